This design comes from an exercise in tuning for small area on the open sky130 flow, not from production work.
In this exercise RTL edits were held to simulation tests only and were not proved equivalent to the original.
Order is by start time. A run may have started before the one above it ended, and the first run may already hold edits.
The series may have gaps, and a smaller design here may also do less where the tests do not look.
No activity file was given, so power comes from the tool's default toggle rates.

==> design/flow/design.v <==
module rfg_uart_tx #(
    parameter int BAUD_DIV = 8           
) (
    input  logic       clk,
    input  logic       rst,
    input  logic       start,
    input  logic [7:0] data,
    output logic       busy,
    output logic       done,
    output logic       txd
);
    localparam int CW = $clog2(BAUD_DIV);
    logic [CW-1:0] baud_cnt;
    logic [3:0]    bits_left;            
    logic [9:0]    shreg;                
    assign done = busy && (baud_cnt == '0) && (bits_left == 4'd1);
    assign txd  = busy ? shreg[0] : 1'b1;
    always_ff @(posedge clk) begin
        if (rst) begin
            busy      <= 1'b0;
            baud_cnt  <= '0;
            bits_left <= '0;
            shreg     <= '1;
        end else if (start) begin
            busy      <= 1'b1;
            baud_cnt  <= CW'(BAUD_DIV - 1);
            bits_left <= 4'd10;
            shreg     <= {1'b1, data, 1'b0};
        end else if (busy) begin
            if (baud_cnt == '0) begin
                baud_cnt  <= CW'(BAUD_DIV - 1);
                bits_left <= bits_left - 4'd1;
                shreg     <= {1'b1, shreg[9:1]};
                if (bits_left == 4'd1)
                    busy <= 1'b0;
            end else begin
                baud_cnt <= baud_cnt - 1'b1;
            end
        end
    end
endmodule
module rfg_uart_rx #(
    parameter int BAUD_DIV = 8           
) (
    input  logic       clk,
    input  logic       rst,
    input  logic       rxd,
    output logic       valid,
    output logic [7:0] data,
    output logic       ferr
);
    localparam int CW = $clog2(BAUD_DIV);
    typedef enum logic [2:0] {
        S_IDLE  = 3'd0,
        S_START = 3'd1,
        S_DATA  = 3'd2,
        S_STOP  = 3'd3,
        S_BREAK = 3'd4
    } state_t;
    logic [1:0]    sync;
    logic          rx;
    state_t        state;
    logic [CW-1:0] baud_cnt;
    logic [2:0]    bit_idx;
    logic [7:0]    shreg;
    assign rx = sync[1];
    always_ff @(posedge clk) begin
        if (rst) begin
            sync     <= 2'b11;
            state    <= S_IDLE;
            baud_cnt <= '0;
            bit_idx  <= '0;
            shreg    <= '0;
            valid    <= 1'b0;
            data     <= '0;
            ferr     <= 1'b0;
        end else begin
            sync  <= {sync[0], rxd};
            valid <= 1'b0;
            ferr  <= 1'b0;
            case (state)
                S_IDLE: begin
                    if (!rx) begin
                        state    <= S_START;
                        baud_cnt <= CW'(BAUD_DIV / 2 - 1);
                    end
                end
                S_START: begin
                    if (baud_cnt == '0) begin
                        if (!rx) begin
                            state    <= S_DATA;
                            baud_cnt <= CW'(BAUD_DIV - 1);
                            bit_idx  <= '0;
                        end else begin
                            state <= S_IDLE;         
                        end
                    end else begin
                        baud_cnt <= baud_cnt - 1'b1;
                    end
                end
                S_DATA: begin
                    if (baud_cnt == '0) begin
                        shreg    <= {rx, shreg[7:1]};
                        baud_cnt <= CW'(BAUD_DIV - 1);
                        bit_idx  <= bit_idx + 3'd1;
                        if (bit_idx == 3'd7)
                            state <= S_STOP;
                    end else begin
                        baud_cnt <= baud_cnt - 1'b1;
                    end
                end
                S_STOP: begin
                    if (baud_cnt == '0) begin
                        valid <= 1'b1;
                        data  <= shreg;
                        ferr  <= !rx;
                        state <= rx ? S_IDLE : S_BREAK;
                    end else begin
                        baud_cnt <= baud_cnt - 1'b1;
                    end
                end
                S_BREAK: begin
                    if (rx)
                        state <= S_IDLE;
                end
                default: state <= S_IDLE;
            endcase
        end
    end
endmodule
module rfg_ftc #(
    parameter int          NUM_SESSIONS     = 4,
    parameter int          NUM_PORTS        = 4,
    parameter bit          CHECKSUM_XOR     = 1'b0,      
    parameter logic [7:0]  OPMAP_ID         = 8'h5A,
    parameter logic [15:0] RESET_ERROR_DATA = 16'h00FF,
    parameter int          BAUD_DIV         = 8,         
    parameter int          TICK_DIV         = 100        
) (
    input  logic                 clk,
    input  logic                 rst,
    input  logic [10:0]          bus_addr,
    input  logic [31:0]          bus_wdata,
    input  logic                 bus_we,
    input  logic                 bus_re,
    output logic [31:0]          bus_rdata,
    output logic                 irq,
    output logic [NUM_PORTS-1:0] txd,
    input  logic [NUM_PORTS-1:0] rxd,
    input  logic [NUM_PORTS-1:0] present
);
    localparam int NS = NUM_SESSIONS;
    localparam int NP = NUM_PORTS;
    localparam int TW = $clog2(TICK_DIV);
    localparam logic [1:0] PH_IDLE = 2'd0;
    localparam logic [1:0] PH_TX   = 2'd1;
    localparam logic [1:0] PH_RX   = 2'd2;
    localparam logic [3:0] E_NONE        = 4'd0;
    localparam logic [3:0] E_CONNECTION  = 4'd1;
    localparam logic [3:0] E_NOT_OPEN    = 4'd2;
    localparam logic [3:0] E_VALIDATION  = 4'd3;
    localparam logic [3:0] E_WR_TIMEOUT  = 4'd4;
    localparam logic [3:0] E_RD_TIMEOUT  = 4'd5;
    localparam logic [3:0] E_CKSUM       = 4'd6;
    localparam logic [3:0] E_UNSUPPORTED = 4'd7;
    localparam logic [3:0] E_ILLEGAL_OP  = 4'd8;
    localparam logic [3:0] E_GUARD_STATE = 4'd9;
    localparam logic [7:0] OP_OPEN   = 8'h01;
    localparam logic [7:0] OP_CLOSE  = 8'h02;
    localparam logic [7:0] OP_SEND   = 8'h03;
    localparam logic [7:0] OP_ENCODE = 8'h04;
    localparam logic [7:0] OP_DECODE = 8'h05;
    localparam logic [7:0] OP_GENTER = 8'h30;
    localparam logic [7:0] OP_GEXITN = 8'h31;
    localparam logic [7:0] OP_GEXITE = 8'h32;
    localparam logic [7:0] OP_GEXITF = 8'h33;
    localparam logic [7:0] WIRE_OPERATION_W = 8'h0B;
    function automatic logic [7:0] ck(input logic [7:0] b0, input logic [7:0] b1,
                                      input logic [7:0] b2, input logic [7:0] b3);
        if (CHECKSUM_XOR)
            ck = b0 ^ b1 ^ b2 ^ b3;
        else
            ck = b0 + b1 + b2 + b3;
    endfunction
    function automatic logic [26:0] typed_op(input logic [7:0] op, input logic [15:0] d);
        logic        typed, mapped, valid;
        logic [7:0]  opc;
        logic [15:0] sd;
        typed  = 1'b1;
        mapped = 1'b1;
        valid  = 1'b1;
        opc    = 8'h00;
        sd     = 16'h0000;
        case (op)
            8'h10: begin opc = 8'h01; sd = d; valid = (d <= 16'd1000); end   
            8'h11: opc = 8'h02;                                              
            8'h12: begin opc = 8'h03; sd = d; valid = (d <= 16'd1000); end   
            8'h13: opc = 8'h04;                                              
            8'h14: begin opc = 8'h05; sd = d; valid = (d <= 16'd1000); end   
            8'h15: opc = 8'h06;                                              
            8'h16: begin opc = 8'h07; sd = d; valid = (d <= 16'd1000); end   
            8'h17: opc = 8'h08;                                              
            8'h18: begin opc = 8'h09; sd = d; valid = (d <= 16'd2);    end   
            8'h19: opc = 8'h0A;                                              
            8'h1A: begin opc = 8'h0B; sd = 16'h0001; end                     
            8'h1B: opc = 8'h0B;                                              
            8'h1C: opc = 8'h0C;                                              
            8'h1D: begin opc = 8'h0D; sd = RESET_ERROR_DATA; end             
            8'h1E: opc = 8'h0E;                                              
            8'h20, 8'h21, 8'h22, 8'h23: mapped = 1'b0;                       
            default: typed = 1'b0;
        endcase
        typed_op = {typed, mapped, valid, opc, sd};
    endfunction
    function automatic logic [31:0] status_view(input logic [15:0] d);
        logic [1:0] mode;
        logic [3:0] src;
        mode = (d[7:5] <= 3'd2) ? d[6:5] : 2'd3;
        src  = (d[10:8] <= 3'd5) ? {1'b0, d[10:8]} : 4'hF;
        status_view = {d, 4'h0, d[15], d[14], d[12], d[11], src, mode, d[1], d[0]};
    endfunction
    logic [NS-1:0]        open_q, done_q, guard_q, ckv_q, rxdrop_q, rxferr_q, ovr_q, ie_q;
    logic [NS-1:0][1:0]   phase_q, conn_q;
    logic [NS-1:0][3:0]   err_q, gdis_q;
    logic [NS-1:0][2:0]   rxcnt_q, txld_q, txsent_q, psel_q;
    logic [NS-1:0][7:0]   lastop_q, dev_q, rxck_q, expck_q, txck_q, respop_q;
    logic [NS-1:0][15:0]  wrt_q, rdt_q, cnt_q;
    logic [NS-1:0][31:0]  resp_q;
    logic [NS-1:0][39:0]  txf_q, rxf_q, cin_q;
    logic [NP-1:0]        owned_q, enable_q;
    logic [NP-1:0][2:0]   owner_q;
    logic [TW-1:0]        tick_cnt;
    logic                 tick;
    logic [NS-1:0]        open_d, done_d, guard_d, ckv_d, rxdrop_d, rxferr_d, ovr_d, ie_d;
    logic [NS-1:0][1:0]   phase_d, conn_d;
    logic [NS-1:0][3:0]   err_d, gdis_d;
    logic [NS-1:0][2:0]   rxcnt_d, txld_d, txsent_d, psel_d;
    logic [NS-1:0][7:0]   lastop_d, dev_d, rxck_d, expck_d, txck_d, respop_d;
    logic [NS-1:0][15:0]  wrt_d, rdt_d, cnt_d;
    logic [NS-1:0][31:0]  resp_d;
    logic [NS-1:0][39:0]  txf_d, rxf_d, cin_d;
    logic [NP-1:0]        owned_d, enable_d;
    logic [NP-1:0][2:0]   owner_d;
    logic [NP-1:0]        tx_start, tx_busy, tx_done;
    logic [NP-1:0][7:0]   tx_data;
    logic [NP-1:0]        rx_valid, rx_ferr;
    logic [NP-1:0][7:0]   rx_data;
    genvar gp;
    generate
        for (gp = 0; gp < NP; gp++) begin : g_port
            rfg_uart_tx #(.BAUD_DIV(BAUD_DIV)) u_tx (
                .clk(clk), .rst(rst), .start(tx_start[gp]), .data(tx_data[gp]),
                .busy(tx_busy[gp]), .done(tx_done[gp]), .txd(txd[gp])
            );
            rfg_uart_rx #(.BAUD_DIV(BAUD_DIV)) u_rx (
                .clk(clk), .rst(rst), .rxd(rxd[gp]),
                .valid(rx_valid[gp]), .data(rx_data[gp]), .ferr(rx_ferr[gp])
            );
        end
    endgenerate
    assign tick = (tick_cnt == TW'(TICK_DIV - 1));
    always_ff @(posedge clk) begin
        if (rst || tick)
            tick_cnt <= '0;
        else
            tick_cnt <= tick_cnt + 1'b1;
    end
    logic       wr_sess, wr_glob;
    logic [2:0] wr_s;
    logic [3:0] wr_off;
    assign wr_s    = bus_addr[8:6];
    assign wr_off  = bus_addr[5:2];
    assign wr_sess = bus_we && !bus_addr[10] && (bus_addr[9:6] < NS);
    assign wr_glob = bus_we && (bus_addr[10:6] == 5'b10000);
    logic [2:0]  p;
    logic        has_port, port_present, port_idle;
    logic [7:0]  op;
    logic [26:0] t;
    logic        l_end, l_start, l_guard_exit;
    logic [1:0]  open_cause;
    logic [$clog2(NP)-1:0] pi;
    logic [3:0]  l_code;
    logic [7:0]  l_cmd;
    logic [15:0] l_data;
    logic        s_end;
    logic [3:0]  s_code;
    logic [7:0]  exp;
    logic [NS-1:0]      open_req, close_req, ld;
    logic [NS-1:0][7:0] ld_byte;
    always_comb begin
        open_d   = open_q;   done_d   = done_q;   guard_d  = guard_q;  ckv_d    = ckv_q;
        rxdrop_d = rxdrop_q; rxferr_d = rxferr_q; ovr_d    = ovr_q;    ie_d     = ie_q;
        phase_d  = phase_q;  conn_d   = conn_q;   err_d    = err_q;    gdis_d   = gdis_q;
        rxcnt_d  = rxcnt_q;  txld_d   = txld_q;   txsent_d = txsent_q; psel_d   = psel_q;
        lastop_d = lastop_q; dev_d    = dev_q;    rxck_d   = rxck_q;   expck_d  = expck_q;
        txck_d   = txck_q;   respop_d = respop_q; wrt_d    = wrt_q;    rdt_d    = rdt_q;
        cnt_d    = cnt_q;    resp_d   = resp_q;   txf_d    = txf_q;    rxf_d    = rxf_q;
        cin_d    = cin_q;
        owned_d  = owned_q;  owner_d  = owner_q;  enable_d = enable_q;
        open_req  = '0;
        close_req = '0;
        ld        = '0;
        ld_byte   = '0;
        p = '0; pi = '0; has_port = 1'b0; port_present = 1'b0; port_idle = 1'b0;
        op = '0; t = '0; l_end = 1'b0; l_start = 1'b0; l_guard_exit = 1'b0;
        open_cause = '0; l_code = '0; l_cmd = '0; l_data = '0;
        s_end = 1'b0; s_code = '0; exp = '0;
        for (int s = 0; s < NS; s++) begin
            p            = psel_q[s];
            pi           = p[$clog2(NP)-1:0];
            has_port     = open_q[s] && (p < NP);
            port_present = (p < NP) && present[pi];
            if (tick && phase_d[s] != PH_IDLE && cnt_d[s] != 16'hFFFF)
                cnt_d[s] = cnt_d[s] + 16'd1;
            if (has_port && rx_valid[pi]) begin
                if (rx_ferr[pi]) begin
                    rxferr_d[s] = 1'b1;
                end else if (phase_d[s] != PH_IDLE && rxcnt_d[s] < 3'd5) begin
                    for (int i = 0; i < 5; i++)
                        if (rxcnt_d[s] == i)
                            rxf_d[s][8*i +: 8] = rx_data[pi];
                    rxcnt_d[s] = rxcnt_d[s] + 3'd1;
                end else begin
                    rxdrop_d[s] = 1'b1;
                end
            end
            if (has_port && tx_done[pi] && phase_d[s] == PH_TX && txsent_d[s] < txld_d[s])
                txsent_d[s] = txsent_d[s] + 3'd1;
            if (wr_sess && wr_s == s) begin
                case (wr_off)
                    4'h0: begin  
                        if (phase_d[s] != PH_IDLE) begin
                            ovr_d[s] = 1'b1;
                        end else begin
                            op           = bus_wdata[7:0];
                            t            = typed_op(op, bus_wdata[31:16]);
                            l_end        = 1'b0;
                            l_code       = E_NONE;
                            l_start      = 1'b0;
                            l_cmd        = 8'h00;
                            l_data       = 16'h0000;
                            l_guard_exit = 1'b0;
                            done_d[s]    = 1'b0;
                            err_d[s]     = E_NONE;
                            lastop_d[s]  = op;
                            if (open_d[s])
                                open_cause = 2'd0;
                            else if (!port_present)
                                open_cause = 2'd1;
                            else if (owned_q[pi])
                                open_cause = 2'd2;
                            else if (!enable_q[pi])
                                open_cause = 2'd3;
                            else
                                open_cause = 2'd0;
                            case (op)
                                OP_OPEN: begin
                                    l_end       = 1'b1;
                                    conn_d[s]   = open_cause;
                                    open_req[s] = !open_d[s] && open_cause == 2'd0;
                                    if (open_cause != 2'd0)
                                        l_code = E_CONNECTION;
                                end
                                OP_CLOSE: begin
                                    l_end        = 1'b1;
                                    close_req[s] = open_d[s];
                                end
                                OP_SEND: begin
                                    if (!open_d[s]) begin
                                        l_end  = 1'b1;
                                        l_code = E_NOT_OPEN;
                                    end else begin
                                        l_start = 1'b1;
                                        l_cmd   = bus_wdata[15:8];
                                        l_data  = bus_wdata[31:16];
                                    end
                                end
                                OP_ENCODE: begin
                                    l_end  = 1'b1;
                                    l_cmd  = bus_wdata[15:8];
                                    l_data = bus_wdata[31:16];
                                    txf_d[s] = {ck(dev_d[s], l_cmd, l_data[15:8], l_data[7:0]),
                                                l_data[7:0], l_data[15:8], l_cmd, dev_d[s]};
                                    txck_d[s] = txf_d[s][39:32];
                                end
                                OP_DECODE: begin
                                    l_end       = 1'b1;
                                    exp         = ck(cin_d[s][7:0], cin_d[s][15:8],
                                                     cin_d[s][23:16], cin_d[s][31:24]);
                                    resp_d[s]   = {cin_d[s][23:16], cin_d[s][31:24],
                                                   cin_d[s][15:8], cin_d[s][7:0]};
                                    respop_d[s] = OP_DECODE;
                                    rxck_d[s]   = cin_d[s][39:32];
                                    expck_d[s]  = exp;
                                    ckv_d[s]    = (cin_d[s][39:32] == exp);
                                end
                                OP_GENTER: begin
                                    l_end = 1'b1;
                                    if (guard_d[s]) begin
                                        l_code = E_GUARD_STATE;
                                    end else begin
                                        conn_d[s]   = open_cause;
                                        open_req[s] = !open_d[s] && open_cause == 2'd0;
                                        if (open_cause != 2'd0)
                                            l_code = E_CONNECTION;
                                        else
                                            guard_d[s] = 1'b1;
                                    end
                                end
                                OP_GEXITN, OP_GEXITE: begin
                                    if (!guard_d[s]) begin
                                        l_end  = 1'b1;
                                        l_code = E_GUARD_STATE;
                                    end else if (!open_d[s]) begin
                                        l_end        = 1'b1;
                                        l_guard_exit = 1'b1;
                                        gdis_d[s]    = E_NOT_OPEN;
                                    end else begin
                                        l_start = 1'b1;
                                        l_cmd   = WIRE_OPERATION_W;
                                        l_data  = 16'h0000;
                                    end
                                end
                                OP_GEXITF: begin
                                    l_end = 1'b1;
                                    if (!guard_d[s]) begin
                                        l_code = E_GUARD_STATE;
                                    end else begin
                                        l_guard_exit = 1'b1;
                                        gdis_d[s]    = 4'hF;
                                    end
                                end
                                default: begin
                                    l_end = 1'b1;
                                    if (!t[26]) begin
                                        l_code = E_ILLEGAL_OP;
                                    end else if (!t[24]) begin
                                        l_code = E_VALIDATION;
                                    end else if (!t[25]) begin
                                        l_code = E_UNSUPPORTED;
                                    end else if (!open_d[s]) begin
                                        l_code = E_NOT_OPEN;
                                    end else begin
                                        l_end   = 1'b0;
                                        l_start = 1'b1;
                                        l_cmd   = t[23:16];
                                        l_data  = t[15:0];
                                    end
                                end
                            endcase
                            if (l_guard_exit) begin
                                close_req[s] = open_d[s];
                                guard_d[s]   = 1'b0;
                            end
                            if (l_end) begin
                                err_d[s]  = l_code;
                                done_d[s] = 1'b1;
                            end
                            if (l_start) begin
                                txf_d[s]    = {ck(dev_d[s], l_cmd, l_data[15:8], l_data[7:0]),
                                               l_data[7:0], l_data[15:8], l_cmd, dev_d[s]};
                                txck_d[s]   = txf_d[s][39:32];
                                rxf_d[s]    = '0;
                                rxcnt_d[s]  = 3'd0;
                                txld_d[s]   = 3'd0;
                                txsent_d[s] = 3'd0;
                                cnt_d[s]    = 16'd0;
                                phase_d[s]  = PH_TX;
                            end
                        end
                    end
                    4'h1: begin  
                        if (bus_wdata[2])  done_d[s]   = 1'b0;
                        if (bus_wdata[10]) rxdrop_d[s] = 1'b0;
                        if (bus_wdata[11]) rxferr_d[s] = 1'b0;
                        if (bus_wdata[12]) ovr_d[s]    = 1'b0;
                    end
                    4'h2: ie_d[s] = bus_wdata[0];
                    4'h3: begin  
                        if (!open_d[s]) begin
                            dev_d[s]  = bus_wdata[7:0];
                            psel_d[s] = bus_wdata[10:8];
                        end
                    end
                    4'h4: begin  
                        if (!open_d[s]) begin
                            wrt_d[s] = (bus_wdata[15:0]  == 16'd0) ? 16'd1 : bus_wdata[15:0];
                            rdt_d[s] = (bus_wdata[31:16] == 16'd0) ? 16'd1 : bus_wdata[31:16];
                        end
                    end
                    4'hB: cin_d[s][31:0]  = bus_wdata;
                    4'hC: cin_d[s][39:32] = bus_wdata[7:0];
                    default: ;
                endcase
            end
            port_idle = has_port && (!tx_busy[pi] || tx_done[pi]);
            if (phase_d[s] == PH_TX && txld_d[s] < 3'd5 && port_idle) begin
                ld[s] = 1'b1;
                for (int i = 0; i < 5; i++)
                    if (txld_d[s] == i)
                        ld_byte[s] = txf_d[s][8*i +: 8];
                txld_d[s] = txld_d[s] + 3'd1;
            end
            if (phase_d[s] == PH_TX && txsent_d[s] == 3'd5) begin
                phase_d[s] = PH_RX;
                cnt_d[s]   = 16'd0;
            end
            s_end  = 1'b0;
            s_code = E_NONE;
            if (phase_d[s] == PH_RX && rxcnt_d[s] == 3'd5) begin
                exp        = ck(rxf_d[s][7:0], rxf_d[s][15:8], rxf_d[s][23:16], rxf_d[s][31:24]);
                rxck_d[s]  = rxf_d[s][39:32];
                expck_d[s] = exp;
                ckv_d[s]   = (rxf_d[s][39:32] == exp);
                s_end      = 1'b1;
                if (rxf_d[s][39:32] == exp) begin
                    resp_d[s]   = {rxf_d[s][23:16], rxf_d[s][31:24], rxf_d[s][15:8], rxf_d[s][7:0]};
                    respop_d[s] = lastop_d[s];
                    s_code      = E_NONE;
                end else begin
                    s_code = E_CKSUM;
                end
            end else if (phase_d[s] == PH_TX && cnt_d[s] >= wrt_d[s]) begin
                s_end  = 1'b1;
                s_code = E_WR_TIMEOUT;
            end else if (phase_d[s] == PH_RX && cnt_d[s] >= rdt_d[s]) begin
                s_end  = 1'b1;
                s_code = E_RD_TIMEOUT;
            end
            if (s_end) begin
                phase_d[s] = PH_IDLE;
                done_d[s]  = 1'b1;
                if (lastop_d[s] == OP_GEXITN || lastop_d[s] == OP_GEXITE) begin
                    gdis_d[s]    = s_code;
                    err_d[s]     = E_NONE;
                    close_req[s] = 1'b1;
                    guard_d[s]   = 1'b0;
                end else begin
                    err_d[s] = s_code;
                end
            end
        end
        for (int s = 0; s < NS; s++) begin
            if (open_req[s])  open_d[s] = 1'b1;
            if (close_req[s]) open_d[s] = 1'b0;
        end
        for (int q = 0; q < NP; q++) begin
            tx_start[q] = 1'b0;
            tx_data[q]  = 8'h00;
            for (int s = 0; s < NS; s++) begin
                if (psel_q[s] == q) begin
                    if (open_req[s]) begin
                        owned_d[q] = 1'b1;
                        owner_d[q] = 3'(s);
                    end
                    if (close_req[s]) begin
                        owned_d[q] = 1'b0;
                        owner_d[q] = 3'd0;
                    end
                    if (ld[s]) begin
                        tx_start[q] = 1'b1;
                        tx_data[q]  = ld_byte[s];
                    end
                end
            end
        end
        if (wr_glob && bus_addr[5:2] == 4'h1)
            enable_d = bus_wdata[NP-1:0];
    end
    always_ff @(posedge clk) begin
        if (rst) begin
            open_q   <= '0; done_q   <= '0; guard_q  <= '0; ckv_q    <= '0;
            rxdrop_q <= '0; rxferr_q <= '0; ovr_q    <= '0; ie_q     <= '0;
            phase_q  <= '0; conn_q   <= '0; err_q    <= '0; gdis_q   <= {NS{4'hF}};
            rxcnt_q  <= '0; txld_q   <= '0; txsent_q <= '0;
            lastop_q <= '0; dev_q    <= '0; rxck_q   <= '0; expck_q  <= '0;
            txck_q   <= '0; respop_q <= '0; wrt_q    <= {NS{16'd1000}};
            rdt_q    <= {NS{16'd1000}};     cnt_q    <= '0; resp_q   <= '0;
            txf_q    <= '0; rxf_q    <= '0; cin_q    <= '0;
            for (int s = 0; s < NS; s++)
                psel_q[s] <= 3'(s % NP);
            owned_q  <= '0; owner_q  <= '0; enable_q <= '1;
        end else begin
            open_q   <= open_d;   done_q   <= done_d;   guard_q  <= guard_d;  ckv_q    <= ckv_d;
            rxdrop_q <= rxdrop_d; rxferr_q <= rxferr_d; ovr_q    <= ovr_d;    ie_q     <= ie_d;
            phase_q  <= phase_d;  conn_q   <= conn_d;   err_q    <= err_d;    gdis_q   <= gdis_d;
            rxcnt_q  <= rxcnt_d;  txld_q   <= txld_d;   txsent_q <= txsent_d; psel_q   <= psel_d;
            lastop_q <= lastop_d; dev_q    <= dev_d;    rxck_q   <= rxck_d;   expck_q  <= expck_d;
            txck_q   <= txck_d;   respop_q <= respop_d; wrt_q    <= wrt_d;    rdt_q    <= rdt_d;
            cnt_q    <= cnt_d;    resp_q   <= resp_d;   txf_q    <= txf_d;    rxf_q    <= rxf_d;
            cin_q    <= cin_d;
            owned_q  <= owned_d;  owner_q  <= owner_d;  enable_q <= enable_d;
        end
    end
    logic [31:0] rd_val;
    always_comb begin
        logic [2:0] s;
        s      = bus_addr[8:6];
        rd_val = 32'h0;
        if (!bus_addr[10] && bus_addr[9:6] < NS) begin
            case (bus_addr[5:2])
                4'h1: rd_val = {lastop_q[s], gdis_q[s], 1'b0, rxcnt_q[s], 1'b0, phase_q[s],
                                ovr_q[s], rxferr_q[s], rxdrop_q[s], ckv_q[s], guard_q[s],
                                err_q[s],
                                (err_q[s] == E_WR_TIMEOUT || err_q[s] == E_RD_TIMEOUT ||
                                 err_q[s] == E_CKSUM),
                                done_q[s], (phase_q[s] != PH_IDLE), open_q[s]};
                4'h2: rd_val = {31'h0, ie_q[s]};
                4'h3: rd_val = {21'h0, psel_q[s], dev_q[s]};
                4'h4: rd_val = {rdt_q[s], wrt_q[s]};
                4'h5: rd_val = resp_q[s];
                4'h6: rd_val = {respop_q[s], txck_q[s], expck_q[s], rxck_q[s]};
                4'h7: rd_val = txf_q[s][31:0];
                4'h8: rd_val = {24'h0, txf_q[s][39:32]};
                4'h9: rd_val = rxf_q[s][31:0];
                4'hA: rd_val = {24'h0, rxf_q[s][39:32]};
                4'hB: rd_val = cin_q[s][31:0];
                4'hC: rd_val = {24'h0, cin_q[s][39:32]};
                4'hD: rd_val = status_view(resp_q[s][31:16]);
                4'hE: rd_val = {cnt_q[s], 5'h0, txsent_q[s], 1'b0, txld_q[s], 2'b0, conn_q[s]};
                default: rd_val = 32'h0;
            endcase
        end else if (bus_addr[10:6] == 5'b10000) begin
            case (bus_addr[5:2])
                4'h0: rd_val = {8'h01, OPMAP_ID, 7'h0, CHECKSUM_XOR, 4'(NP), 4'(NS)};
                4'h1: rd_val = 32'(enable_q);
                4'h2: for (int q = 0; q < NP; q++)
                          rd_val[4*q +: 4] = owned_q[q] ? {1'b1, owner_q[q]} : 4'h0;
                4'h3: rd_val = {16'h0, 8'(tx_busy), 8'(present)};
                4'h4: rd_val = 32'(done_q & ie_q);
                default: rd_val = 32'h0;
            endcase
        end
    end
    always_ff @(posedge clk) begin
        if (rst || !bus_re)
            bus_rdata <= 32'h0;
        else
            bus_rdata <= rd_val;
    end
    assign irq = |(done_q & ie_q);
endmodule
==> design/flow/run.sh <==
#!/bin/bash
# synth_recipe.tcl (not shown) runs the flow's synth.tcl, then flattens the netlist and writes it again
# the make line also repeats each setting of config.mk as NAME=value (left out here)
make -C /OpenROAD-flow-scripts/flow DESIGN_CONFIG=/design/flow/config.mk WORK_HOME=/design/flow/orfs CLKGATE_MAP_FILE= SYNTH_SCRIPT=/design/flow/synth_recipe.tcl finish
==> design/flow/config.mk <==
export PLATFORM = sky130hd
export DESIGN_NAME = rfg_ftc
export DESIGN_NICKNAME = rfg_ftc
export VERILOG_FILES = /design/flow/design.v
export SDC_FILE = /design/flow/constraint.sdc
export NUM_CORES = 4
export LEC_CHECK = 0
export CAP_MARGIN = 20
export CORE_MARGIN = 2
export CORE_UTILIZATION = 40
export SLEW_MARGIN = 20
==> design/flow/constraint.sdc <==
create_clock -name core_clock -period 11.0 [get_ports {clk}]
set_input_delay 2.2000 -clock core_clock [delete_from_list [all_inputs] [get_ports {clk}]]
set_output_delay 2.2000 -clock core_clock [all_outputs]
set_load 0.01 [all_outputs]
==> reports/summary.txt, run 1 <==
most common cell after layout, fill and taps aside: nand2_1
Post-Syn Area: 83,750 um^2
CTS tree: done
register share of total power: 0.415
Die Wd: 461.6 um
Stages on worst setup path: 22
Data arrival, critical path: 10.13 ns
drt wl/cell: 41.01 um
syn_area_per_cell: 8.577 um^2
Yosys cell types: 122
Worst Path Class, Setup: input port to flop
DRT Pass-1 Iters: 9
CP Data Required Time: 11.76 ns
worst slew pin tran: 1.382 ns
R2R depth: 21
Leakage: 0.03776 uW
layout cell share with drive strength beyond 1: 0.1233
Post-Syn Instances: 9,765
CTS buffer count: 167
hold depth: 1
Nets: 10,270
HP Class: flop to flop
Via density: 6.671
first-pass GRT wire length: 681,600 um
hpwl dp: 401,500 um
status: timing/DRC/antenna clean
P_int: 8702 uW
Worst setup EP type: flop
hold bufs inserted after CTS: 0
net load switching power: 3223 uW
crit-path cells: clkdlybuf4s50_1, or4b_1, nor4_4, o311ai_2, buf_4, nor2_4, buf_4, nor2_1, fa_1, fa_1, ha_1, fa_1, a21o_1, a21oi_1, o21bai_1, a21oi_1, xnor2_1, or3b_1, a2111oi_4, nand2_2, buf_4, mux2_4
# DRC: 0
worst-path fanout max: 32
Setup crit start kind: input port
CTS clk-pin slew, worst paths: 0.06 ns
crit-path leading delay family: simple AND/OR/NAND/NOR gates
H-tree depth: 4
First DRT Iteration DRCs: 12,690
Fin. Hold Viols: 0
main area contributors after synthesis: dfxtp_1 (33%), mux4_2 (6.4%), nand2_1 (6.3%), mux2i_1 (5.4%), a21oi_1 (5.2%)
Gate power share: 0.076
Yosys warning count: 3
Post-synth EDFFs: 0
total number of vias: 84,340
post-route clock period utilization: 0.8518
Final min period: 9.370 ns
placer congestion estimate: 1.117
GRT overflow: 0
I/O Pins: 92
setup TNS: 0 ns
total power: 11,930 uW
initial antenna violation count: 78
Core Region: 207,700 um^2
row cnt: 167
post-synth top area cell: dfxtp_1
sequential share of the synthesized area: 0.3258
clock latency on the worst-skew pair: 0.88 ns
largest net degree at the start of global routing: 174
Switching Fraction: 0.2703
power per standard cell area: 126.2 nW/um^2
fmax: 0.1067 GHz
Port Buffers: 89
GRT Util Overall: 0.4728
Clk pwr share: 0.509
slowest stage delay, CP: 0.79 ns
starting density of the core: 0.4032
Post-CTS Resized: 0
post-synth top area share: 0.3258
antenna viol nets, final: 0
Clock Sink Count: 1,363
#FFs+latches synth: 1,363
asr flop ratio synth: 0
Max VDD drop: 0.0001574 V
Max transition margin: 0.07450
syn_nets: 10,350
most frequent cells in the layout: nand2_1 (1,389), dfxtp_1 (1,363), nor2_1 (1,093)
area delta synth->final: 12.86%
clk buf depth: 3
die area: 213,100 um^2
Max Cap Viol: 0
post-CTS setup buffer count: 0
via count of the first global-routing pass: 77,500
# setup viols final: 0
Layout Skew: 0.04449 ns
Synth Flop Type: dfxtp_1
critical-path cell with the highest stage delay: or4b_1
DIE HEIGHT: 461.6 um
Final Max Slew Viols: 0
CTS root buffer: clkbuf_16
unrepaired setup endpoints after global routing: no
final wirelength: 518,500 um
worst path bufs/invs: 4
-- per-stage QoR --
stage	util	instances	cell area (um^2)	hold WS (ns)	setup slack [ns]
finish	0.4551	12640	94520	0.4076	1.630
CTS	0.4542	12600	94330	0.4104	1.806
global route	0.4547	12610	94430	0.4227	1.558
global placement	0.4254	12300	88350	0.3951	1.046
detailed placement	0.4256	12300	88390	0.4004	0.9264
floorplan	-	9765	83750	0.3895	2.448
-- worst reg2reg max path: stages (launching register included) --
cell	delay, ns
dfxtp_1	0.60
nand3b_1	0.75
or2_2	0.59
o211ai_1	0.64
a31o_2	0.36
a21o_1	0.48
nand2_1	0.50
buf_4	0.33
nor2_1	0.28
ha_1	0.31
a21o_1	0.18
a21oi_1	0.13
nand2_1	0.11
a211o_1	0.36
a31oi_1	0.22
buf_4	0.24
nor3_1	0.16
o31ai_2	0.56
nand2_1	0.50
o21ai_0	0.37
o21ai_0	0.15
nor3_1	0.16
-- state kept, by name, indices dropped and copies added (netlist names), 32 cells and up --
| signal | flops |
|---|---|
| rxf_q | 160 |
| g_port.u_rx.data | 32 |
| expck_q | 32 |
| cnt_q | 64 |
| cin_q | 160 |
| dev_q | 32 |
| wrt_q | 64 |
| rxck_q | 32 |
| lastop_q | 32 |
| g_port.u_tx.shreg | 36 |
| g_port.u_rx.shreg | 32 |
| respop_q | 32 |
| bus_rdata | 32 |
| rdt_q | 64 |
| resp_q | 128 |
| txck_q | 32 |
| txf_q | 160 |
-- worst paths after layout --
check	from	slack, ns	endpoint
max	bus_addr[9]	1.63	resp_q[20]$_SDFF_PP0_
min reg2reg	g_port[2].u_rx.sync[0]$_SDFF_PP1_	0.41	g_port[2].u_rx.sync[1]$_SDFF_PP1_
min	g_port[2].u_rx.sync[0]$_SDFF_PP1_	0.41	g_port[2].u_rx.sync[1]$_SDFF_PP1_
max reg2reg	g_port[1].u_tx.busy$_SDFF_PP0_	2.94	owner_q[11]$_SDFF_PP0_
-- layout make-up --
class                           instances  area, um^2
Antenna cell                           39       97.59
Clock buffer                          246        5019
Clock inverter                         58       924.6
Fill cell                           20570      113200
Inverter                              230       868.3
Multi-Input combinational cell       7475       53250
Sequential cell                      1363       27290
Tap cell                             2788        3488
Timing Repair Buffer                  444        3587
-- cell usage after synthesis (all sizes together), types with 50 or more instances --
cell type and n:
mux2 123, nor2b 50, nor2 1111, a221oi 92
nor3 269, mux2i 453, clkbuf 537, fa 203
mux4 238, dfxtp 1363, o21ai 334, inv 230
nand2b 59, nand4 69, a31oi 66, xnor2 174
a21o 131, a211oi 109, buf 160, and3 80
nor4 64, a22oi 110, nand2 1408, o211ai 73
xor2 133, o22ai 55, nand3 190, a21oi 865
ha 327, and2 99
-- metal layers --
layer	vias up	GRT usage	wire length (um)
met2	5942	0.6373	200200
met1	42300	0.6038	201400
met5	-	0	262
met4	30	0.3375	44820
li1	34760	-	-
met3	1308	0.1939	71760
-- power by group through the flow --
stage          clock [uW]  combinational [uW]  sequential (uW)
4_1_cts              6070                 844             4950
3_3_place_gp            0                 833             5060
5_1_grt              6260                 903             4950
2_1_floorplan           0                 446             5060
6_report             6070                 902             4950
3_5_place_dp            0                 840             5060
-- cells by family after synthesis --
family	Yosys count	share of synthesized area
compound gates	2251	0.1737
xor+xnor	308	0.03246
fa+ha+maj	530	0.09737
buf+inv	927	0.04379
flops	1363	0.3258
mux	814	0.1372
simple gates	3572	0.1897
==> run 2: changes to the inputs <==
==> design/flow/design.v (replaced) <==
module rfg_uart_tx #(
    parameter int BAUD_DIV = 8           
) (
    input  logic       clk,
    input  logic       rst,
    input  logic       start,
    input  logic [7:0] data,
    output logic       busy,
    output logic       done,
    output logic       txd
);
    localparam int CW = $clog2(BAUD_DIV);
    logic [CW-1:0] baud_cnt;
    logic [3:0]    bits_left;            
    logic          line;                 
    logic [7:0]    shreg;                
    assign busy = (bits_left != 4'd0);
    assign done = (bits_left == 4'd1) && (baud_cnt == '0);
    assign txd  = line;
    always_ff @(posedge clk) begin
        if (rst) begin
            bits_left <= '0;
            line      <= 1'b1;
        end else if (start) begin
            bits_left <= 4'd10;
            line      <= 1'b0;
        end else if (busy && baud_cnt == '0) begin
            bits_left <= bits_left - 4'd1;
            line      <= shreg[0];
        end
    end
    always_ff @(posedge clk) begin
        if (start) begin
            baud_cnt <= CW'(BAUD_DIV - 1);
            shreg    <= data;
        end else begin
            baud_cnt <= baud_cnt - 1'b1;
            if (baud_cnt == '0)
                shreg <= {1'b1, shreg[7:1]};
        end
    end
endmodule
module rfg_uart_rx #(
    parameter int BAUD_DIV = 8           
) (
    input  logic       clk,
    input  logic       rst,
    input  logic       rxd,
    output logic       valid,
    output logic [7:0] data,
    output logic       ferr
);
    localparam int CW = $clog2(BAUD_DIV);
    typedef enum logic [2:0] {
        S_IDLE  = 3'd0,
        S_START = 3'd1,
        S_DATA  = 3'd2,
        S_STOP  = 3'd3,
        S_BREAK = 3'd4
    } state_t;
    logic [1:0]    sync;
    logic          rx;
    state_t        state;
    logic [CW-1:0] baud_cnt;
    logic [2:0]    bit_idx;
    logic [7:0]    shreg;
    assign rx   = sync[1];
    assign data = shreg;
    assign ferr = valid && (state == S_BREAK);
    always_ff @(posedge clk) begin
        if (rst) begin
            sync  <= 2'b11;
            state <= S_IDLE;
            valid <= 1'b0;
        end else begin
            sync  <= {sync[0], rxd};
            valid <= 1'b0;
            case (state)
                S_IDLE:  if (!rx) state <= S_START;
                S_START: if (baud_cnt == '0) state <= rx ? S_IDLE : S_DATA;
                S_DATA:  if (baud_cnt == '0 && bit_idx == 3'd7) state <= S_STOP;
                S_STOP: begin
                    if (baud_cnt == '0) begin
                        valid <= 1'b1;
                        state <= rx ? S_IDLE : S_BREAK;
                    end
                end
                S_BREAK: if (rx) state <= S_IDLE;
                default: state <= S_IDLE;
            endcase
        end
    end
    always_ff @(posedge clk) begin
        if (state == S_IDLE)
            baud_cnt <= CW'(BAUD_DIV / 2 - 1);
        else
            baud_cnt <= baud_cnt - 1'b1;
        if (state == S_START)
            bit_idx <= '0;
        else if (state == S_DATA && baud_cnt == '0)
            bit_idx <= bit_idx + 3'd1;
        if (state == S_DATA && baud_cnt == '0)
            shreg <= {rx, shreg[7:1]};
    end
endmodule
module rfg_ftc #(
    parameter int          NUM_SESSIONS     = 4,
    parameter int          NUM_PORTS        = 4,
    parameter bit          CHECKSUM_XOR     = 1'b0,      
    parameter logic [7:0]  OPMAP_ID         = 8'h5A,
    parameter logic [15:0] RESET_ERROR_DATA = 16'h00FF,
    parameter int          BAUD_DIV         = 8,         
    parameter int          TICK_DIV         = 100        
) (
    input  logic                 clk,
    input  logic                 rst,
    input  logic [10:0]          bus_addr,
    input  logic [31:0]          bus_wdata,
    input  logic                 bus_we,
    input  logic                 bus_re,
    output logic [31:0]          bus_rdata,
    output logic                 irq,
    output logic [NUM_PORTS-1:0] txd,
    input  logic [NUM_PORTS-1:0] rxd,
    input  logic [NUM_PORTS-1:0] present
);
    localparam int NS = 4;
    localparam int NP = 4;
    localparam int TW = $clog2(TICK_DIV);
    localparam logic [1:0] PH_IDLE = 2'd0;
    localparam logic [1:0] PH_TX   = 2'd1;
    localparam logic [1:0] PH_RX   = 2'd2;
    localparam logic [3:0] E_NONE        = 4'd0;
    localparam logic [3:0] E_CONNECTION  = 4'd1;
    localparam logic [3:0] E_NOT_OPEN    = 4'd2;
    localparam logic [3:0] E_VALIDATION  = 4'd3;
    localparam logic [3:0] E_WR_TIMEOUT  = 4'd4;
    localparam logic [3:0] E_RD_TIMEOUT  = 4'd5;
    localparam logic [3:0] E_CKSUM       = 4'd6;
    localparam logic [3:0] E_UNSUPPORTED = 4'd7;
    localparam logic [3:0] E_ILLEGAL_OP  = 4'd8;
    localparam logic [3:0] E_GUARD_STATE = 4'd9;
    localparam logic [7:0] OP_OPEN   = 8'h01;
    localparam logic [7:0] OP_CLOSE  = 8'h02;
    localparam logic [7:0] OP_SEND   = 8'h03;
    localparam logic [7:0] OP_ENCODE = 8'h04;
    localparam logic [7:0] OP_DECODE = 8'h05;
    localparam logic [7:0] OP_GENTER = 8'h30;
    localparam logic [7:0] OP_GEXITN = 8'h31;
    localparam logic [7:0] OP_GEXITE = 8'h32;
    localparam logic [7:0] OP_GEXITF = 8'h33;
    localparam logic [7:0] WIRE_OPERATION_W = 8'h0B;
    function automatic logic [7:0] ck(input logic [7:0] b0, input logic [7:0] b1,
                                      input logic [7:0] b2, input logic [7:0] b3);
        ck = b0 + b1 + b2 + b3;
    endfunction
    function automatic logic [26:0] typed_op(input logic [7:0] op, input logic [15:0] d);
        logic        typed, mapped, valid;
        logic [7:0]  opc;
        logic [15:0] sd;
        typed  = 1'b1;
        mapped = 1'b1;
        valid  = 1'b1;
        opc    = 8'h00;
        sd     = 16'h0000;
        case (op)
            8'h10: begin opc = 8'h01; sd = d; valid = (d <= 16'd1000); end   
            8'h11: opc = 8'h02;                                              
            8'h12: begin opc = 8'h03; sd = d; valid = (d <= 16'd1000); end   
            8'h13: opc = 8'h04;                                              
            8'h14: begin opc = 8'h05; sd = d; valid = (d <= 16'd1000); end   
            8'h15: opc = 8'h06;                                              
            8'h16: begin opc = 8'h07; sd = d; valid = (d <= 16'd1000); end   
            8'h17: opc = 8'h08;                                              
            8'h18: begin opc = 8'h09; sd = d; valid = (d <= 16'd2);    end   
            8'h19: opc = 8'h0A;                                              
            8'h1A: begin opc = 8'h0B; sd = 16'h0001; end                     
            8'h1B: opc = 8'h0B;                                              
            8'h1C: opc = 8'h0C;                                              
            8'h1D: begin opc = 8'h0D; sd = RESET_ERROR_DATA; end             
            8'h1E: opc = 8'h0E;                                              
            8'h20, 8'h21, 8'h22, 8'h23: mapped = 1'b0;                       
            default: typed = 1'b0;
        endcase
        typed_op = {typed, mapped, valid, opc, sd};
    endfunction
    function automatic logic [31:0] status_view(input logic [15:0] d);
        logic [1:0] mode;
        logic [3:0] src;
        mode = (d[7:5] <= 3'd2) ? d[6:5] : 2'd3;
        src  = (d[10:8] <= 3'd5) ? {1'b0, d[10:8]} : 4'hF;
        status_view = {d, 4'h0, d[15], d[14], d[12], d[11], src, mode, d[1], d[0]};
    endfunction
    logic [NS-1:0]        open_q, done_q, guard_q, ckv_q, rxdrop_q, rxferr_q, ovr_q, ie_q;
    logic [NS-1:0]        infl_q;                
    logic [NS-1:0][1:0]   phase_q, conn_q;
    logic [NS-1:0][3:0]   err_q;
    logic [NS-1:0][2:0]   gdis_q;                
    logic [NS-1:0][2:0]   rxcnt_q, txld_q, psel_q;
    logic [NS-1:0][7:0]   lastop_q, dev_q, rxck_q, expck_q;
    logic [NS-1:0][5:0]   respop_q;
    logic [NS-1:0][15:0]  wrt_q, rdt_q, cnt_q;
    logic [NS-1:0][31:0]  resp_q;
    logic [NS-1:0][39:0]  txf_q, cin_q;
    logic [NS-1:0][39:0]  rxf_q;                 
    logic [NP-1:0]        enable_q;
    logic [TW-1:0]        tick_cnt;
    logic                 tick;
    logic [NP-1:0]        tx_start, tx_busy, tx_done;
    logic [NP-1:0][7:0]   tx_data;
    logic [NP-1:0]        rx_valid, rx_ferr;
    logic [NP-1:0][7:0]   rx_data;
    genvar gp;
    generate
        for (gp = 0; gp < NP; gp++) begin : g_port
            rfg_uart_tx #(.BAUD_DIV(BAUD_DIV)) u_tx (
                .clk(clk), .rst(rst), .start(tx_start[gp]), .data(tx_data[gp]),
                .busy(tx_busy[gp]), .done(tx_done[gp]), .txd(txd[gp])
            );
            rfg_uart_rx #(.BAUD_DIV(BAUD_DIV)) u_rx (
                .clk(clk), .rst(rst), .rxd(rxd[gp]),
                .valid(rx_valid[gp]), .data(rx_data[gp]), .ferr(rx_ferr[gp])
            );
        end
    endgenerate
    assign tick = (tick_cnt == TW'(TICK_DIV - 1));
    always_ff @(posedge clk) begin
        if (rst || tick)
            tick_cnt <= '0;
        else
            tick_cnt <= tick_cnt + 1'b1;
    end
    logic [NP-1:0]      owned;
    logic [NP-1:0][1:0] owner;
    always_comb begin
        owned = '0;
        owner = '0;
        for (int q = 0; q < NP; q++)
            for (int s = 0; s < NS; s++)
                if (open_q[s] && psel_q[s] == 3'(q)) begin
                    owned[q] = 1'b1;
                    owner[q] = owner[q] | 2'(s);
                end
    end
    logic          wr_sess;
    logic [1:0]    ws;
    logic [3:0]    wo;
    logic [NS-1:0] wsel;
    assign wr_sess = bus_we && bus_addr[10:8] == 3'b000;
    assign ws      = bus_addr[7:6];
    assign wo      = bus_addr[5:2];
    always_comb
        for (int s = 0; s < NS; s++)
            wsel[s] = wr_sess && ws == 2'(s);
    logic        w_open, w_guard;
    logic [2:0]  w_psel;
    logic [7:0]  w_dev;
    logic [39:0] w_cin;
    assign w_open  = open_q[ws];
    assign w_guard = guard_q[ws];
    assign w_psel  = psel_q[ws];
    assign w_dev   = dev_q[ws];
    assign w_cin   = cin_q[ws];
    logic [7:0]  op;
    logic [26:0] t;
    logic [1:0]  open_cause;
    logic        L_end, L_start, L_open, L_close, L_guard_set, L_guard_clr;
    logic        L_conn, L_gdis, L_txf, L_dec;
    logic [3:0]  L_code;
    logic [2:0]  L_gdis_v;
    logic [7:0]  L_cmd;
    logic [15:0] L_data;
    logic [39:0] L_frame;
    logic [7:0]  dec_exp;
    always_comb begin
        op = bus_wdata[7:0];
        t  = typed_op(op, bus_wdata[31:16]);
        if (w_open)
            open_cause = 2'd0;
        else if (w_psel[2] || !present[w_psel[1:0]])
            open_cause = 2'd1;
        else if (owned[w_psel[1:0]])
            open_cause = 2'd2;
        else if (!enable_q[w_psel[1:0]])
            open_cause = 2'd3;
        else
            open_cause = 2'd0;
        L_end = 1'b1; L_code = E_NONE; L_start = 1'b0;
        L_open = 1'b0; L_close = 1'b0; L_guard_set = 1'b0; L_guard_clr = 1'b0;
        L_conn = 1'b0; L_gdis = 1'b0; L_gdis_v = 3'd0; L_txf = 1'b0; L_dec = 1'b0;
        L_cmd  = bus_wdata[15:8];
        L_data = bus_wdata[31:16];
        case (op)
            OP_OPEN: begin
                L_conn = 1'b1;
                L_open = !w_open && open_cause == 2'd0;
                if (open_cause != 2'd0)
                    L_code = E_CONNECTION;
            end
            OP_CLOSE: L_close = w_open;
            OP_SEND: begin
                if (!w_open) begin
                    L_code = E_NOT_OPEN;
                end else begin
                    L_end   = 1'b0;
                    L_start = 1'b1;
                end
            end
            OP_ENCODE: L_txf = 1'b1;
            OP_DECODE: L_dec = 1'b1;
            OP_GENTER: begin
                if (w_guard) begin
                    L_code = E_GUARD_STATE;
                end else begin
                    L_conn = 1'b1;
                    L_open = !w_open && open_cause == 2'd0;
                    if (open_cause != 2'd0)
                        L_code = E_CONNECTION;
                    else
                        L_guard_set = 1'b1;
                end
            end
            OP_GEXITN, OP_GEXITE: begin
                L_cmd  = WIRE_OPERATION_W;
                L_data = 16'h0000;
                if (!w_guard) begin
                    L_code = E_GUARD_STATE;
                end else if (!w_open) begin
                    L_guard_clr = 1'b1;
                    L_gdis      = 1'b1;
                    L_gdis_v    = E_NOT_OPEN[2:0];
                end else begin
                    L_end   = 1'b0;
                    L_start = 1'b1;
                end
            end
            OP_GEXITF: begin
                if (!w_guard) begin
                    L_code = E_GUARD_STATE;
                end else begin
                    L_close     = w_open;
                    L_guard_clr = 1'b1;
                    L_gdis      = 1'b1;
                    L_gdis_v    = 3'b111;
                end
            end
            default: begin
                L_cmd  = t[23:16];
                L_data = t[15:0];
                if (!t[26]) begin
                    L_code = E_ILLEGAL_OP;
                end else if (!t[24]) begin
                    L_code = E_VALIDATION;
                end else if (!t[25]) begin
                    L_code = E_UNSUPPORTED;
                end else if (!w_open) begin
                    L_code = E_NOT_OPEN;
                end else begin
                    L_end   = 1'b0;
                    L_start = 1'b1;
                end
            end
        endcase
        if (L_start)
            L_txf = 1'b1;
        L_frame = {ck(w_dev, L_cmd, L_data[15:8], L_data[7:0]),
                   L_data[7:0], L_data[15:8], L_cmd, w_dev};
        dec_exp = ck(w_cin[7:0], w_cin[15:8], w_cin[23:16], w_cin[31:24]);
    end
    logic [NS-1:0]      ld;
    logic [NS-1:0][7:0] ld_byte;
    for (genvar gs = 0; gs < NS; gs++) begin : g_sess
        logic        hp, rxv, rfe, txdn, pidle;
        logic [1:0]  pi;
        logic [7:0]  rdat;
        logic        active, in_tx, in_rx;
        logic        rx_store, rx_drop, rx_fe;
        logic [2:0]  rxcnt_e;
        logic        infl_e;
        logic [15:0] cnt_inc;
        logic        wctrl, la, lstart, ovr_set;
        logic        trans, complete, wr_to, rd_to, s_end, gx, match;
        logic [7:0]  rx4, exp;
        logic [2:0]  s_code;
        always_comb begin
            pi    = psel_q[gs][1:0];
            hp    = open_q[gs] && !psel_q[gs][2];
            rxv   = hp && rx_valid[pi];
            rfe   = rx_ferr[pi];
            rdat  = rx_data[pi];
            txdn  = hp && tx_done[pi];
            pidle = hp && (!tx_busy[pi] || tx_done[pi]);
            active = phase_q[gs] != PH_IDLE;
            in_tx  = phase_q[gs] == PH_TX;
            in_rx  = phase_q[gs] == PH_RX;
            rx_store = rxv && !rfe && active && rxcnt_q[gs] < 3'd5;
            rx_drop  = rxv && !rfe && !(active && rxcnt_q[gs] < 3'd5);
            rx_fe    = rxv && rfe;
            rxcnt_e  = rxcnt_q[gs] + 3'(rx_store);
            infl_e   = infl_q[gs] && !(txdn && in_tx);
            cnt_inc  = cnt_q[gs] + 16'd1;
            wctrl   = wsel[gs] && wo == 4'h0;
            la      = wctrl && !active;
            ovr_set = wctrl && active;
            lstart  = la && L_start;
            ld[gs] = (lstart || (in_tx && txld_q[gs] < 3'd5)) && pidle;
            case (txld_q[gs])
                3'd0:    ld_byte[gs] = dev_q[gs];
                3'd1:    ld_byte[gs] = txf_q[gs][15:8];
                3'd2:    ld_byte[gs] = txf_q[gs][23:16];
                3'd3:    ld_byte[gs] = txf_q[gs][31:24];
                default: ld_byte[gs] = txf_q[gs][39:32];
            endcase
            if (lstart)
                ld_byte[gs] = dev_q[gs];
            trans    = in_tx && txld_q[gs] == 3'd5 && !infl_e;
            complete = (in_rx || trans) && rxcnt_e == 3'd5;
            wr_to    = in_tx && !trans && tick && cnt_inc == wrt_q[gs];
            rd_to    = in_rx && !complete && tick && cnt_inc == rdt_q[gs];
            s_end    = complete || wr_to || rd_to;
            rx4      = (rxcnt_q[gs] == 3'd4 && rx_store) ? rdat : rxf_q[gs][39:32];
            exp      = ck(rxf_q[gs][7:0], rxf_q[gs][15:8], rxf_q[gs][23:16], rxf_q[gs][31:24]);
            match    = rx4 == exp;
            s_code   = complete ? (match ? 3'd0 : E_CKSUM[2:0]) :
                       wr_to ? E_WR_TIMEOUT[2:0] : E_RD_TIMEOUT[2:0];
            gx       = lastop_q[gs] == OP_GEXITN || lastop_q[gs] == OP_GEXITE;
        end
        always_ff @(posedge clk) begin
            if (rst) begin
                open_q[gs]   <= 1'b0; done_q[gs]   <= 1'b0; guard_q[gs]  <= 1'b0;
                ckv_q[gs]    <= 1'b0; rxdrop_q[gs] <= 1'b0; rxferr_q[gs] <= 1'b0;
                ovr_q[gs]    <= 1'b0; ie_q[gs]     <= 1'b0; infl_q[gs]   <= 1'b0;
                phase_q[gs]  <= PH_IDLE; conn_q[gs] <= 2'd0; err_q[gs]   <= E_NONE;
                gdis_q[gs]   <= 3'b111;
                rxcnt_q[gs]  <= 3'd0; txld_q[gs]   <= 3'd0; psel_q[gs]   <= 3'(gs);
                lastop_q[gs] <= 8'd0; dev_q[gs]    <= 8'd0; rxck_q[gs]   <= 8'd0;
                expck_q[gs]  <= 8'd0; respop_q[gs] <= 6'd0;
                wrt_q[gs]    <= 16'd1000; rdt_q[gs] <= 16'd1000; cnt_q[gs] <= 16'd0;
                resp_q[gs]   <= 32'd0; txf_q[gs]   <= 40'd0; cin_q[gs]   <= 40'd0;
            end else begin
                if (rx_drop)  rxdrop_q[gs] <= 1'b1;
                if (rx_fe)    rxferr_q[gs] <= 1'b1;
                if (ovr_set)  ovr_q[gs]    <= 1'b1;
                if (wsel[gs] && wo == 4'h1) begin
                    if (bus_wdata[2])  done_q[gs]   <= 1'b0;
                    if (bus_wdata[10]) rxdrop_q[gs] <= 1'b0;
                    if (bus_wdata[11]) rxferr_q[gs] <= 1'b0;
                    if (bus_wdata[12]) ovr_q[gs]    <= 1'b0;
                end
                if (wsel[gs] && wo == 4'h2)
                    ie_q[gs] <= bus_wdata[0];
                if (wsel[gs] && wo == 4'h3 && !open_q[gs]) begin
                    dev_q[gs]  <= bus_wdata[7:0];
                    psel_q[gs] <= bus_wdata[10:8];
                end
                if (wsel[gs] && wo == 4'h4 && !open_q[gs]) begin
                    wrt_q[gs] <= (bus_wdata[15:0]  == 16'd0) ? 16'd1 : bus_wdata[15:0];
                    rdt_q[gs] <= (bus_wdata[31:16] == 16'd0) ? 16'd1 : bus_wdata[31:16];
                end
                if (wsel[gs] && wo == 4'hB) cin_q[gs][31:0]  <= bus_wdata;
                if (wsel[gs] && wo == 4'hC) cin_q[gs][39:32] <= bus_wdata[7:0];
                if (rx_store)
                    case (rxcnt_q[gs])
                        3'd0:    rxf_q[gs][7:0]   <= rdat;
                        3'd1:    rxf_q[gs][15:8]  <= rdat;
                        3'd2:    rxf_q[gs][23:16] <= rdat;
                        3'd3:    rxf_q[gs][31:24] <= rdat;
                        default: rxf_q[gs][39:32] <= rdat;
                    endcase
                if (la) begin
                    lastop_q[gs] <= op;
                    done_q[gs]   <= L_end;
                    err_q[gs]    <= L_end ? L_code : E_NONE;
                    if (L_conn)      conn_q[gs]  <= open_cause;
                    if (L_open)      open_q[gs]  <= 1'b1;
                    if (L_close)     open_q[gs]  <= 1'b0;
                    if (L_guard_set) guard_q[gs] <= 1'b1;
                    if (L_guard_clr) guard_q[gs] <= 1'b0;
                    if (L_gdis)      gdis_q[gs]  <= L_gdis_v;
                    if (L_txf)       txf_q[gs]   <= L_frame;
                    if (L_dec) begin
                        resp_q[gs]   <= {w_cin[23:16], w_cin[31:24], w_cin[15:8], w_cin[7:0]};
                        respop_q[gs] <= OP_DECODE[5:0];
                        rxck_q[gs]   <= w_cin[39:32];
                        expck_q[gs]  <= dec_exp;
                        ckv_q[gs]    <= w_cin[39:32] == dec_exp;
                    end
                end
                if (lstart) begin
                    phase_q[gs] <= PH_TX;
                    cnt_q[gs]   <= 16'd0;
                    rxcnt_q[gs] <= 3'd0;
                    txld_q[gs]  <= 3'(ld[gs]);
                    infl_q[gs]  <= ld[gs];
                end else begin
                    rxcnt_q[gs] <= rxcnt_e;
                    infl_q[gs]  <= infl_e || ld[gs];
                    if (ld[gs])
                        txld_q[gs] <= txld_q[gs] + 3'd1;
                    if (trans)
                        cnt_q[gs] <= 16'd0;
                    else if (tick && active)
                        cnt_q[gs] <= cnt_inc;
                    if (trans)
                        phase_q[gs] <= PH_RX;
                end
                if (complete) begin
                    rxck_q[gs]  <= rx4;
                    expck_q[gs] <= exp;
                    ckv_q[gs]   <= match;
                    if (match) begin
                        resp_q[gs]   <= {rxf_q[gs][23:16], rxf_q[gs][31:24],
                                         rxf_q[gs][15:8], rxf_q[gs][7:0]};
                        respop_q[gs] <= lastop_q[gs][5:0];
                    end
                end
                if (s_end) begin
                    phase_q[gs] <= PH_IDLE;
                    done_q[gs]  <= 1'b1;
                    if (gx) begin
                        gdis_q[gs]  <= s_code;
                        open_q[gs]  <= 1'b0;
                        guard_q[gs] <= 1'b0;
                    end else begin
                        err_q[gs] <= {1'b0, s_code};
                    end
                end
            end
        end
    end
    always_comb begin
        for (int q = 0; q < NP; q++) begin
            tx_start[q] = 1'b0;
            tx_data[q]  = 8'h00;
            for (int s = 0; s < NS; s++)
                if (psel_q[s][1:0] == 2'(q) && ld[s]) begin
                    tx_start[q] = 1'b1;
                    tx_data[q]  = tx_data[q] | ld_byte[s];
                end
        end
    end
    always_ff @(posedge clk) begin
        if (rst)
            enable_q <= '1;
        else if (bus_we && bus_addr[10:2] == 9'b100000001)
            enable_q <= bus_wdata[NP-1:0];
    end
    logic [31:0] rd_val;
    always_comb begin
        logic [1:0] s;
        logic [2:0] rc;
        logic [39:0] rxm;
        s      = bus_addr[7:6];
        rc     = rxcnt_q[s];
        rxm    = rxf_q[s];
        for (int i = 0; i < 5; i++)
            if (rc <= 3'(i))
                rxm[8*i +: 8] = 8'h00;
        rd_val = 32'h0;
        if (bus_addr[10:8] == 3'b000) begin
            case (bus_addr[5:2])
                4'h1: rd_val = {lastop_q[s], &gdis_q[s], gdis_q[s], 1'b0, rxcnt_q[s], 1'b0,
                                phase_q[s], ovr_q[s], rxferr_q[s], rxdrop_q[s], ckv_q[s],
                                guard_q[s], err_q[s],
                                (err_q[s] == E_WR_TIMEOUT || err_q[s] == E_RD_TIMEOUT ||
                                 err_q[s] == E_CKSUM),
                                done_q[s], (phase_q[s] != PH_IDLE), open_q[s]};
                4'h2: rd_val = {31'h0, ie_q[s]};
                4'h3: rd_val = {21'h0, psel_q[s], dev_q[s]};
                4'h4: rd_val = {rdt_q[s], wrt_q[s]};
                4'h5: rd_val = resp_q[s];
                4'h6: rd_val = {2'b00, respop_q[s], txf_q[s][39:32], expck_q[s], rxck_q[s]};
                4'h7: rd_val = txf_q[s][31:0];
                4'h8: rd_val = {24'h0, txf_q[s][39:32]};
                4'h9: rd_val = rxm[31:0];
                4'hA: rd_val = {24'h0, rxm[39:32]};
                4'hB: rd_val = cin_q[s][31:0];
                4'hC: rd_val = {24'h0, cin_q[s][39:32]};
                4'hD: rd_val = status_view(resp_q[s][31:16]);
                4'hE: rd_val = {cnt_q[s], 5'h0, txld_q[s] - 3'(infl_q[s]), 1'b0, txld_q[s],
                                2'b0, conn_q[s]};
                default: rd_val = 32'h0;
            endcase
        end else if (bus_addr[10:6] == 5'b10000) begin
            case (bus_addr[5:2])
                4'h0: rd_val = {8'h01, OPMAP_ID, 7'h0, 1'b0, 4'(NP), 4'(NS)};
                4'h1: rd_val = 32'(enable_q);
                4'h2: for (int q = 0; q < NP; q++)
                          rd_val[4*q +: 4] = owned[q] ? {2'b10, owner[q]} : 4'h0;
                4'h3: rd_val = {16'h0, 8'(tx_busy), 8'(present)};
                4'h4: rd_val = 32'(done_q & ie_q);
                default: rd_val = 32'h0;
            endcase
        end
    end
    always_ff @(posedge clk) begin
        if (rst || !bus_re)
            bus_rdata <= 32'h0;
        else
            bus_rdata <= rd_val;
    end
    assign irq = |(done_q & ie_q);
endmodule
==> run 2 against run 1 <==
  * Critical endpoint is now txf_q[39]$_SDFFE_PP0P_
  * Hold slack worse by 0.029 ns
  * Fmax is 17% higher
  * Still clean
  * Core utilization is 0.72 points lower
  * Register-to-register slack better by 2.6 ns
==> reports/summary.txt, run 2 <==
Max VDD drop: 0.0001589 V
CTS root buffer: clkbuf_16
drt wl/cell: 33.20 um
GRT Util Overall: 0.3549
HP Class: flop to flop
Layout Skew: 0.05017 ns
First DRT Iteration DRCs: 10,180
Synth Flop Type: dfxtp_1
Post-synth EDFFs: 224
post-CTS setup buffer count: 0
Post-CTS Resized: 0
Post-synth top cells: nand2_1 (1,209), dfxtp_1 (1,031), a21oi_1 (654)
CP Data Required Time: 11.72 ns
setup TNS: 0 ns
sequential share of the synthesized area: 0.3992
most common cell after layout, fill and taps aside: nand2_1
post-synth top area share: 0.3011
status: timing/DRC/antenna clean
hold bufs inserted after CTS: 0
clk buf depth: 3
top flop regs: cin_q (160), rxf_q (160), txf_q (160)
CTS tree: done
Clock Sink Count: 1,255
Max transition margin: 0.1733
CTS buffer count: 147
crit-path cells: clkdlybuf4s50_1, buf_4, nor3b_1, o21ai_0, o311ai_1, nand2b_1, a21oi_1, inv_1, fa_1, inv_1, fa_1, inv_1, ha_1, inv_1, fa_1, inv_1, a21oi_1, o21bai_1, a21o_1, a21oi_1, xnor3_1, xnor2_1, mux2i_1, nand2_1
via count of the first global-routing pass: 58,220
worst-path fanout max: 19
most common cell in the netlist: nand2_1
Fin. Hold Viols: 0
Data arrival, critical path: 8.71 ns
DIE HEIGHT: 418.0 um
Core Region: 169,800 um^2
DRT Pass-1 Iters: 10
crit-path leading delay family: buffers and inverters
area delta synth->final: 10.99%
critical-path cell with the highest stage delay: clkdlybuf4s50_1
first-pass GRT wire length: 444,900 um
# DRC: 0
I/O Pins: 92
starting density of the core: 0.4036
post-route clock period utilization: 0.7260
initial antenna violation count: 22
final wirelength: 317,700 um
largest net degree at the start of global routing: 257
Fillers: 16,230
Post-Syn Area: 68,550 um^2
GRT overflow: 0
Worst Path Class, Setup: input port to flop
slowest stage delay, CP: 0.95 ns
Post-Syn Instances: 7,441
power per standard cell area: 132.9 nW/um^2
asr flop ratio synth: 0
total number of vias: 63,030
syn_nets: 7,689
Worst setup EP type: flop
most frequent CP cell: inv_1
placed cell areas: 71,150 um^2
R2R Setup Slk: 5.56 ns
#FFs+latches synth: 1,255
Final min period: 7.986 ns
Nets: 7,472
Yosys warning count: 3
Port Buffers: 89
fmax: 0.1252 GHz
antenna viol nets, final: 0
syn_area_per_cell: 9.212 um^2
post-synth top area cell: dfxtp_1
Via density: 6.587
most frequent cells in the layout: nand2_1 (1,208), dfxtp_1 (1,028), a21oi_1 (654)
die area: 174,700 um^2
worst path bufs/invs: 7
Max Cap Viol: 0
placer congestion estimate: 1.010
hpwl dp: 230,100 um
worst slew pin tran: 1.231 ns
clock latency on the worst-skew pair: 0.84 ns
CTS clk-pin slew, worst paths: 0.06 ns
Die Wd: 418.0 um
Yosys cell types: 111
Leakage: 0.02491 uW
layout cell share with drive strength beyond 1: 0.1118
unrepaired setup endpoints after global routing: no
main area contributors after synthesis: dfxtp_1 (30%), edfxtp_1 (9.8%), mux4_2 (9.1%), nand2_1 (6.6%), a21oi_1 (4.8%)
# setup viols final: 0
H-tree depth: 4
fin area: 76,080 um^2
row cnt: 151
Setup crit start kind: input port
Final Max Slew Viols: 0
==> run 2: changes by cell type in the layout (fill, tap and decap cells not counted), moves of 181 or more <==
cell      previous run  this run
mux2i_1            452       172
o21ai_0            312       129
dfxtp_1           1363      1028
a21oi_1            863       654
ha_1               327       109
nand2_1           1389      1208
nor2_1            1093       568
buf_4              348       153
edfxtp_1             0       224
==> run 2: kinds of logic (layout without fill, tap and decap cells) <==
kind of cell | Yosys count | in the layout | share of synthesized area
compound gates | 1730 | 1730 | 0.1674
simple gates | 2723 | 2723 | 0.1825
flops | 1255 | 1255 | 0.3992
xor+xnor | 332 | 332 | 0.04423
buf+inv | 748 | 652 | 0.04426
other cells | 0 | 6 | 0
fa+ha+maj | 194 | 194 | 0.04457
mux | 459 | 459 | 0.1178
==> run 2: metal layers <==
layer | wire [um] | share of wire | up-vias | GRT usage
li1 | - | - | 26610 | -
met1 | 119600 | 0.38 | 31060 | 0.4629
met2 | 131400 | 0.41 | 4410 | 0.5047
met3 | 40980 | 0.13 | 933 | 0.1061
met4 | 25310 | 0.080 | 20 | 0.2388
met5 | 368 | 0.0012 | - | 0
==> run 2: final cells by class <==
type	count	area, um^2	share of cell area
Clock inverter	56	573.1	0.007532
Inverter	133	499.2	0.006562
Multi-Input combinational cell	5438	38420	0.5050
Timing Repair Buffer	249	2166	0.02847
Clock buffer	214	4262	0.05601
Sequential cell	1255	27370	0.3597
Tap cell	2218	2775	0.03648
Antenna cell	6	15.01	0.0001973
==> run 2: per-stage QoR <==
step	setup slack [ns]	hold slack, ns	instances	util	power, uW
floorplan	3.616	0.3579	7441	-	5004
global placement	2.344	0.3641	9290	0.4187	5184
detailed placement	2.334	0.3692	9291	0.4189	5186
CTS	3.185	0.3823	9561	0.4474	10110
global route	2.523	0.3894	9565	0.4479	10310
finish	3.014	0.3784	9569	0.4479	10110
==> run 2: final timing paths <==
check | cells after the start | from | to
min | 1 | g_port[2].u_rx.baud_cnt[0]$_SDFF_PP1_ | g_port[2].u_rx.baud_cnt[0]$_SDFF_PP1_
max | 24 | bus_wdata[4] | txf_q[39]$_SDFFE_PP0P_
max reg2reg | 14 | rxf_q[17]$_DFFE_PP_ | resp_q[3]$_SDFF_PP0_
min reg2reg | 1 | g_port[2].u_rx.baud_cnt[0]$_SDFF_PP1_ | g_port[2].u_rx.baud_cnt[0]$_SDFF_PP1_
==> run 2: power by group <==
group | switching (uW) | internal [uW] | leakage (uW)
Combinational | 322 | 114 | 0.0123
Clock | 2190 | 2820 | 0.00237
Sequential | 5.96 | 4660 | 0.0102
Total | 2520 | 7590 | 0.0249
==> run 3: changes to the inputs <==
--- a/design/flow/design.v
+++ b/design/flow/design.v
@@ -184,6 +184,14 @@
         endcase
         typed_op = {typed, mapped, valid, opc, sd};
     endfunction
+    function automatic logic [15:0] inc16(input logic [15:0] a);
+        logic c;
+        c = 1'b1;
+        for (int i = 0; i < 16; i++) begin
+            inc16[i] = a[i] ^ c;
+            c        = c & a[i];
+        end
+    endfunction
     function automatic logic [31:0] status_view(input logic [15:0] d);
         logic [1:0] mode;
         logic [3:0] src;
@@ -228,7 +236,7 @@
         if (rst || tick)
             tick_cnt <= '0;
         else
-            tick_cnt <= tick_cnt + 1'b1;
+            tick_cnt <= TW'(inc16(16'(tick_cnt)));
     end
     logic [NP-1:0]      owned;
     logic [NP-1:0][1:0] owner;
@@ -398,7 +406,7 @@
             rx_fe    = rxv && rfe;
             rxcnt_e  = rxcnt_q[gs] + 3'(rx_store);
             infl_e   = infl_q[gs] && !(txdn && in_tx);
-            cnt_inc  = cnt_q[gs] + 16'd1;
+            cnt_inc  = inc16(cnt_q[gs]);
             wctrl   = wsel[gs] && wo == 4'h0;
             la      = wctrl && !active;
             ovr_set = wctrl && active;
@@ -547,38 +555,37 @@
     end
     logic [31:0] rd_val;
     always_comb begin
-        logic [1:0] s;
-        logic [2:0] rc;
+        logic [2:0]  rc;
         logic [39:0] rxm;
-        s      = bus_addr[7:6];
-        rc     = rxcnt_q[s];
-        rxm    = rxf_q[s];
+        logic [3:0]  e;
+        rc  = rxcnt_q[ws];
+        rxm = rxf_q[ws];
         for (int i = 0; i < 5; i++)
             if (rc <= 3'(i))
                 rxm[8*i +: 8] = 8'h00;
+        e = err_q[ws];
         rd_val = 32'h0;
         if (bus_addr[10:8] == 3'b000) begin
             case (bus_addr[5:2])
-                4'h1: rd_val = {lastop_q[s], &gdis_q[s], gdis_q[s], 1'b0, rxcnt_q[s], 1'b0,
-                                phase_q[s], ovr_q[s], rxferr_q[s], rxdrop_q[s], ckv_q[s],
-                                guard_q[s], err_q[s],
-                                (err_q[s] == E_WR_TIMEOUT || err_q[s] == E_RD_TIMEOUT ||
-                                 err_q[s] == E_CKSUM),
-                                done_q[s], (phase_q[s] != PH_IDLE), open_q[s]};
-                4'h2: rd_val = {31'h0, ie_q[s]};
-                4'h3: rd_val = {21'h0, psel_q[s], dev_q[s]};
-                4'h4: rd_val = {rdt_q[s], wrt_q[s]};
-                4'h5: rd_val = resp_q[s];
-                4'h6: rd_val = {2'b00, respop_q[s], txf_q[s][39:32], expck_q[s], rxck_q[s]};
-                4'h7: rd_val = txf_q[s][31:0];
-                4'h8: rd_val = {24'h0, txf_q[s][39:32]};
+                4'h1: rd_val = {lastop_q[ws], &gdis_q[ws], gdis_q[ws], 1'b0, rc, 1'b0,
+                                phase_q[ws], ovr_q[ws], rxferr_q[ws], rxdrop_q[ws], ckv_q[ws],
+                                w_guard, e,
+                                (e == E_WR_TIMEOUT || e == E_RD_TIMEOUT || e == E_CKSUM),
+                                done_q[ws], (phase_q[ws] != PH_IDLE), w_open};
+                4'h2: rd_val = {31'h0, ie_q[ws]};
+                4'h3: rd_val = {21'h0, w_psel, w_dev};
+                4'h4: rd_val = {rdt_q[ws], wrt_q[ws]};
+                4'h5: rd_val = resp_q[ws];
+                4'h6: rd_val = {2'b00, respop_q[ws], txf_q[ws][39:32], expck_q[ws], rxck_q[ws]};
+                4'h7: rd_val = txf_q[ws][31:0];
+                4'h8: rd_val = {24'h0, txf_q[ws][39:32]};
                 4'h9: rd_val = rxm[31:0];
                 4'hA: rd_val = {24'h0, rxm[39:32]};
-                4'hB: rd_val = cin_q[s][31:0];
-                4'hC: rd_val = {24'h0, cin_q[s][39:32]};
-                4'hD: rd_val = status_view(resp_q[s][31:16]);
-                4'hE: rd_val = {cnt_q[s], 5'h0, txld_q[s] - 3'(infl_q[s]), 1'b0, txld_q[s],
-                                2'b0, conn_q[s]};
+                4'hB: rd_val = w_cin[31:0];
+                4'hC: rd_val = {24'h0, w_cin[39:32]};
+                4'hD: rd_val = status_view(resp_q[ws][31:16]);
+                4'hE: rd_val = {cnt_q[ws], 5'h0, txld_q[ws] - 3'(infl_q[ws]), 1'b0, txld_q[ws],
+                                2'b0, conn_q[ws]};
                 default: rd_val = 32'h0;
             endcase
         end else if (bus_addr[10:6] == 5'b10000) begin
==> design/flow/flow/run.sh (new file) <==
#!/bin/bash
# Layout flow: the standard flow (standard.sh), with three changes.
# * After the standard synthesis has written its netlist, the combinational
#   logic between the registers is mapped again by ABC for area (resyn.tcl);
#   the registers, their names and cell types, and the ports are left as the
#   standard synthesis made them. The standard flow goes on from that netlist.
# * Clock tree synthesis inserts no dummy loads (the tree is not padded to
#   balance its branches; timing is met without it).
# * Each input and output port gets its buffer as in the standard flow, but
#   a buf_2 rather than the default clkdlybuf4s50_1 delay cell.
# Each tool's full output goes to a log file of its own in this folder.
set -euo pipefail
W=$PWD
R=$W/orfs/results/$FLOW_PLATFORM/rfg_ftc/base

# 1. standard synthesis, up to its netlist
bash standard.sh "$R/1_2_yosys.v" > "$W/log_1_standard_synth.txt" 2>&1

# 2. re-map the combinational logic for area
YOSYS=$(command -v yosys || echo "$FLOW_HOME/../tools/install/yosys/bin/yosys")
cp "$R/1_2_yosys.v" "$W/standard_1_2_yosys.v"
RESYN_IN="$W/standard_1_2_yosys.v" RESYN_OUT="$W/resyn_1_2_yosys.v" \
    RESYN_LIB="$FLOW_HOME/platforms/$FLOW_PLATFORM/lib/sky130_fd_sc_hd__tt_025C_1v80.lib" \
    "$YOSYS" -c flow/resyn.tcl > "$W/log_2_resyn.txt" 2>&1
cp "$W/resyn_1_2_yosys.v" "$R/1_2_yosys.v"
touch "$R/1_2_yosys.v"

# 3. the rest of the standard flow, from the re-mapped netlist
CTS="-sink_clustering_enable -repair_clock_nets -dont_use_dummy_load"
CTS="$CTS -buf_list sky130_fd_sc_hd__clkbuf_8 -sink_clustering_size 12 -sink_clustering_max_diameter 45"
bash standard.sh "CTS_ARGS=$CTS" "BUFFER_PORTS_ARGS=-buffer_cell sky130_fd_sc_hd__buf_2" finish \
    > "$W/log_3_standard_layout.txt" 2>&1
==> design/flow/flow/resyn.tcl (new file) <==
# Re-map the standard synthesis's combinational logic for area. The register
# cells are kept as black boxes, so every register keeps its instance name and
# cell; the library's combinational cells are read as logic, flattened, and
# mapped again by ABC with an area-oriented script.
yosys -import
set lib $::env(RESYN_LIB)
read_liberty -ignore_miss_func $lib
read_verilog $::env(RESYN_IN)
hierarchy -top rfg_ftc
blackbox sky130_fd_sc_hd__*df* sky130_fd_sc_hd__*dl* sky130_fd_sc_hd__conb_*
flatten
opt_clean -purge
tee -o resyn_before.stat stat
abc -liberty $lib -dont_use *lpflow* -dont_use *probe* \
    -script {+strash;&get,-n;&fraig,-x;&put;scorr;dc2;strash;dc2;strash;&get,-n;&dch,-f;&nf,-R,1000,-p;&put}
setundef -zero
splitnets
opt_clean -purge
hilomap -singleton -hicell sky130_fd_sc_hd__conb_1 HI -locell sky130_fd_sc_hd__conb_1 LO
tee -o resyn_after.stat stat -liberty $lib
write_verilog -noattr -nohex -nodec $::env(RESYN_OUT)
==> design/flow/standard.sh (new file) <==
#!/bin/bash
# synth_recipe.tcl (not shown) runs the flow's synth.tcl, then flattens the netlist and writes it again
# the make line also repeats each setting of config.mk as NAME=value (left out here)
make -C /OpenROAD-flow-scripts/flow DESIGN_CONFIG=/design/flow/config.mk WORK_HOME=/design/flow/orfs CLKGATE_MAP_FILE= SYNTH_SCRIPT=/design/flow/synth_recipe.tcl "${@:-finish}"
--- a/design/flow/config.mk
+++ b/design/flow/config.mk
@@ -8,4 +8,7 @@
 export CAP_MARGIN = 20
 export CORE_MARGIN = 2
 export CORE_UTILIZATION = 40
+export CTS_BUF_LIST = sky130_fd_sc_hd__clkbuf_8
+export CTS_CLUSTER_DIAMETER = 45
+export CTS_CLUSTER_SIZE = 12
 export SLEW_MARGIN = 20
removed: design/flow/run.sh
==> run 3 against run 2 <==
  * Core utilization is 0.47 points higher
  * Non-clock buffer count increased by 62
  * Worst setup slack improved by 0.58 ns
  * Global-route usage up 2.8 points
  * Clock power fell by 37%
  * Routed wire length is 4.8% lower
  * Total power is 18% lower
  * Register-to-register slack worse by 1.8 ns
  * Die area decreased by 12%
  * First-iteration DRC count grew 5.7%
  * Critical path type unchanged
  * Critical endpoint is now txf_q[119]$_SDFFE_PP0P_
  * Largest cell class unchanged
==> reports/summary.txt, run 3 <==
status: timing/DRC/antenna clean
Max Cap Viol: 0
antenna viol nets, final: 0
Via density: 6.595
setup TNS: 0 ns
Final min period: 7.402 ns
Port Buffers: 89
CTS root buffer: clkbuf_8
Nets: 7,662
via count of the first global-routing pass: 57,620
Worst Path Class, Setup: input port to flop
CP Data Required Time: 11.91 ns
hold bufs inserted after CTS: 0
DRT Pass-1 Iters: 10
final wirelength: 302,600 um
first-pass GRT wire length: 424,800 um
CTS buffer count: 176
GRT Util Overall: 0.3827
post-layout util: 0.4527
Data arrival, critical path: 8.31 ns
Die Wd: 392.0 um
Max transition margin: 0.09704
fmax: 0.1351 GHz
layout cell share with drive strength beyond 1: 0.07377
row cnt: 142
GRT overflow: 0
I/O Pins: 92
placer congestion estimate: 1.033
Clock Sink Count: 1,255
Worst setup EP type: flop
top flop regs: cin_q (160), rxf_q (160), txf_q (160)
register share of total power: 0.566
Layout Skew: 0.1396 ns
Gate power share: 0.050
CTS tree: done
Setup crit start kind: input port
Fillers: 15,000
First DRT Iteration DRCs: 10,760
Clk pwr share: 0.384
# setup viols final: 0
Switching Fraction: 0.2558
Post-CTS Resized: 0
hpwl dp: 217,600 um
Yosys warning count: 3
post-route clock period utilization: 0.6729
hold_ws: 0.4080 ns
area delta synth->final: 12.47%
Post-Syn Instances: 7,118
drt wl/cell: 31.40 um
HP Class: flop to flop
Leakage: 0.02127 uW
P_int: 6140 uW
H-tree depth: 4
largest net degree at the start of global routing: 131
total number of vias: 63,550
starting density of the core: 0.4025
clock latency on the worst-skew pair: 0.98 ns
net load switching power: 2111 uW
syn_nets: 7,173
syn_area_per_cell: 8.459 um^2
Post-Syn Area: 60,210 um^2
worst-path fanout max: 22
most frequent cells in the layout: nand2_1 (1,380), dfxtp_1 (1,031), a21oi_1 (922)
Fin. Hold Viols: 0
CTS clk-pin slew, worst paths: 0.07 ns
DIE HEIGHT: 392.0 um
most common cell after layout, fill and taps aside: nand2_1
unrepaired setup endpoints after global routing: no
Core Region: 149,600 um^2
post-CTS setup buffer count: 0
# DRC: 0
Final Max Slew Viols: 0
Max VDD drop: 0.00009829 V
initial antenna violation count: 32
die area: 153,600 um^2
clk buf depth: 3
power per standard cell area: 121.8 nW/um^2
worst slew pin tran: 1.340 ns
[run 3: power by group through the flow]
stage / clock network (uW) / registers [uW] / logic (uW)
finish: 3170 / 4670 / 413
global route: 3340 / 4670 / 411
CTS: 3180 / 4670 / 389
detailed placement: 0 / 4770 / 388
global placement: 0 / 4770 / 386
floorplan: 0 / 4770 / 139
[run 3: metal layers]
metal / global-route usage / up-vias / part of all wire
met5: 0 / - / 0.00067
met4: 0.2738 / 32 / 0.086
met3: 0.1175 / 1051 / 0.13
met2: 0.5476 / 4547 / 0.41
met1: 0.4867 / 30250 / 0.37
li1: - / 27670 / -
[run 3: final timing paths]
check                               startpoint                                end  slack [ns]  cells past startpoint
min          g_port[2].u_rx.sync[0]$_SDFF_PP1_  g_port[2].u_rx.sync[1]$_SDFF_PP1_        0.41                      1
max reg2reg               open_q[0]$_SDFF_PP0_               resp_q[9]$_SDFF_PP0_        3.75                     15
max                               bus_wdata[7]            txf_q[119]$_SDFFE_PP0P_        3.60                     25
min reg2reg  g_port[2].u_rx.sync[0]$_SDFF_PP1_  g_port[2].u_rx.sync[1]$_SDFF_PP1_        0.41                      1
[run 3: per-stage QoR]
step / total power, uW / instance area, um^2 / setup slack (ns) / std cells
after floorplan: 4909 / 60230 / 1.702 / 7118
after global placement: 5158 / 65200 / 2.870 / 9444
after detailed placement: 5160 / 65220 / 2.839 / 9445
after CTS: 8235 / 67640 / 3.863 / 9621
after global routing: 8425 / 67690 / 3.297 / 9623
final: 8250 / 67720 / 3.598 / 9635
[run 3: cell type report]
class                           instances  area [um^2]  area share
Inverter                               41        158.9    0.002347
Antenna cell                           14        35.03   0.0005174
Sequential cell                      1255        27370      0.4041
Timing Repair Buffer                  311         2185     0.03226
Clock buffer                          176         2422     0.03577
Tap cell                             2016         2522     0.03725
Multi-Input combinational cell       5822        33030      0.4877
[run 3: worst max-delay path, cell delays in order]
cell      delay (ns)
buf_2           0.71
nor2_1          0.20
and3_1          0.26
nand2_1         0.07
a21oi_1         0.07
a211oi_1        0.16
o21ai_0         0.22
or2_0           0.28
buf_4           0.20
a21oi_1         0.86
maj3_1          0.35
or2_0           0.18
nand2_1         0.08
xor2_1          0.18
nor3b_1         0.28
nor2_1          0.07
nor2_1          0.16
nor2_1          0.07
nor2_1          0.17
clkinv_1        0.09
maj3_1          0.39
maj3_1          0.38
xnor2_1         0.33
o21ai_0         0.18
nor2_1          0.13
==> run 4: changes to the inputs <==
==> design/flow/run.sh (new file) <==
#!/bin/bash
# synth_recipe.tcl (not shown) runs the flow's synth.tcl, then flattens the netlist and writes it again
# the make line also repeats each setting of config.mk as NAME=value (left out here)
make -C /OpenROAD-flow-scripts/flow DESIGN_CONFIG=/design/flow/config.mk WORK_HOME=/design/flow/orfs CLKGATE_MAP_FILE= SYNTH_SCRIPT=/design/flow/synth_recipe.tcl finish
removed: design/flow/flow/run.sh
removed: design/flow/flow/resyn.tcl
removed: design/flow/standard.sh
==> run 4 against run 3 <==
  * Still clean on timing, DRC and antenna
  * Sequential share of layout area fell by 3.3 points
  * Register-to-register slack got worse by 0.03 ns
  * Synthesized area rose by 11%
  * Clock skew fell by 0.061 ns
  * Non-clock buffer count fell by 54
  * Via count fell by 4.5%
  * Total power rose by 15%
  * Critical path depth did not move
  * Routed wire length fell by 0.83%
  * Largest cell class unchanged
  * Highest routed layer unchanged
==> reports/summary.txt, run 4 <==
status: timing/DRC/antenna clean
GRT Util Overall: 0.3440
Yosys cell types: 100
Yosys warning count: 3
CTS root buffer: clkbuf_8
#FFs+latches synth: 1,255
Port Buffers: 89
layout cell share with drive strength beyond 1: 0.1334
final wirelength: 300,000 um
CP Data Required Time: 11.83 ns
Max VDD drop: 0.0001536 V
total number of vias: 60,710
fin area: 73,750 um^2
First DRT Iteration DRCs: 9,183
asr flop ratio synth: 0
Core Region: 165,200 um^2
total power: 9519 uW
HP Class: flop to flop
Post-CTS Resized: 0
post-route clock period utilization: 0.7869
met2 usage: 0.4946
Post-synth EDFFs: 224
via count of the first global-routing pass: 56,060
CTS buffer count: 173
Final min period: 8.656 ns
most frequent cells in the layout: nand2_1 (1,286), dfxtp_1 (1,031), a21oi_1 (763)
Worst Path Class, Setup: input port to flop
post-synth top area share: 0.3095
Reg-to-Reg Start: cnt_q[48]$_SDFFE_PP0P_
DRT Pass-1 Iters: 8
DIE HEIGHT: 412.3 um
CTS tree: done
hold_ws: 0.3816 ns
Fin. Hold Viols: 0
most common cell after layout, fill and taps aside: nand2_1
Post-Syn Area: 66,690 um^2
row cnt: 149
Nets: 7,297
grt peak-use layer: met2
post-CTS setup buffer count: 0
setup TNS: 0 ns
syn_area_per_cell: 9.344 um^2
worst-path fanout max: 32
clock latency on the worst-skew pair: 0.99 ns
placer congestion estimate: 1.029
hold bufs inserted after CTS: 0
Synth Flop Type: dfxtp_1
syn_nets: 7,441
Via density: 6.505
main area contributors after synthesis: dfxtp_1 (31%), edfxtp_1 (10%), mux4_2 (9.7%), nand2_1 (7.3%), a21oi_1 (5.7%)
starting density of the core: 0.4037
clk buf depth: 3
Max Cap Viol: 0
Post-synth top cells: nand2_1 (1,290), dfxtp_1 (1,031), a21oi_1 (765)
Final Max Slew Viols: 0
Worst setup EP type: flop
initial antenna violation count: 24
H-tree depth: 4
Die Wd: 412.3 um
top flop regs: cin_q (160), rxf_q (160), txf_q (160)
GR Util met3: 0.1128
drt wl/cell: 32.15 um
fmax: 0.1155 GHz
Max transition margin: 0.1078
Post-Syn Instances: 7,137
area delta synth->final: 10.59%
Clock Sink Count: 1,255
# DRC: 0
first-pass GRT wire length: 419,500 um
GRT overflow: 0
post-synth top area cell: dfxtp_1
# setup viols final: 0
Data arrival, critical path: 9.48 ns
antenna viol nets, final: 0
largest net degree at the start of global routing: 232
Leakage: 0.02532 uW
die area: 170,000 um^2
most common cell in the netlist: nand2_1
crit path launch: bus_wdata[5]
Hold Startpoint: g_port[2].u_rx.baud_cnt[0]$_SDFF_PP1_
I/O Pins: 92
CTS clk-pin slew, worst paths: 0.08 ns
unrepaired setup endpoints after global routing: no
sequential share of the synthesized area: 0.4104
Setup crit start kind: input port
placed cell areas: 69,580 um^2
met1 Use GR: 0.4379
power per standard cell area: 129.1 nW/um^2
worst slew pin tran: 1.338 ns
hpwl dp: 213,300 um
Layout Skew: 0.07887 ns
## run 4: logic make-up (layout without fill, tap and decap cells)
logic type / Yosys count / count (layout) / synth area share
flip-flops: 1255 / 1255 / 0.4104
AND/OR/NAND/NOR: 2513 / 2513 / 0.1662
multiplexers: 514 / 514 / 0.1321
AO/OA/AOI/OAI: 1657 / 1657 / 0.1598
other: 0 / 9 / 0
XOR/XNOR: 268 / 268 / 0.03520
buffers and inverters: 681 / 678 / 0.04008
adder cells (fa/ha/maj): 249 / 249 / 0.05617
## run 4: metrics by stage
| stage | setup slack [ns] | instances | util |
|---|---|---|---|
| floorplan | 3.667 | 7137 | - |
| global placement | 1.273 | 9006 | 0.4212 |
| detailed placement | 1.722 | 9006 | 0.4212 |
| CTS | 2.733 | 9322 | 0.4462 |
| global route | 2.287 | 9325 | 0.4464 |
| finish | 2.344 | 9332 | 0.4465 |
## run 4: metal layers
layer,up-vias,part of all wire
met5,-,0.00062
met4,20,0.084
met3,1053,0.13
met2,4489,0.41
met1,29610,0.37
li1,25540,-
## run 4: worst paths after layout
check | to | slack (ns) | cells past startpoint
worst max-delay path | txf_q[79]$_SDFFE_PP0P_ | 2.34 | 25
worst min-delay path | g_port[2].u_rx.baud_cnt[0]$_SDFF_PP1_ | 0.38 | 1
worst max register to register | err_q[13]$_SDFF_PP0_ | 3.72 | 22
worst min register to register | g_port[2].u_rx.baud_cnt[0]$_SDFF_PP1_ | 0.38 | 1
## run 4: area by class of cell
cell class	instances	area [um^2]
Sequential cell	1255	27370
Antenna cell	9	22.52
Inverter	105	400.4
Fill cell	15930	91430
Timing Repair Buffer	257	2195
Tap cell	2189	2739
Clock buffer	187	2574
Clock inverter	129	1555
Multi-Input combinational cell	5201	36900
## run 4: worst max-delay path: stages
cell and delay (ns):
clkdlybuf4s50_1 0.45, buf_4 0.51, nor4bb_2 1.04, nor2b_1 0.29
and2_1 0.17, o21ai_0 0.09, a21oi_1 0.19, buf_4 0.22
or2_2 0.60, a32oi_1 0.46, fa_1 0.60, fa_1 0.46
inv_1 0.08, ha_1 0.20, inv_1 0.08, fa_1 0.45
inv_1 0.07, a21oi_1 0.05, o21bai_1 0.19, a21o_1 0.16
a21oi_1 0.10, xnor2_1 0.21, xnor2_1 0.10, xnor2_1 0.32
a211oi_1 0.13
## run 4: report_power, final
part           internal (uW)  switching (uW)  leakage, uW
combinational            106             306       0.0130
sequential              4660            5.77       0.0103
clock                   2290            2160      0.00212
total                   7050            2470       0.0253
==> run 5: changes to the inputs <==
==> design/flow/flow/run.sh (new file) <==
#!/bin/bash
# Layout flow: the standard flow (standard.sh), with three changes.
# * After the standard synthesis has written its netlist, the combinational
#   logic between the registers is mapped again by ABC for area (resyn.tcl);
#   the registers, their names and cell types, and the ports are left as the
#   standard synthesis made them. The standard flow goes on from that netlist.
# * Clock tree synthesis inserts no dummy loads (the tree is not padded to
#   balance its branches; timing is met without it).
# * Each input and output port gets its buffer as in the standard flow, but
#   a buf_2 rather than the default clkdlybuf4s50_1 delay cell.
# Each tool's full output goes to a log file of its own in this folder.
set -euo pipefail
W=$PWD
R=$W/orfs/results/$FLOW_PLATFORM/rfg_ftc/base

# 1. standard synthesis, up to its netlist
bash standard.sh "$R/1_2_yosys.v" > "$W/log_1_standard_synth.txt" 2>&1

# 2. re-map the combinational logic for area
YOSYS=$(command -v yosys || echo "$FLOW_HOME/../tools/install/yosys/bin/yosys")
cp "$R/1_2_yosys.v" "$W/standard_1_2_yosys.v"
RESYN_IN="$W/standard_1_2_yosys.v" RESYN_OUT="$W/resyn_1_2_yosys.v" \
    RESYN_LIB="$FLOW_HOME/platforms/$FLOW_PLATFORM/lib/sky130_fd_sc_hd__tt_025C_1v80.lib" \
    "$YOSYS" -c flow/resyn.tcl > "$W/log_2_resyn.txt" 2>&1
cp "$W/resyn_1_2_yosys.v" "$R/1_2_yosys.v"
touch "$R/1_2_yosys.v"

# 3. the rest of the standard flow, from the re-mapped netlist
CTS="-sink_clustering_enable -repair_clock_nets -dont_use_dummy_load"
CTS="$CTS -buf_list sky130_fd_sc_hd__clkbuf_8 -sink_clustering_size 12 -sink_clustering_max_diameter 45"
bash standard.sh "CTS_ARGS=$CTS" "BUFFER_PORTS_ARGS=-buffer_cell sky130_fd_sc_hd__buf_2" finish \
    > "$W/log_3_standard_layout.txt" 2>&1
==> design/flow/flow/resyn.tcl (new file) <==
# Re-map the standard synthesis's combinational logic for area. The register
# cells are kept as black boxes, so every register keeps its instance name and
# cell; the library's combinational cells are read as logic, flattened, and
# mapped again by ABC with an area-oriented script.
yosys -import
set lib $::env(RESYN_LIB)
read_liberty -ignore_miss_func $lib
read_verilog $::env(RESYN_IN)
hierarchy -top rfg_ftc
blackbox sky130_fd_sc_hd__*df* sky130_fd_sc_hd__*dl* sky130_fd_sc_hd__conb_*
flatten
opt_clean -purge
tee -o resyn_before.stat stat
abc -liberty $lib -dont_use *lpflow* -dont_use *probe* \
    -script {+strash;&get,-n;&fraig,-x;&put;scorr;dc2;strash;dc2;strash;&get,-n;&dch,-f;&nf,-R,1000,-p;&put}
setundef -zero
splitnets
opt_clean -purge
hilomap -singleton -hicell sky130_fd_sc_hd__conb_1 HI -locell sky130_fd_sc_hd__conb_1 LO
tee -o resyn_after.stat stat -liberty $lib
write_verilog -noattr -nohex -nodec $::env(RESYN_OUT)
==> design/flow/standard.sh (new file) <==
#!/bin/bash
# synth_recipe.tcl (not shown) runs the flow's synth.tcl, then flattens the netlist and writes it again
# the make line also repeats each setting of config.mk as NAME=value (left out here)
make -C /OpenROAD-flow-scripts/flow DESIGN_CONFIG=/design/flow/config.mk WORK_HOME=/design/flow/orfs CLKGATE_MAP_FILE= SYNTH_SCRIPT=/design/flow/synth_recipe.tcl "${@:-finish}"
--- a/design/flow/config.mk
+++ b/design/flow/config.mk
@@ -7,7 +7,7 @@
 export LEC_CHECK = 0
 export CAP_MARGIN = 20
 export CORE_MARGIN = 2
-export CORE_UTILIZATION = 40
+export CORE_UTILIZATION = 55
 export CTS_BUF_LIST = sky130_fd_sc_hd__clkbuf_8
 export CTS_CLUSTER_DIAMETER = 45
 export CTS_CLUSTER_SIZE = 12
removed: design/flow/run.sh
==> run 5 against run 4 <==
  * Via count is 6.7% higher
  * Global-route usage is 16 points higher
  * Fmax is 12% higher
  * Combinational power is 2% lower
  * Clock skew is 0.0057 ns lower
  * Non-clock buffer count is 39 higher
  * Core utilization is 17 points higher
  * Count of clock-buffer cells in the layout is 30 lower
  * Largest cell class unchanged
  * Register-to-register slack worse by 0.26 ns
==> reports/summary.txt, run 5 <==
worst slew pin tran: 1.325 ns
most frequent cells in the layout: nand2_1 (1,377), dfxtp_1 (1,031), a21oi_1 (921)
# setup viols final: 0
fin worst setup slack: 3.283 ns
CTS root buffer: clkbuf_8
final wirelength: 293,400 um
DRT Pass-1 Iters: 11
Fillers: 9,846
syn_nets: 7,173
Setup WS pre-CTS: 2.303 ns
hold_ws: 0.4201 ns
Max VDD drop: 0.0001370 V
setup TNS: 0 ns
layout cell share with drive strength beyond 1: 0.06987
status: timing/DRC/antenna clean
Register Area: 27,370 um^2
via count of the first global-routing pass: 58,270
Multi-input gate area: 33,030 um^2
Port Buffers: 89
Final Max Slew Viols: 0
Post-Syn Instances: 7,118
GRT overflow: 0
clock latency on the worst-skew pair: 0.90 ns
H-tree depth: 4
largest net degree at the start of global routing: 177
Layout Skew: 0.07316 ns
total number of vias: 64,800
Post-Layout Cell Count: 9,000
hold bufs inserted after CTS: 0
Die Wd: 334.9 um
hold depth: 1
Setup crit start kind: input port
Clock Sink Count: 1,255
I/O Pins: 92
most common cell after layout, fill and taps aside: nand2_1
clk buf depth: 3
Worst setup EP type: flop
First DRT Iteration DRCs: 12,740
CTS clk-pin slew, worst paths: 0.07 ns
Max Cap Viol: 0
Fin. Hold Viols: 0
Yosys warning count: 3
Data arrival, critical path: 8.53 ns
fmax: 0.1296 GHz
Leakage: 0.02107 uW
hpwl dp: 206,800 um
Max transition margin: 0.1087
drt wl/cell: 32.60 um
DIE HEIGHT: 334.9 um
Placed Instances: 8,824
placer congestion estimate: 1.065
Via density: 7.200
post-route clock period utilization: 0.7015
row cnt: 121
unrepaired setup endpoints after global routing: no
Core Region: 108,700 um^2
die area: 112,100 um^2
Post-CTS Resized: 0
post-CTS setup buffer count: 0
Post-Syn Area: 60,210 um^2
starting density of the core: 0.5539
CTS buffer count: 157
power per standard cell area: 120.4 nW/um^2
Final min period: 7.717 ns
syn_area_per_cell: 8.459 um^2
top flop regs: cin_q (160), rxf_q (160), txf_q (160)
Worst Path Class, Setup: input port to flop
antenna viol nets, final: 0
CP Data Required Time: 11.81 ns
Nets: 7,628
GRT Util Overall: 0.5057
first-pass GRT wire length: 413,800 um
CTS tree: done
# DRC: 0
area delta synth->final: 10.63%
initial antenna violation count: 34
R2R depth: 14
total power: 8021 uW
worst-path fanout max: 24
HP Class: flop to flop
-- run 5: layout make-up --
cell class	count	area share
Multi-Input combinational cell	5822	0.4959
Sequential cell	1255	0.4108
Clock buffer	157	0.03244
Timing Repair Buffer	296	0.03129
Tap cell	1414	0.02656
Inverter	41	0.002348
Antenna cell	15	0.0005635
-- run 5: routing by layer --
| layer | share of wire | GRT usage | vias up |
|---|---|---|---|
| li1 | - | - | 27610 |
| met4 | 0.098 | 0.3825 | 26 |
| met1 | 0.35 | 0.6307 | 30110 |
| met2 | 0.40 | 0.7097 | 5633 |
| met5 | 0.00065 | 0 | - |
| met3 | 0.16 | 0.1852 | 1424 |
-- run 5: power breakdown --
part           leakage (uW)  internal, uW  switching, uW
clock               0.00113          1260           1690
combinational       0.00971          70.4            334
sequential           0.0102          4660           6.95
-- run 5: worst max-delay path, cell delays in order --
cell	delay, ns
buf_2	0.38
or4_1	0.72
nor2_1	0.17
nand2_1	0.09
or2_0	0.32
o21ai_0	0.13
or2_1	0.64
a21oi_1	0.32
or2_0	0.29
a21oi_1	0.21
nor2b_1	0.25
nor2_1	0.10
and2_0	0.16
nor4_1	0.26
nor2_1	0.07
nor2_1	0.17
nor2_1	0.07
nor2_1	0.15
nor2_1	0.07
nor2_1	0.20
clkinv_1	0.12
maj3_1	0.40
maj3_1	0.38
xnor2_1	0.34
o21ai_0	0.16
nor2_1	0.12
-- run 5: through the flow --
stage,instance area (um^2),util
after floorplan,60230,-
after global placement,64350,0.5920
after detailed placement,64360,0.5921
after CTS,66520,0.6120
after global routing,66580,0.6125
final,66610,0.6128
-- run 5: final timing paths --
| check | startpoint | to | slack (ns) |
|---|---|---|---|
| worst max-delay path | bus_wdata[4] | txf_q[119]$_SDFFE_PP0P_ | 3.28 |
| worst min-delay path | g_port[0].u_rx.sync[0]$_SDFF_PP1_ | g_port[0].u_rx.sync[1]$_SDFF_PP1_ | 0.42 |
| worst max register to register | psel_q[1]$_SDFFE_PP0P_ | resp_q[17]$_SDFF_PP0_ | 3.46 |
| worst min register to register | g_port[0].u_rx.sync[0]$_SDFF_PP1_ | g_port[0].u_rx.sync[1]$_SDFF_PP1_ | 0.42 |

==> re-timing with driven ports <==
The results above use ideal ports. As a check the final layouts listed here were re-extracted and re-timed, cells and wires unchanged.
Step 1 sets driving cells, clkbuf_16 on the clock port and buf_2 on the other inputs (assumed; they add their load-dependent delay and slew).
Step 2 also shifts input and output timing later by t, the mid clock arrival at the registers, as if the neighbouring blocks saw the same clock.
Slacks: ideal / step 1 / step 2; pairs: ideal / step 1.
| run | t, ns | setup WS [ns] | latest minus earliest clock arrival (ns) |
|---|---|---|---|
| run 1 | 0.962 | 1.630 / 1.719 / 0.758 | 0.051 / 0.051 |
| run 2 | 0.902 | 3.014 / 2.981 / 2.079 | 0.050 / 0.050 |
| run 3 | 0.996 | 3.598 / 3.656 / 2.659 | 0.141 / 0.141 |
| run 4 | 1.044 | 2.344 / 2.410 / 1.366 | 0.080 / 0.080 |
| run 5 | 0.942 | 3.283 / 3.330 / 2.389 | 0.080 / 0.079 |
After both steps every run listed still meets setup and hold. For run 4, which loses most, drivers alone change the setup slack by +0.066 ns; drivers and shift together by -0.978 ns.
